Background: an optimization exercise with open tools, aiming at small area, a short achievable clock period and few clock cycles per item. Do not read the settings as production practice.
In this exercise RTL edits were held to simulation tests only and were not proved equivalent to the original.
Runs are listed by start time; runs that overlapped did not see each other's results, and the first one shown may already differ from the original design.
Some runs may be left out. An edit can pass the tests and still lose a function that they never use.
No activity file was given, so power comes from the tool's default toggle rates.

## flow/config.mk

```make
export PLATFORM = sky130hd
export DESIGN_NAME = rsn_core
export DESIGN_NICKNAME = rsn_core
export VERILOG_FILES = /design/flow/design.v
export SDC_FILE = /design/flow/constraint.sdc
export NUM_CORES = 4
export LEC_CHECK = 0
export CAP_MARGIN = 20
export CORE_MARGIN = 2
export CORE_UTILIZATION = 40
export PLACE_DENSITY = 0.6
export SLEW_MARGIN = 20
```

## flow/constraint.sdc

```tcl
create_clock -name core_clock -period 12.0 [get_ports {clk}]
set_input_delay 2.4000 -clock core_clock [delete_from_list [all_inputs] [get_ports {clk}]]
set_output_delay 2.4000 -clock core_clock [all_outputs]
set_load 0.01 [all_outputs]
```

## flow/run.sh

```bash
#!/bin/bash
# synth_recipe.tcl (not shown) runs the flow's synth.tcl, then flattens the netlist and writes it again
# the make line also repeats each setting of config.mk as NAME=value (left out here)
make -C /OpenROAD-flow-scripts/flow DESIGN_CONFIG=/design/flow/config.mk WORK_HOME=/design/flow/orfs CLKGATE_MAP_FILE= SYNTH_SCRIPT=/design/flow/synth_recipe.tcl finish
```

## flow/design.v

```verilog
module rsn_core (
    input  wire       clk,
    input  wire       rst,
    input  wire       req_valid,
    output wire       req_ready,
    input  wire [7:0] req_data,
    input  wire       req_last,
    output wire       resp_valid,
    input  wire       resp_ready,
    output wire [7:0] resp_data,
    output wire       resp_last
);
    localparam DQ_LG = 2;                  
    localparam DQ_N  = 1 << DQ_LG;
    localparam [8:0] SPACE_MARGIN = 9'd10;  
    localparam [7:0] OP_CRC_COMPUTE = 8'h01,
                     OP_CRC_VERIFY  = 8'h02,
                     OP_ENC_A       = 8'h03,
                     OP_ENC_B       = 8'h13,
                     OP_DEC_A       = 8'h04,
                     OP_DEC_B       = 8'h14,
                     OP_MEAS_FLOAT  = 8'h05,
                     OP_MEAS_FIXED  = 8'h15;
    function [7:0] crc8_byte;
        input [7:0] c_in;
        input [7:0] d;
        integer i;
        reg [7:0] c;
        begin
            c = c_in ^ d;
            for (i = 0; i < 8; i = i + 1)
                c = c[7] ? ((c << 1) ^ 8'h31) : (c << 1);
            crc8_byte = c;
        end
    endfunction
    reg        rdy_r;
    reg        in_v;
    reg  [7:0] in_d;
    reg        in_l;
    assign req_ready = rdy_r;
    always @(posedge clk) begin
        in_v <= !rst && req_valid && rdy_r;
        in_d <= req_data;
        in_l <= req_last;
    end
    reg  [15:0] mem [0:255];
    reg  [1:0]  wr_en;
    reg  [7:0]  wr_addr;
    reg  [15:0] wr_data;
    always @(posedge clk) begin
        if (wr_en[1]) mem[wr_addr][15:8] <= wr_data[15:8];
        if (wr_en[0]) mem[wr_addr][7:0]  <= wr_data[7:0];
    end
    reg  [1:0]  dq_cls  [0:DQ_N-1];     
    reg         dq_hb1  [0:DQ_N-1];     
    reg  [7:0]  dq_b1   [0:DQ_N-1];
    reg  [8:0]  dq_blen [0:DQ_N-1];     
    reg  [DQ_LG-1:0] dq_wp, dq_rp;
    reg  [DQ_LG:0]   dq_cnt;
    reg  [9:0]  cnt;           
    reg         o_crc, o_ver, o_enc, o_enca, o_dec, o_flt, o_fix, o_ill;
    reg         have_len;
    reg  [9:0]  exp_last;      
    reg  [7:0]  lenf;          
    reg  [7:0]  crc;
    reg  [1:0]  gpos;
    reg         gbad;
    reg  [7:0]  hold;
    reg  [15:0] wv;
    reg  [8:0]  boff;          
    reg  [8:0]  fb_w;          
    reg         pend_crc, pend_h;
    reg         post;          
    reg         post_ok;
    reg  [7:0]  post_w;        
    reg  [9:0]  rptr;          
    reg  [1:0]  tph;           
    reg  [8:0]  rem;
    reg         ov, ol;
    reg  [7:0]  od;
    assign resp_valid = ov;
    assign resp_data  = od;
    assign resp_last  = ol;
    wire first = (cnt == 10'd0);
    wire [7:0] op = in_d;
    wire n_crc  = (op == OP_CRC_COMPUTE);
    wire n_ver  = (op == OP_CRC_VERIFY);
    wire n_enc  = (op == OP_ENC_A) || (op == OP_ENC_B);
    wire n_dec  = (op == OP_DEC_A) || (op == OP_DEC_B);
    wire n_flt  = (op == OP_MEAS_FLOAT);
    wire n_fix  = (op == OP_MEAS_FIXED);
    wire in_range = have_len && (cnt <= exp_last);
    wire       crc_take = ((o_crc || o_ver) && cnt >= 10'd2 && in_range) ||
                          (o_enc && cnt >= 10'd4 && in_range) ||
                          (o_dec && cnt >= 10'd2 && in_range && gpos != 2'd2);
    wire [7:0] crc_in   = (o_dec && gpos == 2'd0) ? 8'hFF : crc;
    wire [7:0] crc_upd  = crc8_byte(crc_in, in_d);
    wire [7:0] crc_new  = crc_take ? crc_upd : crc;
    wire        mul_sel = (cnt == 10'd5) || pend_h;    
    wire [15:0] mul_x   = mul_sel ? wv : {hold, in_d};
    wire [31:0] t_val   = 32'd175 * {16'd0, mul_x} - 32'd2949075;
    wire [31:0] h_val   = 32'd100 * {16'd0, mul_x};
    wire       last_b   = in_v && in_l;
    wire       len_now  = (cnt == 10'd1 && (o_crc || o_ver || o_dec)) ||
                          (cnt == 10'd3 && o_enc);           
    wire [7:0] lenf_c   = len_now ? in_d : lenf;
    wire       len_ok   = (have_len && (cnt == exp_last)) ||
                          (len_now && !o_ver && in_d == 8'd0);
    wire       grp_ok   = !(gbad || (o_dec && gpos == 2'd2 && in_d != crc));
    wire       enc_crc  = o_enca && (lenf_c != 8'd0);
    reg  [1:0] d_cls;
    reg        d_hb1;
    reg  [7:0] d_b1;
    reg  [8:0] d_blen;
    reg        f_ok;        
    always @(*) begin
        d_cls  = 2'd0;
        d_hb1  = 1'b1;
        d_b1   = 8'h00;
        d_blen = 9'd0;
        f_ok   = 1'b0;
        if (first) begin
            d_cls = 2'd1;
            d_b1  = (n_crc || n_ver || n_enc || n_dec || n_flt || n_fix) ? 8'h02 : 8'h01;
        end else if (o_ill) begin
            d_cls = 2'd1; d_b1 = 8'h01;
        end else if (!len_ok) begin
            d_cls = 2'd1; d_b1 = 8'h02;
        end else if (o_crc) begin
            d_b1 = crc_new;
        end else if (o_ver) begin
            d_b1 = {7'd0, crc == in_d};
        end else if (o_enc) begin
            d_hb1  = 1'b0;
            d_blen = {1'b0, lenf_c} + (enc_crc ? 9'd5 : 9'd4);
            f_ok   = 1'b1;
        end else if (o_dec) begin
            if (!grp_ok) begin
                d_cls = 2'd2;
            end else begin
                d_b1   = lenf_c;
                d_blen = {lenf_c, 1'b0};
                f_ok   = 1'b1;
            end
        end else if (o_flt) begin
            d_blen = 9'd12;
            f_ok   = 1'b1;
        end else begin
            d_b1   = 8'h01;
            d_blen = 9'd10;
            f_ok   = 1'b1;
        end
    end
    reg        w_do;
    reg        w_word;      
    reg  [8:0] w_off;       
    reg [15:0] w_dat;
    always @(*) begin
        w_do   = 1'b0;
        w_word = 1'b0;
        w_off  = boff;
        w_dat  = {in_d, in_d};
        if (pend_crc) begin
            w_do  = 1'b1;
            w_dat = {crc, crc};
        end else if (pend_h) begin
            w_do   = 1'b1;
            w_word = 1'b1;
            w_off  = 9'd6;
            w_dat  = h_val[31:16];
        end else if (in_v && !first) begin
            if (o_enc) begin
                if (cnt == 10'd1) begin
                    w_do = 1'b1; w_off = 9'd2;
                end else if (cnt == 10'd2) begin
                    w_do = 1'b1; w_off = 9'd3;
                end else if (cnt == 10'd3) begin
                    w_do = 1'b1; w_word = 1'b1; w_off = 9'd0;
                    w_dat = {7'd0, enc_m};
                end else if (in_range) begin
                    w_do = 1'b1;
                end
            end else if (o_dec) begin
                if (cnt >= 10'd2 && in_range && gpos == 2'd1) begin
                    w_do = 1'b1; w_word = 1'b1; w_dat = {hold, in_d};
                end
            end else if (o_flt) begin
                if (cnt <= 10'd12) w_do = 1'b1;
            end else if (o_fix) begin
                case (cnt)
                    10'd2: begin w_do = 1'b1; w_word = 1'b1; w_off = 9'd0; w_dat = {hold, in_d}; end
                    10'd4: begin w_do = 1'b1; w_word = 1'b1; w_off = 9'd4; w_dat = t_val[15:0]; end
                    10'd5: begin w_do = 1'b1; w_word = 1'b1; w_off = 9'd2; w_dat = t_val[31:16]; end
                    10'd6: begin w_do = 1'b1; w_word = 1'b1; w_off = 9'd8; w_dat = h_val[15:0]; end
                    default: ;
                endcase
            end
        end
    end
    wire [8:0] enc_m = {1'b0, in_d} + ((o_enca && in_d != 8'd0) ? 9'd3 : 9'd2);
    wire        dq_ne   = (dq_cnt != 0);
    wire [1:0]  h_cls   = dq_cls[dq_rp];
    wire        h_hb1   = dq_hb1[dq_rp];
    wire [7:0]  h_b1    = dq_b1[dq_rp];
    wire [8:0]  h_blen  = dq_blen[dq_rp];
    wire [15:0] rd_word = mem[rptr[8:1]];
    wire [7:0]  rd_byte = rptr[0] ? rd_word[7:0] : rd_word[15:8];
    wire        o_load  = !ov || resp_ready;
    wire        tx_go   = o_load && dq_ne;
    wire        tx_pop  = tx_go && ((tph == 2'd1 && h_blen == 9'd0) ||
                                    (tph == 2'd2 && rem == 9'd1));
    wire        dq_push  = last_b;
    wire [DQ_LG:0] dq_cnt_n = dq_cnt + {{DQ_LG{1'b0}}, dq_push} - {{DQ_LG{1'b0}}, tx_pop};
    wire [8:0]  used     = fb_w + {1'b0, boff[8:1]} + {8'd0, boff[0]} - rptr[9:1];
    wire        space_ok = (used <= 9'd256 - SPACE_MARGIN) || (fb_w == rptr[9:1]);
    wire        acc_last = req_valid && rdy_r && req_last;
    wire        dq_ok    = ({1'b0, dq_cnt_n} + {{DQ_LG+1{1'b0}}, acc_last}) <= (DQ_N - 1);
    always @(posedge clk) begin
        if (rst) begin
            rdy_r    <= 1'b0;
            cnt      <= 10'd0;
            fb_w     <= 9'd0;
            boff     <= 9'd0;
            pend_crc <= 1'b0;
            pend_h   <= 1'b0;
            post     <= 1'b0;
            wr_en    <= 2'b00;
            dq_wp    <= {DQ_LG{1'b0}};
            dq_rp    <= {DQ_LG{1'b0}};
            dq_cnt   <= {DQ_LG+1{1'b0}};
            rptr     <= 10'd0;
            tph      <= 2'd0;
            ov       <= 1'b0;
        end else begin
            rdy_r <= space_ok && dq_ok;
            wr_en   <= w_do ? (w_word ? 2'b11 : (w_off[0] ? 2'b01 : 2'b10)) : 2'b00;
            wr_addr <= fb_w[7:0] + w_off[8:1];
            wr_data <= w_dat;
            pend_crc <= 1'b0;
            pend_h   <= 1'b0;
            if (in_v) begin
                if (cnt != 10'h3FF)
                    cnt <= cnt + 10'd1;
                if (first) begin
                    o_crc    <= n_crc;
                    o_ver    <= n_ver;
                    o_enc    <= n_enc;
                    o_enca   <= (op == OP_ENC_A);
                    o_dec    <= n_dec;
                    o_flt    <= n_flt;
                    o_fix    <= n_fix;
                    o_ill    <= !(n_crc || n_ver || n_enc || n_dec || n_flt || n_fix);
                    have_len <= n_flt || n_fix;
                    exp_last <= n_flt ? 10'd12 : 10'd6;
                    crc      <= 8'hFF;
                    gpos     <= 2'd0;
                    gbad     <= 1'b0;
                    boff     <= 9'd0;
                end else begin
                    crc <= crc_new;
                    if (cnt == 10'd1 && (o_crc || o_ver || o_dec)) begin
                        lenf     <= in_d;
                        have_len <= 1'b1;
                        exp_last <= o_crc ? {2'b00, in_d} + 10'd1 :
                                    o_ver ? {2'b00, in_d} + 10'd2 :
                                            {1'b0, in_d, 1'b0} + {2'b00, in_d} + 10'd1;
                    end
                    if (cnt == 10'd3 && o_enc) begin
                        lenf     <= in_d;
                        have_len <= 1'b1;
                        exp_last <= {2'b00, in_d} + 10'd3;
                        boff     <= 9'd4;
                    end
                    if (o_dec && cnt >= 10'd2 && in_range) begin
                        case (gpos)
                            2'd0: begin hold <= in_d; gpos <= 2'd1; end
                            2'd1: begin boff <= boff + 9'd2; gpos <= 2'd2; end
                            default: begin
                                if (in_d != crc) gbad <= 1'b1;
                                gpos <= 2'd0;
                            end
                        endcase
                    end
                    if (o_enc && cnt >= 10'd4 && in_range)
                        boff <= boff + 9'd1;
                    if (o_flt && cnt <= 10'd12)
                        boff <= boff + 9'd1;
                    if (o_fix) begin
                        if (cnt == 10'd1 || cnt == 10'd3 || cnt == 10'd5)
                            hold <= in_d;
                        if (cnt == 10'd4 || cnt == 10'd6)
                            wv <= {hold, in_d};
                        if (cnt == 10'd1)
                            boff <= 9'd10;
                    end
                end
                if (in_l) begin
                    cnt      <= 10'd0;
                    pend_crc <= f_ok && o_enc && enc_crc;
                    pend_h   <= f_ok && o_fix;
                end
            end
            post    <= last_b;
            post_ok <= f_ok;
            post_w  <= d_blen[8:1] + {7'd0, d_blen[0]};
            if (post) begin
                if (post_ok)
                    fb_w <= fb_w + {1'b0, post_w};
                boff <= 9'd0;
            end
            if (dq_push) begin
                dq_cls[dq_wp]  <= d_cls;
                dq_hb1[dq_wp]  <= d_hb1;
                dq_b1[dq_wp]   <= d_b1;
                dq_blen[dq_wp] <= d_blen;
                dq_wp <= dq_wp + 1'b1;
            end
            if (tx_pop)
                dq_rp <= dq_rp + 1'b1;
            dq_cnt <= dq_cnt_n;
            if (o_load) begin
                ov <= dq_ne;
                if (dq_ne) begin
                    case (tph)
                        2'd0: begin
                            od  <= (h_cls == 2'd1) ? 8'hFF : (h_cls == 2'd2) ? 8'h81 : 8'h00;
                            ol  <= 1'b0;
                            rem <= h_blen;
                            tph <= h_hb1 ? 2'd1 : 2'd2;
                        end
                        2'd1: begin
                            od  <= h_b1;
                            ol  <= (h_blen == 9'd0);
                            tph <= (h_blen == 9'd0) ? 2'd0 : 2'd2;
                        end
                        default: begin
                            od  <= rd_byte;
                            ol  <= (rem == 9'd1);
                            rem <= rem - 9'd1;
                            if (rem == 9'd1) begin
                                tph  <= 2'd0;
                                rptr <= {rptr[9:1] + 9'd1, 1'b0};
                            end else begin
                                rptr <= rptr + 10'd1;
                            end
                        end
                    endcase
                end
            end
        end
    end
endmodule
```

==> summary.md, run 1 <==
| Metric | Value |
|---|---|
| Status | `complete, no violations` |
| Die Y | `about 670 microns` |
| Unique masters post-synth | `slightly above 90` |
| CP Capture Type | `register` |
| Post-synthesis adder-cell area fraction | `under 10%` |
| Yosys reg bits | `4363` |
| Crit-path max FO | `19` |
| Slew Limit Fails | `0` |
| MaxCap Viol Count | `0` |
| Post-synth ARST share | `0%` |
| Vias in the first global route | `approximately 90000` |
| IO buf count | `23` |
| Post-Synthesis Net Count | `9105` |
| Crit Path Category | `register to register` |
| Post-CTS sizing | `0` |
| Clk pwr share | `between 40% and 50%` |
| Number of synthesized flops with an enable pin | `around 4300` |
| Final worst slack | `between 3 and 4 ns` |
| Mapped Area | `around 0.18 sq mm` |
| Skew final | `roughly 0.041 ns` |
| Dominant synthesized flop cell | `edfxtp_1` |
| XOR/XNOR Fraction of Synth Area | `less than 1%` |
| DRC violations left | `0` |
| Lkg Pwr | `0.0606 uW` |
| Initial antenna violation count | `12` |
| Largest net degree at the start of global routing | `200` |
| CTS tree | `done` |
| Simple-gate share of the synthesized area | `under 10%` |
| Worst vdd ir | `between 0.1 and 0.15 mV` |
| Top-count cell post-synth | `edfxtp_1` |
| Post-CTS setup buffer count | `0` |
| First-pass iteration count of the detailed router | `6` |
| Via count | `roughly 90000` |
| Met2 usage | `31.9%` |
| Root Buffer | `clkbuf_16` |
| Slew @ Worst Pin | `~1.3 ns` |
| GR Layer Usage met3 | `under 10%` |
| Busiest grt layer | `met2` |
| Setup TNS | `0 ns` |
| Die ar. | `approximately 0.45 sq mm` |
| Initial Utilization | `40.2%` |
| First-pass GRT wire length | `652000 microns` |
| Fin util | `45.1%` |
| DRT iter0 DRCs | `slightly above 10000` |
| Fin crit period | `around 8.4 ns` |
| Final #Nets | `~9300` |
| Hold-fix buffers at CTS | `0` |
| Sw Pwr | `between 6000 and 7000 uW` |
| Worst Path Arrival | `a little over 9 ns` |
| RD Place Congestion | `between 0.8 and 0.9` |
| Pwr Density | `about 160 mW/mm^2` |
| DRT antenna net count | `0` |
| RR Startpoint | `cnt[1]` |
| Largest family of logic cells by synthesized area | `multiplexers` |
| Area leader, netlist | `edfxtp_1` |
| Final Hold Viols | `0` |
| Worst-skew pair later-pin latency | `between 0.9 and 1 ns` |
| Hold WC Path Type | `register to register` |
| Die Width | `~670 microns` |
| RSZ-0062 raised after global routing | `no` |
| Share of layout cells above drive strength 1 | `around a quarter` |
| Post-DR wirelength/cell | `roughly 30 microns` |
| Gr ovfl total | `0` |
| Compound-Gate Fraction of Synth Area | `under 10%` |
| Headroom to the max-slew limit | `13.5%` |
| CTS Buffer Depth | `4` |
| HP Start | `boff[7]` |
| Register area share after synthesis | `73.2%` |
| Comb pwr share | `roughly 3.0%` |
| Post-synth top area share | `just over 70%` |
| Switching Share | `20.6%` |
| Worst setup SP type | `register` |
| Post-Place Setup Slack | `approximately 3.7 ns` |
| Warnings from Yosys | `1` |
| Worst-path clk slew | `0.07 ns` |
| CP Launch Point | `cnt[1]` |
| Post-DP HPWL | `~270000 microns` |
| Final setup fails | `0` |
| Final wirelength | `roughly 450000 microns` |
| Routed vias/inst | `a little under 6` |
| CTS Buf Count | `between 400 and 500` |
| CTS HTree Levels | `5` |
| Top cells by count, synth | `edfxtp_1 (4289), mux4_2 (1247), nor2_1 (715)` |
| Placement row count | `approximately 240` |
| Area contributors post-synth | `edfxtp_1 (72%), mux4_2 (16%), nor2_1 (1.5%), ha_1 (1.3%), fa_1 (0.84%)` |
| Synth-to-Final Area Change | `12.1%` |
| Sequential Power Share | `53.7%` |
| Average instance area after synthesis | `20.1 sq um` |
| CP Data Required Time | `12.70 ns` |
| Post-route insts no fill | `around 15000` |
| Fmax | `around 120 MHz` |
| Num ports | `24` |
| Placed Cells | `about 14000` |
| Mapped Cells | `around 9000` |
| Clock Sinks | `around 4400` |
| Core box area | `between 0.4 and 0.5 sq mm` |
| Met1 Use GR | `between 20% and 30%` |
| Multiplexer area fraction after synthesis | `16.5%` |
| P_int | `around 25000 uW` |
| Final period utilization | `between 60% and 70%` |
| Gr usage total | `about a fifth` |
-- layer usage --
metal	share of wire (%)	vias up
li1	-	36600
met1	41	47500
met2	48	3599
met3	7.5	649
met4	3.1	6
met5	0.0080	-
-- area by class of cell --
class	instances	area, sq um
clock inverters	274	2560
diodes	3	7.51
inverters	257	965
multi-input cells	3734	44800
clock buffers	532	11600
fillers	36800	243000
repair buffers	214	2000
well taps	5904	7390
flip-flops and latches	4363	130000
-- power by group through the flow --
stage	Sequential (uW)	Combinational (uW)	Clock, uW
2_1_floorplan	17200	457	0
3_3_place_gp	17100	921	0
3_5_place_dp	17100	944	0
4_1_cts	16800	948	13700
5_1_grt	16800	1040	14300
6_report	16800	948	13500
-- path summary, 6_finish.rpt --
kind                endpoint  slack (ns)  cells after the start
setup / recovery  wr_data[9]        3.61                     25
hold / removal       boff[7]        0.49                      1
setup reg to reg  wr_data[9]        3.61                     25
hold reg to reg      boff[7]        0.49                      1
-- critical path, stage by stage, from the launching register on --
cell and delay, ns:
dfxtp_1 0.38, inv_1 0.14, ha_1 0.42, inv_1 0.13, nor4_4 0.65, nor2_2 0.04, buf_4 0.26, mux2i_1 0.65
inv_1 0.32, ha_1 0.41, xor2_1 0.17, ha_1 0.33, fa_1 0.49, inv_1 0.05, fa_1 0.49, inv_1 0.04
ha_1 0.35, and2_1 0.22, o2111ai_1 0.25, a31oi_1 0.36, a41oi_1 0.33, and4_1 0.30, or4_1 0.57, a2111o_1 0.44
a32oi_1 0.20, o21ai_1 0.10
-- layout by cell type, fill, tap and decap left out, types with 35 or more instances in the layout --
cell type / synthesis / final
clkbuf_1: 253 / 80
edfxtp_1: 4289 / 4289
dfxtp_1: 74 / 67
xor2_1: 57 / 57
bufinv_16: 0 / 44
clkinv_1: 2 / 103
mux2i_1: 73 / 73
nor2_1: 715 / 709
buf_4: 31 / 159
o21ai_0: 124 / 124
fa_1: 75 / 75
nand4_1: 38 / 38
inv_1: 254 / 253
nor2b_1: 37 / 35
mux4_2: 1247 / 1247
nand3_1: 81 / 65
o211ai_1: 40 / 40
mux2_2: 43 / 43
a211oi_1: 44 / 43
nor3_1: 40 / 37
xnor2_1: 93 / 93
clkinv_2: 0 / 88
nand2_1: 209 / 208
a22oi_1: 50 / 50
o22ai_1: 35 / 35
ha_1: 180 / 180
clkbuf_16: 0 / 447
a21oi_1: 161 / 160
-- flip-flops by register name, summed over array words and instances (netlist names), 4 cells and up, named ones only --
name and flops:
dq_hb1 4, dq_cls 8, od 8, hold 8
wr_data 16, crc 8, rem 9, wv 16
post_w 8, dq_blen 36, cnt 10, rptr 10
exp_last 10, lenf 8, boff 9, fb_w 9
wr_addr 8, in_d 8, mem 4096, dq_b1 32
-- cell families (layout without fill, tap and decap cells) --
family          Yosys count  in the layout
xor+xnor                150            150
compound gates          692            692
other cells               0              3
mux                    1363           1363
fa+ha+maj               255            255
simple gates           1274           1274
buf+inv                 740           1277
flops                  4363           4363
-- stage by stage --
step	hold WS, ns	power (uW)	area, sq um
floorplan	0.456	17700	178000
global placement	0.495	18000	185000
detailed placement	0.484	18000	185000
CTS	0.497	31400	200000
global route	0.543	32100	200000
finish	0.492	31200	200000
Testbench counts, summed over its fixed seeds: cycles 17,044, items 1,800.
==> run 2, diff against run 1 <==
==> flow/design.v (replaced) <==
module rsn_core (
    input  wire       clk,
    input  wire       rst,
    input  wire       req_valid,
    output wire       req_ready,
    input  wire [7:0] req_data,
    input  wire       req_last,
    output wire       resp_valid,
    input  wire       resp_ready,
    output wire [7:0] resp_data,
    output wire       resp_last
);
    localparam DQ_LG = 3;                   
    localparam DQ_N  = 1 << DQ_LG;
    localparam CQ_LG = 3;                   
    localparam CQ_N  = 1 << CQ_LG;
    localparam NCOL  = 128;
    localparam [7:0] COL_MARGIN = 8'd6;     
    localparam [7:0] OP_CRC_COMPUTE = 8'h01,
                     OP_CRC_VERIFY  = 8'h02,
                     OP_ENC_A       = 8'h03,
                     OP_ENC_B       = 8'h13,
                     OP_DEC_A       = 8'h04,
                     OP_DEC_B       = 8'h14,
                     OP_MEAS_FLOAT  = 8'h05,
                     OP_MEAS_FIXED  = 8'h15;
    function [7:0] crc8_byte;
        input [7:0] c_in;
        input [7:0] d;
        integer i;
        reg [7:0] c;
        begin
            c = c_in ^ d;
            for (i = 0; i < 8; i = i + 1)
                c = c[7] ? ((c << 1) ^ 8'h31) : (c << 1);
            crc8_byte = c;
        end
    endfunction
    function [31:0] add32;
        input [31:0] a;
        input [31:0] b;
        integer i, d;
        reg [31:0] g, p, gn, pn;
        begin
            g = a & b;
            p = a ^ b;
            for (d = 1; d < 32; d = d * 2) begin
                for (i = 0; i < 32; i = i + 1) begin
                    if (i >= d) begin
                        gn[i] = g[i] | (p[i] & g[i-d]);
                        pn[i] = p[i] & p[i-d];
                    end else begin
                        gn[i] = g[i];
                        pn[i] = p[i];
                    end
                end
                g = gn;
                p = pn;
            end
            add32 = a ^ b ^ {g[30:0], 1'b0};
        end
    endfunction
    reg        rdy_r;
    reg        in_v;
    reg  [7:0] in_d;
    reg        in_l;
    assign req_ready = rdy_r;
    always @(posedge clk) begin
        in_v <= !rst && req_valid && rdy_r;
        in_d <= req_data;
        in_l <= req_last;
    end
    reg  [1:0]  ph;
    reg  [31:0] col_q [0:NCOL-1];
    reg         st_we;
    reg  [6:0]  st_col;
    reg  [7:0]  st_d;
    integer ci;
    always @(posedge clk) begin
        for (ci = 0; ci < NCOL; ci = ci + 1)
            col_q[ci] <= {col_q[ci][23:0],
                          (st_we && st_col == ci) ? st_d : col_q[ci][31:24]};
    end
    reg  [31:0] cq_d   [0:CQ_N-1];      
    reg         cq_fc  [0:CQ_N-1];      
    reg         cq_fl  [0:CQ_N-1];      
    reg  [6:0]  e_next;                 
    reg  [6:0]  e_fb;                   
    reg  [CQ_LG-1:0] cq_wp, cq_rp;
    reg  [CQ_LG:0]   cq_cnt;
    reg         pq_v;                   
    reg  [31:0] pq_d;
    reg         pq_fl, pq_fc;
    reg  [1:0]  eng_k;                  
    reg         eng_fl;                 
    reg  [3:0]  fdone;                  
    reg  [2:0]  dq_kind [0:DQ_N-1];
    reg  [8:0]  dq_val  [0:DQ_N-1];
    reg  [DQ_LG-1:0] dq_wp, dq_rp;
    reg  [DQ_LG:0]   dq_cnt;
    reg  [2:0]  idx;           
    reg         o_crc, o_ver, o_enc, o_enca, o_dec, o_flt, o_fix, o_ill;
    reg         have_len;      
    reg  [7:0]  left;          
    reg         extra;         
    reg  [7:0]  lenf;          
    reg  [7:0]  crc;
    reg  [1:0]  gpos;
    reg         gbad;
    reg  [31:0] asm_q;         
    reg  [1:0]  aslot;         
    reg  [31:0] cs_s, cs_c;    
    reg  [15:0] tlo;
    reg  [1:0]  fseq;          
    reg         pend_enc;      
    reg         pe_c0;         
    reg         pushed;        
    reg         post;          
    reg         post_drop;     
    reg  [7:0]  wpos;          
    reg  [7:0]  fb_c;          
    reg  [7:0]  rc;            
    reg  [1:0]  rs;            
    reg  [3:0]  ftx;           
    reg         bnz;           
    reg  [6:0]  rc1;           
    reg  [1:0]  tph;           
    reg  [8:0]  rem;
    reg  [7:0]  rdp;           
    reg         ov, ol;
    reg  [7:0]  od;
    reg  [7:0]  used_r;
    reg         drained_r;
    assign resp_valid = ov;
    assign resp_data  = od;
    assign resp_last  = ol;
    wire first = (idx == 3'd0);
    wire [7:0] op = in_d;
    wire n_crc  = (op == OP_CRC_COMPUTE);
    wire n_ver  = (op == OP_CRC_VERIFY);
    wire n_enc  = (op == OP_ENC_A) || (op == OP_ENC_B);
    wire n_dec  = (op == OP_DEC_A) || (op == OP_DEC_B);
    wire n_flt  = (op == OP_MEAS_FLOAT);
    wire n_fix  = (op == OP_MEAS_FIXED);
    wire left_nz  = (left != 8'd0);
    wire len_byte = (idx == 3'd1 && (o_crc || o_ver || o_dec)) ||
                    (idx == 3'd3 && o_enc);                  
    wire in_range = in_v && !first && have_len && (left_nz || extra);
    wire       crc_take = in_range && (o_crc || o_ver || o_enc || (o_dec && gpos != 2'd2));
    wire [7:0] crc_in   = (o_dec && gpos == 2'd0) ? 8'hFF : crc;
    wire [7:0] crc_upd  = crc8_byte(crc_in, in_d);
    wire [7:0] crc_new  = crc_take ? crc_upd : crc;
    wire [31:0] tw   = {16'd0, asm_q[15:8], in_d};           
    wire [31:0] ta   = tw << 7;
    wire [31:0] tb   = tw << 5;
    wire [31:0] tc   = tw << 4;
    wire [31:0] td   = {16'd0, ~asm_q[15:8], ~in_d};
    wire [31:0] tk   = 32'hFFD2002E;
    wire [31:0] t1s  = ta ^ tb ^ tc;
    wire [31:0] t1c  = ((ta & tb) | (ta & tc) | (tb & tc)) << 1;
    wire [31:0] t2s  = t1s ^ t1c ^ td;
    wire [31:0] t2c  = ((t1s & t1c) | (t1s & td) | (t1c & td)) << 1;
    wire [31:0] t3s  = t2s ^ t2c ^ tk;
    wire [31:0] t3c  = ((t2s & t2c) | (t2s & tk) | (t2c & tk)) << 1;
    wire [31:0] hw   = {16'd0, lenf, asm_q[31:24]};          
    wire [31:0] ha   = hw << 6;
    wire [31:0] hb   = hw << 5;
    wire [31:0] hc   = hw << 2;
    wire [31:0] h1s  = ha ^ hb ^ hc;
    wire [31:0] h1c  = ((ha & hb) | (ha & hc) | (hb & hc)) << 1;
    wire        sum_h   = (fseq == 2'd1);
    wire [31:0] sum_v   = add32(sum_h ? h1s : cs_s, sum_h ? h1c : cs_c);
    wire       last_b   = in_v && in_l;
    wire       len_ok   = len_byte ? (in_d == 8'd0 && !o_ver) :
                          !have_len ? 1'b0 :
                          o_dec     ? (gpos == 2'd2 && left == 8'd1) :
                                      ((left == 8'd1 && !extra) || (!left_nz && extra));
    wire [7:0] lenf_c   = len_byte ? in_d : lenf;
    wire       grp_ok   = !(gbad || (o_dec && gpos == 2'd2 && in_d != crc));
    wire       enc_crc  = o_enca && (lenf_c != 8'd0);
    reg  [2:0] d_kind;
    reg  [8:0] d_val;
    reg        f_body;      
    always @(*) begin
        d_kind = 3'd0;
        d_val  = 9'd0;
        f_body = 1'b0;
        if (first) begin
            d_kind = (n_crc || n_ver || n_enc || n_dec || n_flt || n_fix) ? 3'd2 : 3'd1;
        end else if (o_ill) begin
            d_kind = 3'd1;
        end else if (!len_ok) begin
            d_kind = 3'd2;
        end else if (o_crc) begin
            d_val  = {1'b0, crc_new};
        end else if (o_ver) begin
            d_val  = {8'd0, crc == in_d};
        end else if (o_enc) begin
            d_kind = 3'd7;
            d_val  = {1'b0, lenf_c} + (enc_crc ? 9'd5 : 9'd4);
            f_body = 1'b1;
        end else if (o_dec) begin
            if (!grp_ok) begin
                d_kind = 3'd3;
            end else begin
                d_kind = 3'd4;
                d_val  = {lenf_c, 1'b0};
                f_body = (lenf_c != 8'd0);
            end
        end else if (o_flt) begin
            d_kind = 3'd5;
            f_body = 1'b1;
        end else begin
            d_kind = 3'd6;
            f_body = 1'b1;
        end
    end
    wire f_keep = last_b && f_body;      
    wire [8:0]  enc_m   = {1'b0, lenf} + ((o_enca && lenf != 8'd0) ? 9'd3 : 9'd2);
    wire [31:0] enc_c0  = {7'd0, enc_m, asm_q[15:0]};
    reg  [31:0] asm_w;
    always @(*) begin
        asm_w = asm_q;
        case (aslot)
            2'd0: asm_w[31:24] = in_d;
            2'd1: asm_w[23:16] = in_d;
            2'd2: asm_w[15:8]  = in_d;
            default: asm_w[7:0] = in_d;
        endcase
    end
    reg  [31:0] asm_c;
    always @(*) begin
        asm_c = asm_q;
        case (aslot)
            2'd0: asm_c[31:24] = crc;
            2'd1: asm_c[23:16] = crc;
            2'd2: asm_c[15:8]  = crc;
            default: asm_c[7:0] = crc;
        endcase
    end
    reg        p_do;
    reg [31:0] p_dat;
    reg        p_fl;
    reg        p_fc;
    always @(*) begin
        p_do  = 1'b0;
        p_dat = asm_w;
        p_fl  = 1'b0;
        p_fc  = !pushed;
        if (fseq == 2'd1) begin
            p_do  = 1'b1;
            p_dat = {tlo, sum_v[31:16]};
            p_fc  = 1'b0;
        end else if (fseq == 2'd2) begin
            p_do  = 1'b1;
            p_dat = {tlo, 16'd0};
            p_fl  = 1'b1;
            p_fc  = 1'b0;
        end else if (pend_enc) begin
            p_do  = 1'b1;
            p_fc  = pe_c0;
            p_dat = pe_c0 ? enc_c0 : (o_enca ? asm_c : asm_q);
            p_fl  = 1'b1;
        end else if (in_range) begin
            if (o_flt) begin
                p_do  = (aslot == 2'd3);
                p_fl  = in_l && len_ok;
            end else if (o_enc) begin
                if (idx == 3'd4) begin
                    p_do  = 1'b1;
                    p_dat = enc_c0;
                end else if (aslot == 2'd3) begin
                    p_do  = 1'b1;
                    p_fl  = in_l && len_ok && !o_enca;
                end
            end else if (o_dec) begin
                if (gpos == 2'd2 && (aslot == 2'd2 || in_l)) begin
                    p_do  = 1'b1;
                    p_dat = asm_q;
                    p_fl  = in_l && len_ok && grp_ok;
                end
            end else if (o_fix) begin
                if (idx == 3'd6) begin
                    p_do  = 1'b1;
                    p_dat = asm_q;
                end
            end
        end
    end
    wire        cq_ne   = (cq_cnt != 0);
    wire [1:0]  ph_n    = ph + 2'd1;
    wire        cq_pop  = cq_ne && (eng_k == 2'd3);
    wire [31:0] cq_h    = cq_d[cq_rp];
    wire [6:0]  e_col   = cq_fc[cq_rp] ? e_fb : e_next;
    reg  [7:0]  cq_hb;
    always @(*) begin
        case (ph_n)
            2'd0: cq_hb = cq_h[31:24];
            2'd1: cq_hb = cq_h[23:16];
            2'd2: cq_hb = cq_h[15:8];
            default: cq_hb = cq_h[7:0];
        endcase
    end
    wire        dq_ne   = (dq_cnt != 0);
    wire [2:0]  h_kind  = dq_kind[dq_rp];
    wire [8:0]  h_val   = dq_val[dq_rp];
    wire        h_hb1   = (h_kind != 3'd7);
    reg  [7:0]  h_b0, h_b1;
    reg  [8:0]  h_blen;
    always @(*) begin
        h_b0   = 8'h00;
        h_b1   = 8'h00;
        h_blen = 9'd0;
        case (h_kind)
            3'd0: h_b1 = h_val[7:0];
            3'd1: begin h_b0 = 8'hFF; h_b1 = 8'h01; end
            3'd2: begin h_b0 = 8'hFF; h_b1 = 8'h02; end
            3'd3: h_b0 = 8'h81;
            3'd4: begin h_b1 = h_val[8:1]; h_blen = h_val; end
            3'd5: h_blen = 9'd12;
            3'd6: begin h_b1 = 8'h01; h_blen = 9'd10; end
            default: h_blen = h_val;
        endcase
    end
    wire [7:0]  rd_byte = rdp;
    wire [6:0]  pf_col  = (body_rdy && rs == 2'd3) ? rc1 : rc[6:0];
    wire        tx_fin  = tx_emit && tph == 2'd2 && rem == 9'd1;    
    wire [3:0]  fdone_n = fdone + {3'd0, eng_fl};
    wire [3:0]  ftx_n   = ftx + {3'd0, tx_fin};
    wire        body_rdy = bnz && (rs == ph);
    wire        o_load  = !ov || resp_ready;
    wire        tx_emit = o_load && dq_ne && (tph != 2'd2 || body_rdy);
    wire        tx_pop  = tx_emit && ((tph == 2'd1 && h_blen == 9'd0) ||
                                      (tph == 2'd2 && rem == 9'd1));
    wire        dq_push  = last_b;
    wire [DQ_LG:0] dq_cnt_n = dq_cnt + {{DQ_LG{1'b0}}, dq_push} - {{DQ_LG{1'b0}}, tx_pop};
    wire [CQ_LG:0] cq_cnt_n = cq_cnt + {{CQ_LG{1'b0}}, pq_v} - {{CQ_LG{1'b0}}, cq_pop};
    wire        space_ok = (used_r <= 8'd128 - COL_MARGIN) || drained_r;
    wire        acc_last = req_valid && rdy_r && req_last;
    wire [DQ_LG+1:0] dq_need = {1'b0, dq_cnt} + {{DQ_LG+1{1'b0}}, last_b} +
                               {{DQ_LG+1{1'b0}}, acc_last};
    wire        dq_ok    = dq_need <= (DQ_N - 1);
    wire [CQ_LG+1:0] cq_need = {1'b0, cq_cnt} + {{CQ_LG+1{1'b0}}, pq_v};
    wire        cq_ok    = cq_need <= (CQ_N - 4);
    always @(posedge clk) begin
        rdp    <= col_q[pf_col][23:16];
        pq_d   <= p_dat;
        pq_fl  <= p_fl;
        pq_fc  <= p_fc;
        st_col <= e_col;
        st_d   <= cq_hb;
    end
    always @(posedge clk) begin
        if (rst) begin
            rdy_r    <= 1'b0;
            ph       <= 2'd0;
            st_we    <= 1'b0;
            idx      <= 3'd0;
            wpos     <= 8'd0;
            fb_c     <= 8'd0;
            fseq     <= 2'd0;
            pend_enc <= 1'b0;
            post     <= 1'b0;
            cq_wp    <= {CQ_LG{1'b0}};
            cq_rp    <= {CQ_LG{1'b0}};
            cq_cnt   <= {CQ_LG+1{1'b0}};
            pq_v     <= 1'b0;
            eng_k    <= 2'd0;
            e_next   <= 7'd0;
            e_fb     <= 7'd0;
            eng_fl   <= 1'b0;
            fdone    <= 4'd0;
            dq_wp    <= {DQ_LG{1'b0}};
            dq_rp    <= {DQ_LG{1'b0}};
            dq_cnt   <= {DQ_LG+1{1'b0}};
            rc       <= 8'd0;
            rs       <= 2'd0;
            ftx      <= 4'd0;
            bnz      <= 1'b0;
            rc1      <= 7'd1;
            tph      <= 2'd0;
            ov       <= 1'b0;
            used_r   <= 8'd0;
            drained_r <= 1'b1;
        end else begin
            rdy_r     <= space_ok && dq_ok && cq_ok;
            used_r    <= wpos - rc;
            drained_r <= (fb_c == rc);
            ph        <= ph_n;
            pq_v  <= p_do;
            if (pq_v) begin
                cq_d[cq_wp]   <= pq_d;
                cq_fc[cq_wp]  <= pq_fc;
                cq_fl[cq_wp]  <= pq_fl;
                cq_wp <= cq_wp + 1'b1;
            end
            if (p_do) begin
                wpos  <= wpos + 8'd1;
                if (p_fl)
                    fb_c <= wpos + 8'd1;
            end
            st_we  <= cq_ne;
            if (cq_ne)
                eng_k <= eng_k + 2'd1;
            if (cq_pop) begin
                cq_rp  <= cq_rp + 1'b1;
                e_next <= e_col + 7'd1;
                if (cq_fl[cq_rp])
                    e_fb <= e_col + 7'd1;
            end
            eng_fl <= cq_pop && cq_fl[cq_rp];
            fdone <= fdone_n;
            bnz   <= (fdone_n != ftx_n);
            cq_cnt <= cq_cnt_n;
            fseq     <= (fseq == 2'd1) ? 2'd2 : 2'd0;
            pend_enc <= 1'b0;
            if (fseq == 2'd1)
                tlo <= sum_v[15:0];
            if (in_v) begin
                if (idx != 3'd7)
                    idx <= idx + 3'd1;
                if (first) begin
                    o_crc    <= n_crc;
                    o_ver    <= n_ver;
                    o_enc    <= n_enc;
                    o_enca   <= (op == OP_ENC_A);
                    o_dec    <= n_dec;
                    o_flt    <= n_flt;
                    o_fix    <= n_fix;
                    o_ill    <= !(n_crc || n_ver || n_enc || n_dec || n_flt || n_fix);
                    have_len <= n_flt || n_fix;
                    left     <= n_flt ? 8'd12 : 8'd6;
                    extra    <= 1'b0;
                    crc      <= 8'hFF;
                    gpos     <= 2'd0;
                    gbad     <= 1'b0;
                    aslot    <= 2'd0;
                    pushed   <= 1'b0;
                end else begin
                    crc <= crc_new;
                    if (len_byte) begin
                        lenf     <= in_d;
                        have_len <= 1'b1;
                        left     <= in_d;
                        extra    <= o_ver;
                    end
                    if (in_range) begin
                        if (!o_dec || gpos == 2'd2) begin
                            if (left_nz)
                                left <= left - 8'd1;
                            else
                                extra <= 1'b0;
                        end
                    end
                    if (o_enc && idx == 3'd1) asm_q[15:8] <= in_d;
                    if (o_enc && idx == 3'd2) asm_q[7:0]  <= in_d;
                    if (in_range && (o_flt || o_enc)) begin
                        asm_q <= asm_w;
                        aslot <= aslot + 2'd1;
                    end
                    if (in_range && o_dec) begin
                        case (gpos)
                            2'd0: begin
                                if (aslot[1]) asm_q[15:8]  <= in_d;
                                else          asm_q[31:24] <= in_d;
                                gpos <= 2'd1;
                            end
                            2'd1: begin
                                if (aslot[1]) asm_q[7:0]   <= in_d;
                                else          asm_q[23:16] <= in_d;
                                gpos <= 2'd2;
                            end
                            default: begin
                                if (in_d != crc) gbad <= 1'b1;
                                gpos  <= 2'd0;
                                aslot <= aslot + 2'd2;
                            end
                        endcase
                    end
                    if (o_fix) begin
                        case (idx)
                            3'd1: asm_q[31:24] <= in_d;
                            3'd2: asm_q[23:16] <= in_d;
                            3'd3: asm_q[15:8]  <= in_d;
                            3'd4: begin cs_s <= t3s; cs_c <= t3c; end
                            3'd5: begin
                                asm_q[15:0] <= sum_v[31:16];
                                tlo         <= sum_v[15:0];
                                lenf        <= in_d;
                            end
                            3'd6: asm_q[31:24] <= in_d;
                            default: ;
                        endcase
                    end
                end
                if (p_do && !(fseq != 2'd0 || pend_enc))
                    pushed <= 1'b1;
                if (in_l) begin
                    idx      <= 3'd0;
                    if (o_fix && f_body)
                        fseq <= 2'd1;
                    if (o_enc && f_body) begin
                        pend_enc <= len_byte || o_enca || aslot != 2'd3;
                        pe_c0    <= len_byte;
                    end
                end
            end
            post      <= last_b;
            post_drop <= last_b && !f_body;
            if (post && post_drop && pushed)
                wpos <= fb_c;
            if (dq_push) begin
                dq_kind[dq_wp] <= d_kind;
                dq_val[dq_wp]  <= d_val;
                dq_wp <= dq_wp + 1'b1;
            end
            if (tx_pop)
                dq_rp <= dq_rp + 1'b1;
            dq_cnt <= dq_cnt_n;
            if (o_load) begin
                ov <= tx_emit;
                if (tx_emit) begin
                    case (tph)
                        2'd0: begin
                            od  <= h_b0;
                            ol  <= 1'b0;
                            rem <= h_blen;
                            tph <= h_hb1 ? 2'd1 : 2'd2;
                        end
                        2'd1: begin
                            od  <= h_b1;
                            ol  <= (h_blen == 9'd0);
                            tph <= (h_blen == 9'd0) ? 2'd0 : 2'd2;
                        end
                        default: begin
                            od  <= rd_byte;
                            ol  <= (rem == 9'd1);
                            rem <= rem - 9'd1;
                            rs  <= rs + 2'd1;
                            if (rs == 2'd3 || rem == 9'd1) begin
                                rc  <= rc + 8'd1;
                                rc1 <= rc1 + 7'd1;
                            end
                            if (rem == 9'd1) begin
                                tph <= 2'd0;
                                rs  <= 2'd0;
                                ftx <= ftx_n;
                            end
                        end
                    endcase
                end
            end
        end
    end
endmodule
==> flow/flow/run.sh (new file) <==
#!/bin/bash
# Layout flow: the standard ORFS layout (standard synthesis unchanged), with
# ORFS's timing repair (repair_timing after placement, CTS and global routing)
# asked to keep 8 ns of setup slack at the design's 12 ns clock, so that it
# sizes the critical paths for a ~4 ns cycle. The clock period, the SDC and
# every other step are the standard flow's.
set -euo pipefail
export SETUP_SLACK_MARGIN=8
bash standard.sh synth > synth.log 2>&1
bash standard.sh finish > layout.log 2>&1
test -s out/final.def
==> flow/standard.sh (new file) <==
#!/bin/bash
# synth_recipe.tcl (not shown) runs the flow's synth.tcl, then flattens the netlist and writes it again
# the make line also repeats each setting of config.mk as NAME=value (left out here)
make -C /OpenROAD-flow-scripts/flow DESIGN_CONFIG=/design/flow/config.mk WORK_HOME=/design/flow/orfs CLKGATE_MAP_FILE= SYNTH_SCRIPT=/design/flow/synth_recipe.tcl "${@:-finish}"
--- a/flow/config.mk
+++ b/flow/config.mk
@@ -7,6 +7,8 @@
 export LEC_CHECK = 0
 export CAP_MARGIN = 20
 export CORE_MARGIN = 2
-export CORE_UTILIZATION = 40
-export PLACE_DENSITY = 0.6
+export CORE_UTILIZATION = 60
+export CTS_CLUSTER_DIAMETER = 60
+export CTS_CLUSTER_SIZE = 24
+export PLACE_DENSITY = 0.7
 export SLEW_MARGIN = 20
removed: flow/run.sh
==> summary.md, run 2 <==
| Metric | Value |
|---|---|
| Routed vias/inst | `about 6.3` |
| DRC violations left | `0` |
| Die ar. | `0.234 sq mm` |
| Final Hold Viols | `0` |
| Setup TNS | `0 ns` |
| Warnings from Yosys | `2` |
| Post-DR wirelength/cell | `39.7 microns` |
| CP cell instances | `buf_4 > and4bb_2 > nand2_1 > mux2i_2 > buf_4 > a22o_1 > a221oi_1 > nand3_2 > nor4_4 > nand3_1 > o31a_1` |
| Worst-path clk slew | `about 0.10 ns` |
| IO buf count | `23` |
| Mapped Area | `approximately 0.14 sq mm` |
| Crit Path Category | `register to register` |
| Final hold slack | `roughly 0.27 ns` |
| Worst-skew pair later-pin latency | `about 0.99 ns` |
| Area after DPL | `0.143 sq mm` |
| Register area share after synthesis | `around three quarters` |
| Hold WC Path Type | `register to register` |
| First-pass iteration count of the detailed router | `8` |
| Power after layout | `26000 uW` |
| Initial antenna violation count | `67` |
| Final #Nets | `about 9900` |
| Post-Synthesis Net Count | `around 9600` |
| Unique masters post-synth | `slightly below 100` |
| Final period utilization | `a little over a third` |
| Num ports | `24` |
| Worst vdd ir | `between 0.15 and 0.2 mV` |
| CTS HTree Levels | `4` |
| Final setup fails | `0` |
| Gr usage total | `a little over two fifths` |
| CP Capture Type | `register` |
| Top-count cell post-synth | `dfxtp_1` |
| Fin crit period | `4.24 ns` |
| Top cells by count, synth | `dfxtp_1 (4272), mux2_2 (1114), edfxtp_1 (520)` |
| Lkg Pwr | `roughly 0.060 uW` |
| Slowest cell on crit path | `a221oi_1` |
| Max reg flops | `4096` |
| Gr ovfl total | `0` |
| CTS tree | `done` |
| CTS Buffer Depth | `3` |
| Share of layout cells above drive strength 1 | `22.4%` |
| Worst setup SP type | `register` |
| Skew final | `a little under 0.1 ns` |
| Post-DP HPWL | `358000 microns` |
| Post-synth ARST share | `0%` |
| Synth-to-Final Area Change | `10.2%` |
| Area contributors post-synth | `dfxtp_1 (62%), edfxtp_1 (11%), mux2_2 (9.1%), mux2i_1 (1.8%), a22oi_1 (1.5%)` |
| Max incr delay on CP | `0.61 ns` |
| Area leader, netlist | `dfxtp_1` |
| Most frequent cells in the layout | `dfxtp_1 (4243), mux2_2 (1114), edfxtp_1 (520)` |
| Placement row count | `176` |
| Dominant synthesized flop cell | `dfxtp_1` |
| Crit-path max FO | `27` |
| Yosys reg bits | `about 4800` |
| CP Data Required Time | `approximately 13 ns` |
| Pwr Density | `around 170 mW/mm^2` |
| CTS Buf Count | `between 200 and 250` |
| Mapped Cells | `~9500` |
| Largest net degree at the start of global routing | `81` |
| Die Y | `a little under 500 microns` |
| Die Width | `roughly 480 microns` |
| Vias in the first global route | `between 70000 and 80000` |
| MaxCap Viol Count | `0` |
| Slew @ Worst Pin | `approximately 1.3 ns` |
| Initial Utilization | `between 60% and 70%` |
| Commonest non-fill, non-tap cell in the layout | `dfxtp_1` |
| Via count | `81100` |
| Root Buffer | `clkbuf_16` |
| Core box area | `0.229 sq mm` |
| DRT iter0 DRCs | `about 12000` |
| First-pass GRT wire length | `about 680000 microns` |
| Headroom to the max-slew limit | `between 10 and 15%` |
| Number of synthesized flops with an enable pin | `between 500 and 600` |
| Crit path top cell by count | `buf_4` |
| Worst Path Arrival | `approximately 5.1 ns` |
| Final worst slack | `around 7.8 ns` |
| Biggest register | `col_q` |
| RD Place Congestion | `about 1.1` |
| Clock Sinks | `~4800` |
| Post-Place Setup Slack | `about 6.5 ns` |
| RSZ-0062 raised after global routing | `yes` |
| Status | `complete, no violations` |
| Post-synth top area share | `between 60% and 70%` |
| Final wirelength | `slightly above 500000 microns` |
| DRT antenna net count | `0` |
| Slew Limit Fails | `0` |
| Final Instance Area | `around 0.15 sq mm` |
| Fmax | `236 MHz` |
| Average instance area after synthesis | `roughly 15 sq um` |
| Top flop regs | `col_q: 4096 flops, cq_d: 256 flops, dq_val: 72 flops` |
[run 2: cell types whose count changed after synthesis, sizes merged, moves of 91 or more]
cell	before	now
dfxtp	74	4272
edfxtp	4289	520
mux4	1247	92
mux2	43	1116
nor2	716	318
nand2	209	457
a22oi	50	277
mux2i	73	251
buf	229	82
inv	255	141
a221oi	22	116
a22o	16	107
[run 2: logic make-up (layout without fill, tap and decap cells)]
logic type	after synthesis	after routing	share of synthesized area (%)
AOI/OAI and AO/OA	986	987	5.18
xor gates and xnor gates	145	145	0.920
adders and majority gates	168	168	1.74
buffers and inverters	531	851	1.56
DFF	4792	4792	73.3
muxes	1459	1459	12.4
other	0	24	0
and+or+nand+nor	1384	1387	4.89
[run 2: where the power goes]
part | internal (uW) | total (uW) | switching (uW)
Clock | 3820 | 8970 | 5150
Sequential | 16300 | 16500 | 218
Combinational | 158 | 553 | 394
Total | 20300 | 26000 | 5760
[run 2: cell type report]
class | instances | area [sq um]
diodes | 24 | 60.1
fillers | 16200 | 77400
inverters | 145 | 563
clock buffers | 267 | 6150
repair buffers | 379 | 3110
multi-input cells | 4146 | 36300
well taps | 3026 | 3790
flip-flops and latches | 4792 | 101000
clock inverters | 60 | 977
[run 2: worst max-delay path: cells and delay by family (launching register included)]
family / cells / cell delay [ns]
AND/OR/NAND/NOR: 5 / 1.89
AO/OA/AOI/OAI: 3 / 1.13
multiplexers: 1 / 0.25
buffers and inverters: 2 / 0.58
flip-flops: 1 / 0.32
[run 2: per-stage QoR]
stage / util (%) / cells
2_1_floorplan: - / 9465
3_3_place_gp: 62.4 / 12400
3_5_place_dp: 62.5 / 12400
4_1_cts: 66.0 / 12800
5_1_grt: 66.3 / 12800
6_report: 66.3 / 12800
[run 2: per-layer routing]
layer	up-vias	wire length [microns]	track usage [%]
met5	-	255	0.163
li1	33700	-	-
met3	1280	63100	15.1
met2	5081	205000	58.9
met1	41000	200000	57.5
met4	32	40800	27.7
[run 2: timing repair]
| action | CTS | global route |
|---|---|---|
| pin swaps | 16 | 13 |
| resized for setup | 145 | 80 |
| cloned | 4 | 3 |
| hold buffers | 0 | 0 |
| setup endpoints to repair | 167 | 127 |
| setup buffers | 31 | 22 |
[run 2: worst paths after layout]
check                 from            end  slack (ns)  cells past startpoint
max                 rc1[0]         rdp[2]        7.76                     11
min          col_q[31][12]  col_q[31][20]        0.27                      0
max reg2reg         rc1[0]         rdp[2]        7.76                     11
min reg2reg  col_q[31][12]  col_q[31][20]        0.27                      0
Testbench counts for the RTL of run 2, summed over its fixed seeds: cycles 17,322, items 1,800.
==> run 3, diff against run 2 <==
--- a/flow/design.v
+++ b/flow/design.v
@@ -72,14 +72,14 @@
     end
     reg  [1:0]  ph;
     reg  [31:0] col_q [0:NCOL-1];
-    reg         st_we;
-    reg  [6:0]  st_col;
+    reg  [15:0] st_hi;         
+    reg  [7:0]  st_lo;         
     reg  [7:0]  st_d;
     integer ci;
     always @(posedge clk) begin
         for (ci = 0; ci < NCOL; ci = ci + 1)
             col_q[ci] <= {col_q[ci][23:0],
-                          (st_we && st_col == ci) ? st_d : col_q[ci][31:24]};
+                          (st_hi[ci / 8] && st_lo[ci % 8]) ? st_d : col_q[ci][31:24]};
     end
     reg  [31:0] cq_d   [0:CQ_N-1];      
     reg         cq_fc  [0:CQ_N-1];      
@@ -124,6 +124,8 @@
     reg  [3:0]  ftx;           
     reg         bnz;           
     reg  [6:0]  rc1;           
+    reg  [6:0]  rc2;           
+    reg  [6:0]  pf_col;        
     reg  [1:0]  tph;           
     reg  [8:0]  rem;
     reg  [7:0]  rdp;           
@@ -162,14 +164,13 @@
     wire [31:0] t2c  = ((t1s & t1c) | (t1s & td) | (t1c & td)) << 1;
     wire [31:0] t3s  = t2s ^ t2c ^ tk;
     wire [31:0] t3c  = ((t2s & t2c) | (t2s & tk) | (t2c & tk)) << 1;
-    wire [31:0] hw   = {16'd0, lenf, asm_q[31:24]};          
+    wire [31:0] hw   = {16'd0, lenf, in_d};                  
     wire [31:0] ha   = hw << 6;
     wire [31:0] hb   = hw << 5;
     wire [31:0] hc   = hw << 2;
     wire [31:0] h1s  = ha ^ hb ^ hc;
     wire [31:0] h1c  = ((ha & hb) | (ha & hc) | (hb & hc)) << 1;
-    wire        sum_h   = (fseq == 2'd1);
-    wire [31:0] sum_v   = add32(sum_h ? h1s : cs_s, sum_h ? h1c : cs_c);
+    wire [31:0] sum_v   = add32(cs_s, cs_c);
     wire       last_b   = in_v && in_l;
     wire       len_ok   = len_byte ? (in_d == 8'd0 && !o_ver) :
                           !have_len ? 1'b0 :
@@ -323,13 +324,18 @@
         endcase
     end
     wire [7:0]  rd_byte = rdp;
-    wire [6:0]  pf_col  = (body_rdy && rs == 2'd3) ? rc1 : rc[6:0];
     wire        tx_fin  = tx_emit && tph == 2'd2 && rem == 9'd1;    
     wire [3:0]  fdone_n = fdone + {3'd0, eng_fl};
     wire [3:0]  ftx_n   = ftx + {3'd0, tx_fin};
     wire        body_rdy = bnz && (rs == ph);
     wire        o_load  = !ov || resp_ready;
     wire        tx_emit = o_load && dq_ne && (tph != 2'd2 || body_rdy);
+    wire        tx_body  = o_load && tx_emit && (tph == 2'd2);
+    wire        tx_colinc = tx_body && (rs == 2'd3 || rem == 9'd1);
+    wire [1:0]  rs_n     = tx_body ? ((rem == 9'd1) ? 2'd0 : rs + 2'd1) : rs;
+    wire [6:0]  rcl_n    = tx_colinc ? rc1 : rc[6:0];
+    wire [6:0]  rc1_n    = tx_colinc ? rc2 : rc1;
+    wire        pf_sel_n = (fdone_n != ftx_n) && (rs_n == 2'd3) && (ph_n == 2'd3);
     wire        tx_pop  = tx_emit && ((tph == 2'd1 && h_blen == 9'd0) ||
                                       (tph == 2'd2 && rem == 9'd1));
     wire        dq_push  = last_b;
@@ -347,14 +353,14 @@
         pq_d   <= p_dat;
         pq_fl  <= p_fl;
         pq_fc  <= p_fc;
-        st_col <= e_col;
+        st_hi  <= cq_ne ? (16'd1 << e_col[6:3]) : 16'd0;
+        st_lo  <= 8'd1 << e_col[2:0];
         st_d   <= cq_hb;
     end
     always @(posedge clk) begin
         if (rst) begin
             rdy_r    <= 1'b0;
             ph       <= 2'd0;
-            st_we    <= 1'b0;
             idx      <= 3'd0;
             wpos     <= 8'd0;
             fb_c     <= 8'd0;
@@ -378,6 +384,8 @@
             ftx      <= 4'd0;
             bnz      <= 1'b0;
             rc1      <= 7'd1;
+            rc2      <= 7'd2;
+            pf_col   <= 7'd0;
             tph      <= 2'd0;
             ov       <= 1'b0;
             used_r   <= 8'd0;
@@ -399,7 +407,6 @@
                 if (p_fl)
                     fb_c <= wpos + 8'd1;
             end
-            st_we  <= cq_ne;
             if (cq_ne)
                 eng_k <= eng_k + 2'd1;
             if (cq_pop) begin
@@ -416,6 +423,7 @@
             pend_enc <= 1'b0;
             if (fseq == 2'd1)
                 tlo <= sum_v[15:0];
+            pf_col <= pf_sel_n ? rc1_n : rcl_n;
             if (in_v) begin
                 if (idx != 3'd7)
                     idx <= idx + 3'd1;
@@ -488,7 +496,7 @@
                                 tlo         <= sum_v[15:0];
                                 lenf        <= in_d;
                             end
-                            3'd6: asm_q[31:24] <= in_d;
+                            3'd6: begin cs_s <= h1s; cs_c <= h1c; end
                             default: ;
                         endcase
                     end
@@ -539,7 +547,8 @@
                             rs  <= rs + 2'd1;
                             if (rs == 2'd3 || rem == 9'd1) begin
                                 rc  <= rc + 8'd1;
-                                rc1 <= rc1 + 7'd1;
+                                rc1 <= rc2;
+                                rc2 <= rc2 + 7'd1;
                             end
                             if (rem == 9'd1) begin
                                 tph <= 2'd0;
--- a/flow/config.mk
+++ b/flow/config.mk
@@ -7,8 +7,8 @@
 export LEC_CHECK = 0
 export CAP_MARGIN = 20
 export CORE_MARGIN = 2
-export CORE_UTILIZATION = 60
+export CORE_UTILIZATION = 65
 export CTS_CLUSTER_DIAMETER = 60
 export CTS_CLUSTER_SIZE = 24
-export PLACE_DENSITY = 0.7
+export PLACE_DENSITY = 0.75
 export SLEW_MARGIN = 20
==> summary.md, run 3 <==
| Metric | Value |
|---|---|
| Worst vdd ir | `0.178 mV` |
| Post-synth top area share | `between 60% and 70%` |
| Mapped Cells | `9418` |
| Pwr Density | `roughly 170 mW/mm^2` |
| Final Hold Viols | `0` |
| Hold endpoint | `col_q[106][10]` |
| Num ports | `24` |
| Gr ovfl total | `0` |
| R2R depth | `8` |
| Final hold slack | `0.291 ns` |
| Post-DR wirelength/cell | `approximately 32 microns` |
| Register area share after synthesis | `74.2%` |
| Warnings from Yosys | `2` |
| CP cell instances | `buf_8 > nor2b_4 > a21o_1 > or3_4 > nor3_4 > ha_4 > nand3_4 > xor2_2 > xnor2_1 > nand4_1 > o211ai_1 > xnor2_2 > a222oi_1 > nor2_1` |
| Setup TNS | `0 ns` |
| Unique masters post-synth | `a little under 100` |
| Final worst slack | `7.78 ns` |
| Setup slack, reg-to-reg | `just under 8 ns` |
| Status | `complete, no violations` |
| Placement row count | `168` |
| Max incr delay on CP | `approximately 0.42 ns` |
| MaxCap Viol Count | `0` |
| Final wirelength | `between 300000 and 400000 microns` |
| Initial antenna violation count | `25` |
| Worst setup SP type | `primary input` |
| Routed vias/inst | `between 6 and 7` |
| Mapped Area | `around 0.14 sq mm` |
| Fmax | `between 200 and 250 MHz` |
| Post-Synthesis Net Count | `9609` |
| Synth-to-Final Area Change | `8.00%` |
| Slew Limit Fails | `0` |
| RR Startpoint | `pf_col[0]` |
| Final period utilization | `between 30% and 40%` |
| Fin crit period | `~4.2 ns` |
| Gr usage total | `between 30 and 40%` |
| CTS tree | `done` |
| Most frequent cells in the layout | `dfxtp_1 (4285), mux2_2 (1079), edfxtp_1 (521)` |
| Top cells by count, synth | `dfxtp_1 (4302), mux2_2 (1079), edfxtp_1 (521)` |
| Average instance area after synthesis | `~15 sq um` |
| Top flop regs | `col_q: 4096 flops, cq_d: 256 flops, dq_val: 72 flops` |
| Worst-skew pair later-pin latency | `between 0.9 and 1 ns` |
| Lkg Pwr | `between 0.05 and 0.06 uW` |
| HP Start | `col_q[106][2]` |
| Headroom to the max-slew limit | `between 10% and 20%` |
| Post-Place Setup Slack | `~6.3 ns` |
| Worst-path clk slew | `0.09 ns` |
| CP Capture Type | `register` |
| Number of synthesized flops with an enable pin | `~520` |
| Slowest cell on crit path | `a222oi_1` |
| Dominant synthesized flop cell | `dfxtp_1` |
| DRT antenna net count | `0` |
| Hold WC Path Type | `register to register` |
| Max reg flops | `around 4100` |
| Die Width | `463 microns` |
| Post-synth ARST share | `0%` |
| Die ar. | `0.215 sq mm` |
| Placed Cells | `about 12000` |
| RD Place Congestion | `approximately 1.0` |
| Crit Reg-Reg Endpoint | `rdp[2]` |
| DRC violations left | `0` |
| Skew final | `roughly 0.072 ns` |
| CP Data Required Time | `between 10 and 15 ns` |
| First-pass GRT wire length | `about 550000 microns` |
| Core box area | `0.210 sq mm` |
| Slew @ Worst Pin | `about 1.3 ns` |
| Vias in the first global route | `around 75000` |
| Root Buffer | `clkbuf_16` |
| IO buf count | `23` |
| Top-count cell post-synth | `dfxtp_1` |
| CTS HTree Levels | `4` |
| Final setup fails | `0` |
| Via count | `~76000` |
| Area leader, netlist | `dfxtp_1` |
| Biggest register | `col_q` |
| RSZ-0062 raised after global routing | `yes` |
| Final #Nets | `approximately 9600` |
| First-pass iteration count of the detailed router | `9` |
| CTS Buf Count | `235` |
| Initial Utilization | `between 60 and 70%` |
| Yosys reg bits | `a little under 5000` |
| CTS Buffer Depth | `3` |
| Commonest non-fill, non-tap cell in the layout | `dfxtp_1` |
| Area contributors post-synth | `dfxtp_1 (63%), edfxtp_1 (11%), mux2_2 (8.9%), mux4_2 (1.5%), a22oi_1 (1.4%)` |
| Power after layout | `between 20000 and 30000 uW` |
| Crit-path max FO | `7` |
| DRT iter0 DRCs | `between 9000 and 10000` |
| Share of layout cells above drive strength 1 | `a little under a fifth` |
| Die Y | `between 400 and 500 microns` |
| Post-route insts no fill | `around 12000` |
| Post-DP HPWL | `253000 microns` |
| Min-Delay Path Depth | `0` |
| Worst Path Arrival | `~5.0 ns` |
| Clock Sinks | `4823` |
| Largest net degree at the start of global routing | `between 70 and 80` |
| Crit Path Category | `primary input to register` |
run 3: cell types whose count changed after synthesis, moves of 31 or more:
cell      previous run  this run
a21oi_1            127       190
a221oi_1           115        52
a222oi_1            28        59
a22o_1             107        65
a32oi_1             10        82
clkbuf_1           303       353
mux2_2            1114      1079
mux2i_1            245        97
nand3_1            163       106
nand4_1            115        42
nor2_1             318       373
o22ai_1             14        98
run 3: worst max-delay path: cells and delay by family:
| family | cells | cell delay, ns |
|---|---|---|
| and+or+nand+nor | 6 | 0.88 |
| AOI/OAI and AO/OA | 3 | 0.87 |
| xor gates and xnor gates | 3 | 0.52 |
| adders and majority gates | 1 | 0.20 |
| buffers and inverters | 1 | 0.07 |
run 3: how the worst max path moves through the flow:
stage | cells after the start | to | start
after floorplan | 14 | pf_col[0] | resp_ready
after global placement | 14 | pf_col[0] | resp_ready
after detailed placement | 14 | pf_col[5] | resp_ready
after CTS | 14 | pf_col[5] | resp_ready
after global routing | 14 | pf_col[1] | resp_ready
final | 14 | pf_col[1] | resp_ready
run 3: area by class of cell:
class                           count  area [sq um]
Tap cell                         2805          3510
Fill cell                       13900         61600
Multi-Input combinational cell   4012         33800
Antenna cell                       12          30.0
Sequential cell                  4823        102000
Clock buffer                      254          6060
Timing Repair Buffer              207          1690
Clock inverter                     55           739
Inverter                          139           522
run 3: stage by stage:
step	util (%)	cell area, sq um
CTS	70.5	148000
global route	70.6	148000
finish	70.6	148000
detailed placement	67.1	141000
floorplan	-	137000
global placement	67.1	141000
run 3: routing by layer:
metal	routed length [microns]	GRT usage, %
met1	155000	48.0
met2	171000	53.9
met3	37700	8.07
met4	26100	20.2
met5	85	0
run 3: timing repair:
action | 4_1_cts | 5_1_grt
hold buffers | 0 | 0
gates resized for setup | 52 | 46
pin swaps | 10 | 15
setup endpoints to repair | 117 | 129
setup buffers | 16 | 8
run 3: cell families (layout without fill, tap and decap cells):
kind of cell	after synthesis	count (layout)	synth area share [%]
compound gates	1144	1144	5.94
xor+xnor	152	152	0.980
fa+ha+maj	179	179	1.85
mux	1272	1272	11.1
simple gates	1265	1265	4.30
other cells	0	12	0
buf+inv	583	655	1.67
flops	4823	4823	74.2
run 3: power by group:
| part | internal (uW) | switching, uW | leakage [uW] |
|---|---|---|---|
| Sequential | 16400 | 201 | 0.0392 |
| Combinational | 163 | 369 | 0.0145 |
| Clock | 3690 | 5030 | 0.00331 |
| Total | 20300 | 5600 | 0.0571 |
Testbench counts for the RTL of run 3, summed over its fixed seeds: cycles 17,322, items 1,800.
==> run 4, diff against run 3 <==
--- a/flow/design.v
+++ b/flow/design.v
@@ -14,7 +14,7 @@
     localparam DQ_N  = 1 << DQ_LG;
     localparam CQ_LG = 3;                   
     localparam CQ_N  = 1 << CQ_LG;
-    localparam NCOL  = 128;
+    localparam NRING = 64;
     localparam [7:0] COL_MARGIN = 8'd6;     
     localparam [7:0] OP_CRC_COMPUTE = 8'h01,
                      OP_CRC_VERIFY  = 8'h02,
@@ -70,16 +70,17 @@
         in_d <= req_data;
         in_l <= req_last;
     end
-    reg  [1:0]  ph;
-    reg  [31:0] col_q [0:NCOL-1];
-    reg  [15:0] st_hi;         
+    reg  [2:0]  ph8;
+    wire [1:0]  ph = ph8[1:0];
+    reg  [63:0] col_q [0:NRING-1];
+    reg  [7:0]  st_hi;         
     reg  [7:0]  st_lo;         
     reg  [7:0]  st_d;
     integer ci;
     always @(posedge clk) begin
-        for (ci = 0; ci < NCOL; ci = ci + 1)
-            col_q[ci] <= {col_q[ci][23:0],
-                          (st_hi[ci / 8] && st_lo[ci % 8]) ? st_d : col_q[ci][31:24]};
+        for (ci = 0; ci < NRING; ci = ci + 1)
+            col_q[ci] <= {col_q[ci][55:0],
+                          (st_hi[ci / 8] && st_lo[ci % 8]) ? st_d : col_q[ci][63:56]};
     end
     reg  [31:0] cq_d   [0:CQ_N-1];      
     reg         cq_fc  [0:CQ_N-1];      
@@ -289,8 +290,10 @@
         end
     end
     wire        cq_ne   = (cq_cnt != 0);
-    wire [1:0]  ph_n    = ph + 2'd1;
-    wire        cq_pop  = cq_ne && (eng_k == 2'd3);
+    wire [2:0]  ph8_n   = ph8 + 3'd1;
+    wire [1:0]  ph_n    = ph8_n[1:0];
+    wire        eng_go  = cq_ne && (ph8_n[2] == e_col[0]);
+    wire        cq_pop  = eng_go && (eng_k == 2'd3);
     wire [31:0] cq_h    = cq_d[cq_rp];
     wire [6:0]  e_col   = cq_fc[cq_rp] ? e_fb : e_next;
     reg  [7:0]  cq_hb;
@@ -346,21 +349,24 @@
     wire [DQ_LG+1:0] dq_need = {1'b0, dq_cnt} + {{DQ_LG+1{1'b0}}, last_b} +
                                {{DQ_LG+1{1'b0}}, acc_last};
     wire        dq_ok    = dq_need <= (DQ_N - 1);
-    wire [CQ_LG+1:0] cq_need = {1'b0, cq_cnt} + {{CQ_LG+1{1'b0}}, pq_v};
-    wire        cq_ok    = cq_need <= (CQ_N - 4);
+    wire [CQ_LG+1:0] cq_need = {1'b0, cq_cnt} + {{CQ_LG+1{1'b0}}, pq_v} -
+                               {{CQ_LG+1{1'b0}}, cq_pop};
+    wire        fix_run  = (o_fix && !first) || (fseq != 2'd0);
+    wire        cq_ok    = cq_need <= (fix_run ? CQ_N - 4 : CQ_N - 3);
     always @(posedge clk) begin
-        rdp    <= col_q[pf_col][23:16];
+        rdp    <= (ph8_n[2] == pf_col[0]) ? col_q[pf_col[6:1]][55:48]
+                                              : col_q[pf_col[6:1]][23:16];
         pq_d   <= p_dat;
         pq_fl  <= p_fl;
         pq_fc  <= p_fc;
-        st_hi  <= cq_ne ? (16'd1 << e_col[6:3]) : 16'd0;
-        st_lo  <= 8'd1 << e_col[2:0];
+        st_hi  <= eng_go ? (8'd1 << e_col[6:4]) : 8'd0;
+        st_lo  <= 8'd1 << e_col[3:1];
         st_d   <= cq_hb;
     end
     always @(posedge clk) begin
         if (rst) begin
             rdy_r    <= 1'b0;
-            ph       <= 2'd0;
+            ph8      <= 3'd0;
             idx      <= 3'd0;
             wpos     <= 8'd0;
             fb_c     <= 8'd0;
@@ -394,7 +400,7 @@
             rdy_r     <= space_ok && dq_ok && cq_ok;
             used_r    <= wpos - rc;
             drained_r <= (fb_c == rc);
-            ph        <= ph_n;
+            ph8       <= ph8_n;
             pq_v  <= p_do;
             if (pq_v) begin
                 cq_d[cq_wp]   <= pq_d;
@@ -407,7 +413,7 @@
                 if (p_fl)
                     fb_c <= wpos + 8'd1;
             end
-            if (cq_ne)
+            if (eng_go)
                 eng_k <= eng_k + 2'd1;
             if (cq_pop) begin
                 cq_rp  <= cq_rp + 1'b1;
==> summary.md, run 4 <==
| Metric | Value |
|---|---|
| Status | `complete, no violations` |
| Top cells by count, synth | `dfxtp_1 (4295), mux2_2 (557), nand2_1 (523)` |
| First-pass iteration count of the detailed router | `9` |
| Worst-skew pair later-pin latency | `between 0.8 and 0.9 ns` |
| Placement row count | `roughly 160` |
| Met1 Use GR | `~49%` |
| Area leader, netlist | `dfxtp_1` |
| Commonest non-fill, non-tap cell in the layout | `dfxtp_1` |
| DRT iter0 DRCs | `between 8000 and 9000` |
| First-pass GRT wire length | `479000 microns` |
| Average instance area after synthesis | `approximately 15 sq um` |
| Busiest grt layer | `met1` |
| Final hold slack | `~0.3 ns` |
| Skew final | `~0.052 ns` |
| Register area share after synthesis | `about four fifths` |
| Multi-input gate area | `between 0.02 and 0.03 sq mm` |
| Via count | `just under 70000` |
| Unique masters post-synth | `88` |
| Root Buffer | `clkbuf_16` |
| Clock Sinks | `4816` |
| Fin crit period | `around 4.3 ns` |
| Worst-path clk slew | `around 0.1 ns` |
| CTS Buffer Depth | `3` |
| CTS Buf Count | `between 200 and 250` |
| Fill count | `12700` |
| GR Layer Usage met3 | `between 8 and 9%` |
| R2R depth | `9` |
| Largest net degree at the start of global routing | `69` |
| Lkg Pwr | `approximately 0.055 uW` |
| Die ar. | `slightly above 0.2 sq mm` |
| DRT antenna net count | `0` |
| Met2 usage | `48.2%` |
| Post-DP HPWL | `229000 microns` |
| IO buf count | `23` |
| Routed vias/inst | `~6.0` |
| Fmax | `around 230 MHz` |
| Hold WC Path Type | `register to register` |
| CTS HTree Levels | `4` |
| Headroom to the max-slew limit | `between 10% and 20%` |
| Power after layout | `around 26000 uW` |
| Biggest register | `col_q` |
| MaxCap Viol Count | `0` |
| Slew Limit Fails | `0` |
| Mapped Area | `0.129 sq mm` |
| Top flop regs | `col_q: 4096 flops, cq_d: 256 flops, dq_val: 72 flops` |
| Vias in the first global route | `around 65000` |
| Crit Reg-Reg Endpoint | `rdp[3]` |
| Warnings from Yosys | `2` |
| RR Startpoint | `pf_col[2]` |
| Worst vdd ir | `0.165 mV` |
| FF+latch area | `0.102 sq mm` |
| Final setup fails | `0` |
| Final Instance Area | `roughly 0.14 sq mm` |
| Synth-to-Final Area Change | `8.75%` |
| RD Place Congestion | `~0.95` |
| Post-synth ARST share | `0%` |
| Number of synthesized flops with an enable pin | `521` |
| Final #Nets | `around 8900` |
| Core box area | `0.197 sq mm` |
| Area contributors post-synth | `dfxtp_1 (66%), edfxtp_1 (12%), mux2_2 (4.9%), a22oi_1 (2.9%), mux4_2 (1.6%)` |
| Final period utilization | `~36%` |
| Slew @ Worst Pin | `between 1 and 1.5 ns` |
| Final Hold Viols | `0` |
| Die Y | `roughly 450 microns` |
| Setup TNS | `0 ns` |
| Worst Path Arrival | `5.05 ns` |
| Post-Synthesis Net Count | `about 8800` |
| CP Data Required Time | `approximately 13 ns` |
| Initial Utilization | `approximately 66%` |
| Gr usage total | `between 30% and 40%` |
| Min-Delay Path Depth | `0` |
| Share of layout cells above drive strength 1 | `14.9%` |
| Post-synth top area share | `roughly 66%` |
| Hold endpoint | `col_q[49][36]` |
| CTS tree | `done` |
| Die Width | `450 microns` |
| CP Capture Type | `register` |
| Initial antenna violation count | `35` |
| RSZ-0062 raised after global routing | `yes` |
| Worst setup SP type | `register` |
| Most frequent cells in the layout | `dfxtp_1 (4281), mux2_2 (557), edfxtp_1 (521)` |
| Hold-fix buffers at CTS | `0` |
| Final wirelength | `between 300000 and 400000 microns` |
| Gr ovfl total | `0` |
| Dominant synthesized flop cell | `dfxtp_1` |
| Crit Path Category | `register to register` |
| Yosys reg bits | `between 4000 and 5000` |
| Setup slack, reg-to-reg | `just under 8 ns` |
| Pwr Density | `roughly 180 mW/mm^2` |
| Max reg flops | `4096` |
| Num ports | `24` |
| DRC violations left | `0` |
| HP Start | `col_q[49][28]` |
| Area after DPL | `about 0.13 sq mm` |
| Crit-path max FO | `16` |
| Mapped Cells | `between 8000 and 9000` |
| Top-count cell post-synth | `dfxtp_1` |
| Post-DR wirelength/cell | `about 30 microns` |
## run 4: critical path, stage by stage, from the launching register on
cell and delay (ns):
dfxtp_1 0.75, nand4bb_1 0.37, nor2_2 0.27, buf_4 0.35, a222oi_1 0.81, nand3_1 0.13, or3_1 0.39, nor4_1 0.61
nand4_1 0.23, o2bb2ai_1 0.22
## run 4: cell type report
class                   instances  area share [%]
repair buffers                220            1.28
well taps                    2640            2.35
inverters                     145           0.393
diodes                         13          0.0231
multi-input cells            3338            18.9
clock inverters                47           0.552
clock buffers                 249            4.22
flip-flops and latches       4816            72.3
## run 4: routing by layer
metal	share of wire [%]	up-vias
met5	0.023	-
met2	42	3641
li1	-	29900
met3	12	686
met4	4.3	12
met1	42	34200
## run 4: cells by family (layout without fill, tap and decap cells)
kind of cell    after synthesis  count (layout)  synth area share [%]
compound gates              985             985                  5.35
xor+xnor                    144             144                 0.975
fa+ha+maj                   175             175                  1.92
buf+inv                     436             661                  1.31
flops                      4816            4816                  78.6
mux                         766             766                  7.37
other cells                   0              13                     0
simple gates               1268            1268                  4.48
## run 4: stage by stage
step           util [%]  instances  setup WS [ns]
2_1_floorplan         -       8590           7.35
3_3_place_gp       67.6      11100           6.36
3_5_place_dp       67.6      11100           6.24
4_1_cts            71.1      11400           7.76
5_1_grt            71.2      11500           7.76
6_report           71.2      11500           7.72
## run 4: worst max-delay path by stage
stage,startpoint,end,cells after the start
2_1_floorplan,resp_ready,pf_col[0],13
3_3_place_gp,resp_ready,pf_col[0],14
3_5_place_dp,resp_ready,pf_col[2],14
4_1_cts,register,rdy_r,15
5_1_grt,resp_ready,pf_col[2],14
6_report,pf_col[2],rdp[3],9
## run 4: repair_timing
| action | 4_1_cts | 5_1_grt |
|---|---|---|
| setup buffers | 11 | 17 |
| endpoints found under the setup margin | 103 | 87 |
| pin swaps | 9 | 9 |
| resized for setup | 43 | 30 |
| gates cloned | 1 | 2 |
## run 4: power by group
| group | leakage, uW | switching [uW] | total (uW) | internal, uW |
|---|---|---|---|---|
| logic | 0.0122 | 302 | 449 | 146 |
| registers | 0.0393 | 102 | 16500 | 16400 |
| clock network | 0.00326 | 4910 | 8620 | 3710 |
| total | 0.0548 | 5310 | 25500 | 20200 |
Testbench counts for the RTL of run 4, summed over its fixed seeds: cycles 17,330, items 1,800.
==> run 5, diff against run 4 <==
--- a/flow/config.mk
+++ b/flow/config.mk
@@ -7,8 +7,8 @@
 export LEC_CHECK = 0
 export CAP_MARGIN = 20
 export CORE_MARGIN = 2
-export CORE_UTILIZATION = 65
+export CORE_UTILIZATION = 70
 export CTS_CLUSTER_DIAMETER = 60
 export CTS_CLUSTER_SIZE = 24
-export PLACE_DENSITY = 0.75
+export PLACE_DENSITY = 0.8
 export SLEW_MARGIN = 20
==> summary.md, run 5 <==
| Metric | Value |
|---|---|
| Routed vias/inst | `6.15` |
| Fmax | `approximately 250 MHz` |
| Initial Utilization | `a little over two thirds` |
| Placed Cells | `around 11000` |
| MaxCap Viol Count | `0` |
| Mapped Cells | `between 8000 and 9000` |
| Post-route insts no fill | `11300` |
| Multi-input gate area | `roughly 0.027 sq mm` |
| Number of synthesized flops with an enable pin | `521` |
| RD Place Congestion | `around 0.96` |
| Vias in the first global route | `between 60000 and 70000` |
| Synth-to-Final Area Change | `8.65%` |
| Clock Sinks | `about 4800` |
| Post-synth top area share | `between 60% and 70%` |
| Final #Nets | `~8900` |
| DRT antenna net count | `0` |
| Area after DPL | `~0.13 sq mm` |
| Hold-fix buffers at CTS | `0` |
| RSZ-0062 raised after global routing | `yes` |
| Core box area | `about 0.18 sq mm` |
| Slew @ Worst Pin | `roughly 1.3 ns` |
| Top cells by count, synth | `dfxtp_1 (4295), mux2_2 (557), nand2_1 (523)` |
| Via count | `about 69000` |
| Yosys reg bits | `slightly below 5000` |
| Post-Synthesis Net Count | `between 8000 and 9000` |
| Mapped Area | `0.129 sq mm` |
| Final hold slack | `a little under 0.3 ns` |
| IO buf count | `23` |
| CTS HTree Levels | `4` |
| Initial antenna violation count | `29` |
| CP Capture Type | `register` |
| Final wirelength | `~350000 microns` |
| CTS Buffer Depth | `3` |
| Hold WC Path Type | `register to register` |
| Worst-skew pair later-pin latency | `around 0.94 ns` |
| Warnings from Yosys | `2` |
| CTS Buf Count | `234` |
| Fin crit period | `around 4 ns` |
| Average instance area after synthesis | `between 15 and 20 sq um` |
| DRC violations left | `0` |
| Final Instance Area | `0.140 sq mm` |
| Skew final | `0.0760 ns` |
| Register area share after synthesis | `about four fifths` |
| First-pass iteration count of the detailed router | `6` |
| Met2 Wirelength | `about 150000 microns` |
| Post-DR wirelength/cell | `31.3 microns` |
| Post-DP HPWL | `232000 microns` |
| FF+latch area | `about 0.1 sq mm` |
| Largest net degree at the start of global routing | `65` |
| Most frequent cells in the layout | `dfxtp_1 (4281), mux2_2 (556), edfxtp_1 (521)` |
| Commonest non-fill, non-tap cell in the layout | `dfxtp_1` |
| Crit Path Category | `register to register` |
| CP Data Required Time | `12.84 ns` |
| Die Y | `434 microns` |
| Final setup fails | `0` |
| Final Hold Viols | `0` |
| Crit-path max FO | `16` |
| Top flop regs | `col_q: 4096 flops, cq_d: 256 flops, dq_val: 72 flops` |
| Worst vdd ir | `roughly 0.17 mV` |
| Post-synth ARST share | `0%` |
| Share of layout cells above drive strength 1 | `15.1%` |
| CTS tree | `done` |
| Gr usage total | `a little under two fifths` |
| Max reg flops | `a little over 4000` |
| Unique masters post-synth | `just under 90` |
| Fill count | `approximately 10000` |
| Area contributors post-synth | `dfxtp_1 (66%), edfxtp_1 (12%), mux2_2 (4.9%), a22oi_1 (2.9%), mux4_2 (1.6%)` |
| Headroom to the max-slew limit | `roughly an eighth` |
| Lkg Pwr | `roughly 0.055 uW` |
| Routed wl met3 | `about 43000 microns` |
| Slew Limit Fails | `0` |
| Top sig layer | `met5` |
| Biggest register | `col_q` |
| Status | `complete, no violations` |
| Die Width | `434 microns` |
| Placement row count | `157` |
| DRT iter0 DRCs | `just over 9000` |
| Top-count cell post-synth | `dfxtp_1` |
| Area leader, netlist | `dfxtp_1` |
| Worst Path Arrival | `roughly 5 ns` |
| Worst-path clk slew | `~0.09 ns` |
| Dominant synthesized flop cell | `dfxtp_1` |
| Pwr Density | `between 150 and 200 mW/mm^2` |
| Die ar. | `0.188 sq mm` |
| First-pass GRT wire length | `491000 microns` |
| Setup TNS | `0 ns` |
| Num ports | `24` |
| Root Buffer | `clkbuf_16` |
| Final period utilization | `around a third` |
| Worst setup SP type | `register` |
| Gr ovfl total | `0` |
| Post-Route M1 WL | `~140000 microns` |
==> run 5: report_power, final <==
group          internal (uW)  total (uW)  switching [uW]
sequential             16400       16500            97.1
combinational            147         465             318
clock                   3790        8720            4930
==> run 5: final timing paths <==
check / from / end / slack [ns] / cells past startpoint
min reg2reg: col_q[32][1] / col_q[32][9] / 0.29 / 0
max reg2reg: pf_col[5] / rdp[5] / 7.94 / 8
min: col_q[32][1] / col_q[32][9] / 0.29 / 0
max: pf_col[5] / rdp[5] / 7.94 / 8
==> run 5: metrics by stage <==
| step | worst slack (ns) | utilization, % | total power, uW |
|---|---|---|---|
| floorplan | 7.35 | - | 17100 |
| global placement | 6.36 | 72.6 | 17200 |
| detailed placement | 6.18 | 72.7 | 17300 |
| CTS | 7.87 | 76.5 | 25600 |
| global route | 7.83 | 76.7 | 26200 |
| finish | 7.94 | 76.7 | 25600 |
==> run 5: cells by family after synthesis <==
family | share of synthesized area, %
AOI/OAI and AO/OA | 5.35
muxes | 7.37
DFF | 78.6
and+or+nand+nor | 4.48
xor gates and xnor gates | 0.975
adders and majority gates | 1.92
buffers and inverters | 1.31
==> run 5: area by class of cell <==
cell class	instances	area share [%]
multi-input combinational	3338	19.0
clock buffer	254	4.31
timing repair buffer	218	1.26
sequential	4816	72.4
inverter	145	0.393
clock inverter	51	0.507
tap	2464	2.19
antenna	5	0.00891
==> run 5: layer usage <==
metal | track usage, % | vias up
met5 | 0 | -
met4 | 17.7 | 22
met3 | 10.6 | 907
met2 | 53.7 | 4129
met1 | 52.8 | 34500
li1 | - | 29900
==> run 5: what timing repair did <==
item / in CTS / in global routing
setup buffers: 16 / 17
endpoints found under the setup margin: 98 / 83
pin swaps: 11 / 14
hold endpoints to repair: 0 / 0
gates cloned: 3 / 0
gates resized for setup: 59 / 29
==> run 5: worst max-delay path, cell delays in order (launching register included) <==
cell and delay [ns]:
dfxtp_1 0.35, nand2_1 0.81, nor2_2 0.27, buf_4 0.35, a222oi_1 0.56, nand3_1 0.50
nor4_1 0.60, a31oi_1 0.18, a221o_1 0.29
==> run 6, diff against run 5 <==
--- a/flow/design.v
+++ b/flow/design.v
@@ -126,11 +126,14 @@
     reg         bnz;           
     reg  [6:0]  rc1;           
     reg  [6:0]  rc2;           
-    reg  [6:0]  pf_col;        
+    reg  [7:0]  pf_g, pf_r;    
+    reg         pf_tap;        
     reg  [1:0]  tph;           
     reg  [8:0]  rem;
     reg  [7:0]  rdp;           
-    reg         ov, ol;
+    reg         ov, ol;        
+    reg         sv, sl;        
+    reg  [7:0]  sd;
     reg  [7:0]  od;
     reg  [7:0]  used_r;
     reg         drained_r;
@@ -331,14 +334,33 @@
     wire [3:0]  fdone_n = fdone + {3'd0, eng_fl};
     wire [3:0]  ftx_n   = ftx + {3'd0, tx_fin};
     wire        body_rdy = bnz && (rs == ph);
-    wire        o_load  = !ov || resp_ready;
-    wire        tx_emit = o_load && dq_ne && (tph != 2'd2 || body_rdy);
-    wire        tx_body  = o_load && tx_emit && (tph == 2'd2);
+    wire        tx_emit = !sv && dq_ne && (tph != 2'd2 || body_rdy);
+    wire        o_pop   = ov && resp_ready;
+    reg  [7:0]  tx_d;
+    reg         tx_l;
+    always @(*) begin
+        case (tph)
+            2'd0:    begin tx_d = h_b0;    tx_l = 1'b0; end
+            2'd1:    begin tx_d = h_b1;    tx_l = (h_blen == 9'd0); end
+            default: begin tx_d = rd_byte; tx_l = (rem == 9'd1); end
+        endcase
+    end
+    wire        tx_body  = tx_emit && (tph == 2'd2);
     wire        tx_colinc = tx_body && (rs == 2'd3 || rem == 9'd1);
     wire [1:0]  rs_n     = tx_body ? ((rem == 9'd1) ? 2'd0 : rs + 2'd1) : rs;
     wire [6:0]  rcl_n    = tx_colinc ? rc1 : rc[6:0];
     wire [6:0]  rc1_n    = tx_colinc ? rc2 : rc1;
     wire        pf_sel_n = (fdone_n != ftx_n) && (rs_n == 2'd3) && (ph_n == 2'd3);
+    wire [6:0]  pf_col_n = pf_sel_n ? rc1_n : rcl_n;
+    wire [2:0]  ph8_nn   = ph8 + 3'd2;
+    reg  [7:0]  rd_mux;
+    integer ri;
+    always @(*) begin
+        rd_mux = 8'd0;
+        for (ri = 0; ri < NRING; ri = ri + 1)
+            if (pf_g[ri / 8] && pf_r[ri % 8])
+                rd_mux = rd_mux | (pf_tap ? col_q[ri][55:48] : col_q[ri][23:16]);
+    end
     wire        tx_pop  = tx_emit && ((tph == 2'd1 && h_blen == 9'd0) ||
                                       (tph == 2'd2 && rem == 9'd1));
     wire        dq_push  = last_b;
@@ -354,8 +376,7 @@
     wire        fix_run  = (o_fix && !first) || (fseq != 2'd0);
     wire        cq_ok    = cq_need <= (fix_run ? CQ_N - 4 : CQ_N - 3);
     always @(posedge clk) begin
-        rdp    <= (ph8_n[2] == pf_col[0]) ? col_q[pf_col[6:1]][55:48]
-                                              : col_q[pf_col[6:1]][23:16];
+        rdp    <= rd_mux;
         pq_d   <= p_dat;
         pq_fl  <= p_fl;
         pq_fc  <= p_fc;
@@ -391,7 +412,10 @@
             bnz      <= 1'b0;
             rc1      <= 7'd1;
             rc2      <= 7'd2;
-            pf_col   <= 7'd0;
+            pf_g     <= 8'd1;
+            pf_r     <= 8'd1;
+            pf_tap   <= 1'b0;
+            sv       <= 1'b0;
             tph      <= 2'd0;
             ov       <= 1'b0;
             used_r   <= 8'd0;
@@ -429,7 +453,9 @@
             pend_enc <= 1'b0;
             if (fseq == 2'd1)
                 tlo <= sum_v[15:0];
-            pf_col <= pf_sel_n ? rc1_n : rcl_n;
+            pf_g   <= 8'd1 << pf_col_n[6:4];
+            pf_r   <= 8'd1 << pf_col_n[3:1];
+            pf_tap <= (ph8_nn[2] == pf_col_n[0]);
             if (in_v) begin
                 if (idx != 3'd7)
                     idx <= idx + 3'd1;
@@ -531,24 +557,37 @@
             if (tx_pop)
                 dq_rp <= dq_rp + 1'b1;
             dq_cnt <= dq_cnt_n;
-            if (o_load) begin
-                ov <= tx_emit;
+            if (sv) begin
+                if (!ov || o_pop) begin
+                    ov <= 1'b1;
+                    od <= sd;
+                    ol <= sl;
+                    sv <= 1'b0;
+                end
+            end else if (tx_emit) begin
+                if (!ov || o_pop) begin
+                    ov <= 1'b1;
+                    od <= tx_d;
+                    ol <= tx_l;
+                end else begin
+                    sv <= 1'b1;
+                    sd <= tx_d;
+                    sl <= tx_l;
+                end
+            end else if (o_pop) begin
+                ov <= 1'b0;
+            end
+            begin
                 if (tx_emit) begin
                     case (tph)
                         2'd0: begin
-                            od  <= h_b0;
-                            ol  <= 1'b0;
                             rem <= h_blen;
                             tph <= h_hb1 ? 2'd1 : 2'd2;
                         end
                         2'd1: begin
-                            od  <= h_b1;
-                            ol  <= (h_blen == 9'd0);
                             tph <= (h_blen == 9'd0) ? 2'd0 : 2'd2;
                         end
                         default: begin
-                            od  <= rd_byte;
-                            ol  <= (rem == 9'd1);
                             rem <= rem - 9'd1;
                             rs  <= rs + 2'd1;
                             if (rs == 2'd3 || rem == 9'd1) begin
--- a/flow/config.mk
+++ b/flow/config.mk
@@ -7,8 +7,8 @@
 export LEC_CHECK = 0
 export CAP_MARGIN = 20
 export CORE_MARGIN = 2
-export CORE_UTILIZATION = 70
+export CORE_UTILIZATION = 65
 export CTS_CLUSTER_DIAMETER = 60
 export CTS_CLUSTER_SIZE = 24
-export PLACE_DENSITY = 0.8
+export PLACE_DENSITY = 0.75
 export SLEW_MARGIN = 20
==> summary.md, run 6 <==
| Metric | Value |
|---|---|
| CP Capture Type | `register` |
| RR Startpoint | `pf_tap` |
| Via count | `65800` |
| Slowest cell on crit path | `buf_4` |
| Final #Nets | `8966` |
| Share of layout cells above drive strength 1 | `approximately 14%` |
| Initial Utilization | `around two thirds` |
| Post-synth top area share | `between 60% and 70%` |
| Num ports | `24` |
| Final hold slack | `approximately 0.32 ns` |
| Slew @ Worst Pin | `1.32 ns` |
| Post-synth ARST share | `0%` |
| DRC violations left | `0` |
| Placement row count | `between 150 and 200` |
| Final period utilization | `between 30% and 40%` |
| Max incr delay on CP | `0.76 ns` |
| Vias in the first global route | `between 60000 and 70000` |
| Die Width | `454 microns` |
| Average instance area after synthesis | `between 15 and 20 sq um` |
| Post-DR wirelength/cell | `~26 microns` |
| Worst Path Arrival | `4.72 ns` |
| Die ar. | `0.206 sq mm` |
| Initial antenna violation count | `23` |
| Worst-path clk slew | `around 0.090 ns` |
| Lkg Pwr | `between 0.05 and 0.06 uW` |
| Routed vias/inst | `5.72` |
| Headroom to the max-slew limit | `between 10% and 20%` |
| Die Y | `454 microns` |
| Fmax | `around 250 MHz` |
| Number of synthesized flops with an enable pin | `530` |
| Root Buffer | `clkbuf_16` |
| CP Data Required Time | `roughly 13 ns` |
| Worst setup SP type | `register` |
| Hold-fix buffers at CTS | `0` |
| First-pass GRT wire length | `approximately 440000 microns` |
| CP Buf/Inv Count | `2` |
| RD Place Congestion | `around 0.92` |
| Warnings from Yosys | `2` |
| CTS HTree Levels | `4` |
| Mapped Cells | `around 8700` |
| Skew final | `around 0.038 ns` |
| Status | `complete, no violations` |
| Fin crit period | `roughly 3.9 ns` |
| Area contributors post-synth | `dfxtp_1 (65%), edfxtp_1 (12%), mux2_2 (5.0%), mux2i_1 (4.2%), mux4_2 (1.6%)` |
| Final setup fails | `0` |
| Core box area | `approximately 0.20 sq mm` |
| Crit Path Category | `register to register` |
| Top flop regs | `col_q: 4096 flops, cq_d: 256 flops, dq_val: 72 flops` |
| MaxCap Viol Count | `0` |
| Fill count | `about 13000` |
| Pwr Density | `between 150 and 200 mW/mm^2` |
| Commonest non-fill, non-tap cell in the layout | `dfxtp_1` |
| Post-Synthesis Net Count | `just under 9000` |
| Slew Limit Fails | `0` |
| DRT iter0 DRCs | `around 6400` |
| Area leader, netlist | `dfxtp_1` |
| Yosys reg bits | `4836` |
| Clock Sinks | `4836` |
| Worst vdd ir | `roughly 0.17 mV` |
| CTS tree | `done` |
| Most frequent cells in the layout | `dfxtp_1 (4287), mux2_2 (583), mux2i_1 (543)` |
| Unique masters post-synth | `89` |
| Crit path top cell by count | `buf_4` |
| Crit-path max FO | `48` |
| IO buf count | `23` |
| Hold WC Path Type | `register to register` |
| Max reg flops | `around 4100` |
| Mapped Area | `0.132 sq mm` |
| Top-count cell post-synth | `dfxtp_1` |
| CP cell instances | `buf_4 > buf_4 > mux2i_1 > o22ai_1 > nor4_1 > nand4_1 > or2_2` |
| CP Launch Point | `pf_tap` |
| DRT antenna net count | `0` |
| Biggest register | `col_q` |
| Setup TNS | `0 ns` |
| Largest net degree at the start of global routing | `98` |
| Final Hold Viols | `0` |
| Final wirelength | `about 300000 microns` |
| CTS Buf Count | `approximately 240` |
| HP Start | `col_q[16][30]` |
| First-pass iteration count of the detailed router | `9` |
| Post-DP HPWL | `about 190000 microns` |
| CTS Buffer Depth | `3` |
| Gr ovfl total | `0` |
| Top cells by count, synth | `dfxtp_1 (4306), mux2_2 (583), mux2i_1 (548)` |
| Crit-path leading delay family | `buffers and inverters` |
| RSZ-0062 raised after global routing | `yes` |
| Worst-skew pair later-pin latency | `0.89 ns` |
| Synth-to-Final Area Change | `8.19%` |
| Dominant synthesized flop cell | `dfxtp_1` |
| Gr usage total | `between 20% and 30%` |
| Register area share after synthesis | `between 70 and 80%` |
run 6: repair_timing:
action                     in CTS  in global routing
setup buffers                  12                  6
setup endpoints to repair     168                146
cloned                          4                  1
gates resized for setup        47                 36
pin swaps                       5                  8
run 6: metal layers:
layer	GRT usage (%)	part of all wire, %	vias up
met5	0	0.013	-
met2	44.0	44	2357
met1	42.1	45	32900
li1	-	-	30100
met3	5.29	7.5	566
met4	9.34	3.4	8
run 6: per-stage QoR:
stage / utilization [%] / cell area (sq um) / cells / setup WS, ns / total power (uW)
2_1_floorplan: - / 132000 / 8688 / 7.77 / 17300
3_3_place_gp: 67.0 / 135000 / 11200 / 5.79 / 17600
3_5_place_dp: 67.0 / 135000 / 11200 / 5.91 / 17600
4_1_cts: 70.5 / 142000 / 11500 / 7.82 / 25900
5_1_grt: 70.6 / 143000 / 11500 / 7.80 / 26500
6_report: 70.6 / 143000 / 11500 / 8.07 / 25900
run 6: worst paths after layout:
kind / to / slack (ns) / cells past startpoint
max reg2reg: rdp[3] / 8.07 / 7
min reg2reg: col_q[16][38] / 0.32 / 0
max: rdp[3] / 8.07 / 7
min: col_q[16][38] / 0.32 / 0
run 6: kinds of logic (layout without fill, tap and decap cells):
logic type / Yosys count / after routing / share of synthesized area (%)
AO/OA/AOI/OAI: 735 / 735 / 3.68
XOR/XNOR: 146 / 146 / 0.980
adder cells (fa/ha/maj): 175 / 175 / 1.89
buffers and inverters: 439 / 595 / 1.28
flip-flops: 4836 / 4836 / 77.5
multiplexers: 1228 / 1228 / 10.8
other: 0 / 5 / 0
AND/OR/NAND/NOR: 1129 / 1129 / 3.95
run 6: area by class of cell:
class	instances	area, sq um	share of cell area, %
Multi-Input combinational cell	3413	28400	19.9
Clock inverter	48	566	0.396
Timing Repair Buffer	157	1480	1.04
Tap cell	2672	3340	2.34
Antenna cell	5	12.5	0.00877
Timing Repair inverter	1	5.00	0.00351
Clock buffer	255	6110	4.29
Sequential cell	4836	102000	71.6
Inverter	134	519	0.364
run 6: where the power goes:
group          total, uW  leakage, uW  internal, uW  switching (uW)
combinational        663       0.0124           239             424
clock               8600      0.00327          3710            4890
sequential         16600       0.0396         16400             148
total              25900       0.0553         20400            5460
run 6: worst register-to-register path, stage by stage (launching register included):
cell and delay (ns):
dfxtp_4 0.55, buf_4 0.78, buf_4 0.76, mux2i_1 0.31, o22ai_1 0.12, nor4_1 0.60
nand4_1 0.33, or2_2 0.39
Testbench counts for the RTL of run 6, summed over its fixed seeds: cycles 17,330, items 1,800.
==> run 7, diff against run 6 <==
--- a/flow/config.mk
+++ b/flow/config.mk
@@ -7,8 +7,8 @@
 export LEC_CHECK = 0
 export CAP_MARGIN = 20
 export CORE_MARGIN = 2
-export CORE_UTILIZATION = 65
+export CORE_UTILIZATION = 70
 export CTS_CLUSTER_DIAMETER = 60
 export CTS_CLUSTER_SIZE = 24
-export PLACE_DENSITY = 0.75
+export PLACE_DENSITY = 0.8
 export SLEW_MARGIN = 20
==> summary.md, run 7 <==
| Metric | Value |
|---|---|
| Status | `complete, no violations` |
| Max incr delay on CP | `just under 0.8 ns` |
| Num ports | `24` |
| Area leader, netlist | `dfxtp_1` |
| Core box area | `around 0.19 sq mm` |
| CP Data Required Time | `12.78 ns` |
| Die ar. | `~0.19 sq mm` |
| Worst-skew pair later-pin latency | `around 0.90 ns` |
| Post-DP HPWL | `around 190000 microns` |
| Top cells by count, synth | `dfxtp_1 (4306), mux2_2 (583), mux2i_1 (548)` |
| DRC violations left | `0` |
| Post-synth top area share | `between 60% and 70%` |
| Placement row count | `between 150 and 200` |
| Area contributors post-synth | `dfxtp_1 (65%), edfxtp_1 (12%), mux2_2 (5.0%), mux2i_1 (4.2%), mux4_2 (1.6%)` |
| Initial antenna violation count | `17` |
| CTS Buf Count | `around 230` |
| Slew @ Worst Pin | `between 1 and 1.5 ns` |
| Crit path top cell by count | `buf_8` |
| Area after DPL | `0.135 sq mm` |
| CTS tree | `done` |
| DRT iter0 DRCs | `between 6000 and 7000` |
| MaxCap Viol Count | `0` |
| Number of synthesized flops with an enable pin | `530` |
| Slew Limit Fails | `0` |
| Fill count | `10600` |
| Dominant synthesized flop cell | `dfxtp_1` |
| Mapped Area | `0.132 sq mm` |
| Min-Delay Path Depth | `0` |
| Worst vdd ir | `0.174 mV` |
| Worst Path Arrival | `just under 5 ns` |
| Top-count cell post-synth | `dfxtp_1` |
| First-pass iteration count of the detailed router | `6` |
| Root Buffer | `clkbuf_16` |
| Setup TNS | `0 ns` |
| Share of layout cells above drive strength 1 | `~14%` |
| Vias in the first global route | `around 68000` |
| Die Width | `between 400 and 500 microns` |
| RSZ-0062 raised after global routing | `yes` |
| CP Buf/Inv Count | `2` |
| Post-synth ARST share | `0%` |
| Warnings from Yosys | `2` |
| Synth-to-Final Area Change | `8.08%` |
| Final period utilization | `between 30% and 40%` |
| FF+latch area | `0.102 sq mm` |
| Worst-path clk slew | `0.09 ns` |
| R2R depth | `7` |
| Fin crit period | `4.05 ns` |
| Worst setup SP type | `register` |
| Mapped Cells | `8688` |
| CP cell instances | `buf_8 > buf_8 > mux2i_1 > o22ai_1 > nor4_1 > nand4_1 > or2_2` |
| Via count | `approximately 67000` |
| Crit Path Category | `register to register` |
| First-pass GRT wire length | `between 400000 and 500000 microns` |
| Post-Synthesis Net Count | `8875` |
| Yosys reg bits | `4836` |
| Die Y | `approximately 440 microns` |
| Fin util | `between 70% and 80%` |
| Slowest cell on crit path | `nand4_1` |
| Gr ovfl total | `0` |
| Final Instance Area | `0.142 sq mm` |
| Top flop regs | `col_q: 4096 flops, cq_d: 256 flops, dq_val: 72 flops` |
| Crit-path leading delay family | `simple AND/OR/NAND/NOR gates` |
| Final Hold Viols | `0` |
| Commonest non-fill, non-tap cell in the layout | `dfxtp_1` |
| Power after layout | `approximately 26000 uW` |
| Final setup fails | `0` |
| Lkg Pwr | `0.0553 uW` |
| RD Place Congestion | `between 0.9 and 1` |
| Final hold slack | `~0.3 ns` |
| Multi-input gate area | `0.0285 sq mm` |
| Register area share after synthesis | `between 70% and 80%` |
| Post-DR wirelength/cell | `between 20 and 30 microns` |
| Biggest register | `col_q` |
| Most frequent cells in the layout | `dfxtp_1 (4289), mux2_2 (583), mux2i_1 (540)` |
| Crit. path cell count | `7` |
| Routed vias/inst | `a little under 6` |
| IO buf count | `23` |
| Pwr Density | `roughly 180 mW/mm^2` |
| Crit-path max FO | `40` |
| Average instance area after synthesis | `15.2 sq um` |
| Headroom to the max-slew limit | `between 10% and 20%` |
| CTS HTree Levels | `4` |
| Final #Nets | `between 8000 and 9000` |
| Unique masters post-synth | `89` |
| Largest net degree at the start of global routing | `69` |
| CP Capture Type | `register` |
| DRT antenna net count | `0` |
| Gr usage total | `32.0%` |
| Skew final | `0.0291 ns` |
| Hold WC Path Type | `register to register` |
| Final wirelength | `slightly above 300000 microns` |
| Fmax | `~250 MHz` |
| CTS Buffer Depth | `3` |
| Initial Utilization | `70.4%` |
| Clock Sinks | `between 4000 and 5000` |
| Max reg flops | `4096` |
==> run 7: changes by cell type in the layout (fill, tap and decap cells not counted), sizes merged, moves of 2 or more <==
cell | before | now
buf | 132 | 129
bufbuf | 2 | 4
clkbuf | 257 | 255
clkdlybuf4s15 | 8 | 5
clkinv | 17 | 23
clkinvlp | 7 | 5
inv | 158 | 149
==> run 7: repair_timing <==
item,in CTS,in global routing
setup buffers,16,4
hold buffers,0,0
gates resized for setup,71,40
pin swaps,2,6
gates cloned,4,1
setup endpoints to repair,205,159
==> run 7: final timing paths <==
check	slack [ns]	to	startpoint
max	7.95	rdp[5]	pf_tap
min	0.31	col_q[27][52]	col_q[27][44]
max reg2reg	7.95	rdp[5]	pf_tap
min reg2reg	0.31	col_q[27][52]	col_q[27][44]
==> run 7: final cells by class <==
class / instances / share of cell area [%]
multi-input combinational: 3413 / 20.0
timing repair inverter: 1 / 0.00351
tap: 2495 / 2.19
clock buffer: 252 / 4.25
clock inverter: 44 / 0.399
inverter: 134 / 0.367
antenna: 4 / 0.00702
timing repair buffer: 153 / 1.05
sequential: 4836 / 71.7
==> run 7: worst register-to-register path: stages, from the launching register on <==
cell and delay (ns):
dfxtp_4 0.71, buf_8 0.49, buf_8 0.41, mux2i_1 0.34, o22ai_1 0.12, nor4_1 0.54, nand4_1 0.77, or2_2 0.57
==> run 7: through the flow <==
| step | setup WS, ns | cells |
|---|---|---|
| final | 7.95 | 11300 |
| after global routing | 7.79 | 11300 |
| after CTS | 7.74 | 11300 |
| after detailed placement | 6.01 | 11000 |
| after global placement | 6.20 | 11000 |
| after floorplan | 7.77 | 8688 |
==> run 7: report_power, final <==
group | total [uW] | leakage [uW] | switching [uW] | internal, uW
Clock | 8580 | 0.00324 | 4900 | 3680
Sequential | 16600 | 0.0396 | 143 | 16400
Combinational | 692 | 0.0124 | 442 | 250
==> run 7: metal layers <==
metal,part of all wire [%],track usage [%],routed length [microns]
met3,8.3,6.47,25600
met4,4.6,13.2,14000
met2,44,48.5,137000
met5,0.013,0,41
met1,43,45.4,132000
==> run 7: logic make-up after synthesis <==
group	after synthesis	share of synthesized area [%]
muxes	1228	10.8
and+or+nand+nor	1129	3.95
adders and majority gates	175	1.89
DFF	4836	77.5
AOI/OAI and AO/OA	735	3.68
buffers and inverters	439	1.28
xor gates and xnor gates	146	0.980
==> run 8, diff against run 7 <==
--- a/flow/config.mk
+++ b/flow/config.mk
@@ -5,6 +5,7 @@
 export SDC_FILE = /design/flow/constraint.sdc
 export NUM_CORES = 4
 export LEC_CHECK = 0
+export ABC_AREA = 1
 export CAP_MARGIN = 20
 export CORE_MARGIN = 2
 export CORE_UTILIZATION = 70
==> summary.md, run 8 <==
| Metric | Value |
|---|---|
| CTS tree | `done` |
| RD Place Congestion | `between 0.9 and 1` |
| CP Data Required Time | `~13 ns` |
| MaxCap Viol Count | `0` |
| Post-DP HPWL | `between 150000 and 200000 microns` |
| Hold WC Path Type | `register to register` |
| Fin util | `roughly three quarters` |
| Final #Nets | `11100` |
| Synth-to-Final Area Change | `7.18%` |
| Worst-path clk slew | `about 0.090 ns` |
| Setup slack, reg-to-reg | `~8 ns` |
| Biggest register | `col_q` |
| Post-DR wirelength/cell | `about 24 microns` |
| Post-synth top area share | `65.0%` |
| Top cells by count, synth | `dfxtp_1 (4306), nand2_1 (1368), o21ai_0 (1315)` |
| Unique masters post-synth | `71` |
| Slew Limit Fails | `0` |
| Crit Reg-Reg Endpoint | `rdy_r` |
| Mapped Cells | `between 10000 and 15000` |
| CTS Buffer Depth | `3` |
| Comb pwr share | `between 2 and 3%` |
| Number of synthesized flops with an enable pin | `530` |
| Clock Sinks | `~4800` |
| Die Y | `439 microns` |
| Crit-path max FO | `between 40 and 50` |
| Top flop regs | `col_q: 4096 flops, cq_d: 256 flops, dq_val: 72 flops` |
| Vias in the first global route | `a little under 80000` |
| Setup TNS | `0 ns` |
| Worst vdd ir | `0.153 mV` |
| CP Capture Type | `register` |
| DRT iter0 DRCs | `about 8800` |
| Fin crit period | `4.02 ns` |
| Worst setup path endpoint | `rdy_r` |
| Gr usage total | `roughly 32%` |
| Warnings from Yosys | `2` |
| Clk pwr share | `between 30% and 40%` |
| Worst-skew pair later-pin latency | `approximately 0.94 ns` |
| Area leader, netlist | `dfxtp_1` |
| Skew final | `around 0.067 ns` |
| Final Hold Viols | `0` |
| Initial antenna violation count | `17` |
| Lkg Pwr | `0.0548 uW` |
| Headroom to the max-slew limit | `a little under a fifth` |
| R2R depth | `18` |
| Root Buffer | `clkbuf_16` |
| Sw Pwr | `roughly 5600 uW` |
| Gr ovfl total | `0` |
| Yosys reg bits | `4836` |
| Die Width | `439 microns` |
| Crit Path Category | `register to register` |
| Fill count | `about 11000` |
| FF+latch area | `about 0.10 sq mm` |
| Area contributors post-synth | `dfxtp_1 (65%), edfxtp_1 (12%), o21ai_0 (5.0%), nand2_1 (3.9%), nor2_1 (3.4%)` |
| First-pass iteration count of the detailed router | `9` |
| Mapped Area | `about 0.13 sq mm` |
| Initial Utilization | `70.5%` |
| Post-synth ARST share | `0%` |
| Slew @ Worst Pin | `1.22 ns` |
| Average instance area after synthesis | `~12 sq um` |
| Sequential Power Share | `between 60% and 70%` |
| Final period utilization | `33.5%` |
| Register area share after synthesis | `about 77%` |
| Final setup fails | `0` |
| Top-count cell post-synth | `dfxtp_1` |
| Share of layout cells above drive strength 1 | `a little over 5%` |
| Dominant synthesized flop cell | `dfxtp_1` |
| Multi-input gate area | `around 0.027 sq mm` |
| Worst Path Arrival | `roughly 4.8 ns` |
| Switching Share | `21.6%` |
| Max reg flops | `between 4000 and 5000` |
| Via count | `roughly 78000` |
| Routed vias/inst | `between 5 and 6` |
| Die ar. | `between 0.15 and 0.2 sq mm` |
| CTS HTree Levels | `4` |
| Commonest non-fill, non-tap cell in the layout | `dfxtp_1` |
| First-pass GRT wire length | `between 400000 and 500000 microns` |
| P_int | `approximately 20000 uW` |
| RSZ-0062 raised after global routing | `yes` |
| CTS Buf Count | `around 230` |
| Placement row count | `159` |
| Post-Synthesis Net Count | `around 11000` |
| Most frequent cells in the layout | `dfxtp_1 (4299), nand2_1 (1367), o21ai_0 (1314)` |
| Pwr Density | `182 mW/mm^2` |
| Fmax | `249 MHz` |
| Worst setup SP type | `register` |
| DRT antenna net count | `0` |
| Num ports | `24` |
| Status | `complete, no violations` |
| IO buf count | `23` |
| Hold-fix buffers at CTS | `0` |
| DRC violations left | `0` |
| Core box area | `between 0.15 and 0.2 sq mm` |
| Final wirelength | `316000 microns` |
| Largest net degree at the start of global routing | `about 110` |
-- run 8: cell types whose count changed after synthesis, moves of 109 or more --
cell	previous run	this run
o22ai_1	237	19
nand2_1	428	1368
nor2_1	263	1215
inv_1	130	410
mux2i_1	548	33
o21ai_0	113	1315
o2111ai_1	0	109
mux2_2	583	0
-- run 8: timing repair --
item,in CTS,in global routing
pin swaps,0,1
setup buffers,3,9
gates resized for setup,37,20
endpoints found under the setup margin,29,82
cloned,1,2
-- run 8: power groups by stage --
| stage | clock network, uW | registers (uW) | logic, uW |
|---|---|---|---|
| after floorplan | 0 | 16800 | 411 |
| after global placement | 0 | 16900 | 659 |
| after detailed placement | 0 | 16900 | 674 |
| after CTS | 8730 | 16500 | 683 |
| after global routing | 9290 | 16500 | 743 |
| final | 8690 | 16500 | 698 |
-- run 8: cell type report --
type	count	area share, %
clock buffers	255	4.27
multi-input cells	5242	19.1
well taps	2495	2.20
diodes	6	0.0106
inverters	446	1.20
clock inverters	45	0.518
repair buffers	116	0.823
flip-flops and latches	4836	71.9
repair inverters	1	0.00352
-- run 8: per-stage QoR --
stage | power, uW | hold slack [ns] | instances | setup slack, ns | area [sq um]
after floorplan | 17200 | 0.310 | 10900 | 7.30 | 133000
after global placement | 17500 | 0.310 | 13100 | 6.94 | 135000
after detailed placement | 17500 | 0.312 | 13100 | 6.94 | 135000
after CTS | 25900 | 0.283 | 13400 | 7.77 | 142000
after global routing | 26500 | 0.294 | 13400 | 7.73 | 142000
final | 25900 | 0.278 | 13400 | 7.98 | 142000
-- run 8: worst min path at each step --
stage                  startpoint            end  cells past startpoint
finish              col_q[38][32]  col_q[38][40]                      0
global route        col_q[38][32]  col_q[38][40]                      0
CTS                 col_q[38][32]  col_q[38][40]                      0
detailed placement   col_q[0][45]   col_q[0][53]                      0
global placement    col_q[41][46]  col_q[41][54]                      0
floorplan             col_q[0][2]   col_q[0][10]                      0
-- run 8: worst max-delay path, stage by stage, from the launching register on --
cell	delay [ns]
dfxtp_4	0.41
inv_8	0.24
buf_16	0.24
nor2_1	0.07
o211ai_1	0.25
nand2_2	0.24
o21ai_2	0.24
inv_2	0.08
nand2_1	0.08
nand3_2	0.12
nor2_4	0.26
ha_1	0.28
inv_1	0.05
ha_1	0.15
inv_1	0.06
fa_1	0.53
o21ai_0	0.10
a221oi_1	0.29
o2111a_1	0.21
-- run 8: kinds of logic (layout without fill, tap and decap cells) --
logic type	Yosys count	in the layout	synth area share, %
other	0	6	0
multiplexers	33	33	0.249
AND/OR/NAND/NOR	2964	2964	9.03
adder cells (fa/ha/maj)	174	174	1.87
AO/OA/AOI/OAI	1996	1996	8.61
buffers and inverters	866	863	2.65
XOR/XNOR	75	75	0.527
flip-flops	4836	4836	77.1
-- run 8: per-layer routing --
layer | vias up | track usage [%] | part of all wire (%)
met4 | 8 | 15.0 | 5.2
met2 | 3374 | 52.2 | 46
met1 | 38100 | 43.7 | 41
met3 | 864 | 5.09 | 7.6
li1 | 35900 | - | -
met5 | - | 0 | 0.016

## re-timing with driven ports
In the flow no input, the clock included, has a driving cell. The finished layouts below were timed again as built, in two steps. Step 1 (the two cells are an assumption about what drives the block):
set clk [get_ports {clk}]
set_driving_cell -lib_cell sky130_fd_sc_hd__clkbuf_16 $clk
set_driving_cell -lib_cell sky130_fd_sc_hd__buf_2 [delete_from_list [all_inputs] $clk]
Step 2, shift: input delay + t, output delay - t, t = (earliest + latest rising clock arrival at the registers) / 2. This alone moves slack from input paths to output paths. a / b / c = ideal / step 1 / step 2; a / b = the first two.
run	t, ns	setup slack, ns	hold WS [ns]	cell pins on the clock port's net
run 1	1.055	3.610 / 3.610 / 3.610	0.492 / 0.492 / 0.492	1
run 2	1.030	7.756 / 7.756 / 7.138	0.272 / 0.272 / 0.272	1
run 3	1.016	7.785 / 7.810 / 6.822	0.291 / 0.291 / 0.291	1
run 4	0.964	7.719 / 7.719 / 6.970	0.308 / 0.308 / 0.308	1
run 5	1.012	7.937 / 7.918 / 6.982	0.288 / 0.288 / 0.288	1
run 6	0.968	8.065 / 7.980 / 7.207	0.316 / 0.316 / 0.316	1
run 7	0.974	7.949 / 7.949 / 7.177	0.308 / 0.308 / 0.308	1
run 8	0.996	7.978 / 7.972 / 7.234	0.278 / 0.278 / 0.278	1
After both steps every run listed still meets setup and hold. For run 3, which loses most, drivers alone change the setup slack by +0.025 ns; drivers and shift together by -0.963 ns.
